From an optimization exercise on the open Yosys and OpenROAD flow, aimed at small area; shortcuts taken in it are not production practice.
Where RTL was checked, it was by simulation tests only, not by an equivalence proof against the original.
The runs stand in the order in which they began. Some may have run side by side, so a run need not build on the results above it, and the first need not be the original design.
Not every run is shown, and edits may drop behaviour that the tests do not exercise.
No functional check of the RTL was part of runs 8 and 9.

`flow/design.v`:
```
module sps_serial_reader (
    input  wire        clk,
    input  wire        rst,
    input  wire        start,
    input  wire        init,
    output wire        busy,
    output reg         done,
    input  wire [7:0]  rx_count,    
    input  wire [7:0]  rx_head,     
    output wire        rx_pop,      
    output wire        rx_discard,  
    output reg  [3:0]  last_result,
    output reg         rec_valid,
    output wire [2:0]  health,
    output reg  [31:0] bad_cnt,
    output reg  [31:0] good_cnt,
    input  wire [3:0]  rec_sel,
    output wire [31:0] rec_data
);
    localparam [7:0]  START_BYTE  = 8'h7E;
    localparam [7:0]  END_BYTE    = 8'h7E;
    localparam [7:0]  ESC_BYTE    = 8'h7D;
    localparam [7:0]  MIN_FRAME   = 8'd47;
    localparam [5:0]  PAYLOAD_LEN = 6'd40;
    localparam [31:0] DEGRADE_LIMIT = 32'd5;
    localparam [3:0] RES_OK       = 4'h0;
    localparam [3:0] RES_NODATA   = 4'h1;
    localparam [3:0] RES_RESYNC   = 4'h2;
    localparam [3:0] RES_INCOMPL  = 4'h3;
    localparam [3:0] RES_SENSOR   = 4'h4;
    localparam [3:0] RES_CHECKSUM = 4'h5;
    localparam [3:0] RES_FRAMING  = 4'h6;
    localparam [3:0] RES_NONE     = 4'hF;
    localparam [1:0] LS_INIT     = 2'd0;
    localparam [1:0] LS_HEALTHY  = 2'd1;
    localparam [1:0] LS_DEGRADED = 2'd2;
    localparam [3:0] S_IDLE    = 4'd0;
    localparam [3:0] S_FIRST   = 4'd1;    
    localparam [3:0] S_HDR     = 4'd2;    
    localparam [3:0] S_HDR_CHK = 4'd3;    
    localparam [3:0] S_PAY     = 4'd4;    
    localparam [3:0] S_ESC     = 4'd5;    
    localparam [3:0] S_CHK     = 4'd6;    
    localparam [3:0] S_END     = 4'd7;    
    localparam [3:0] S_FINAL   = 4'd8;    
    localparam [3:0] S_DISCARD = 4'd9;    
    localparam [3:0] S_COMMIT  = 4'd10;   
    reg  [3:0]  state;
    reg  [7:0]  n_sample;           
    reg  [7:0]  head_sample;        
    reg  [2:0]  hdr_cnt;
    reg  [7:0]  hdr [0:4];
    reg  [5:0]  pay_cnt;
    reg  [7:0]  payload [0:39];
    reg  [7:0]  sum;
    reg  [7:0]  chk_byte;
    reg  [7:0]  end_byte;
    reg  [3:0]  code;               
    reg  [31:0] record [0:9];
    reg  [1:0]  link_state;
    integer i;
    reg       unesc_ok;
    reg [7:0] unesc_val;
    always @(*) begin
        unesc_ok  = 1'b1;
        unesc_val = 8'h00;
        case (rx_head)
            8'h5E:   unesc_val = 8'h7E;
            8'h5D:   unesc_val = 8'h7D;
            8'h31:   unesc_val = 8'h11;
            8'h33:   unesc_val = 8'h13;
            default: unesc_ok  = 1'b0;
        endcase
    end
    wire have_byte = (rx_count != 8'd0);
    wire [7:0] fcs = ~sum;          
    assign busy       = (state != S_IDLE);
    assign rx_pop     = have_byte &&
                        (state == S_HDR || state == S_PAY || state == S_ESC ||
                         state == S_CHK || state == S_END);
    assign rx_discard = (state == S_DISCARD);
    assign health   = {link_state, link_state == LS_HEALTHY};
    assign rec_data = (rec_sel < 4'd10) ? record[rec_sel] : 32'h0;
    wire [31:0] bad_inc  = (bad_cnt  == 32'hFFFF_FFFF) ? bad_cnt  : bad_cnt  + 32'd1;
    wire [31:0] good_inc = (good_cnt == 32'hFFFF_FFFF) ? good_cnt : good_cnt + 32'd1;
    always @(posedge clk) begin
        if (state == S_HDR && have_byte)
            hdr[hdr_cnt] <= rx_head;
        if (state == S_PAY && have_byte && rx_head != ESC_BYTE)
            payload[pay_cnt] <= rx_head;
        if (state == S_ESC && have_byte && unesc_ok)
            payload[pay_cnt] <= unesc_val;
    end
    always @(posedge clk) begin
        if (state == S_COMMIT && code == RES_OK)
            for (i = 0; i < 10; i = i + 1)
                record[i] <= {payload[4*i], payload[4*i+1], payload[4*i+2], payload[4*i+3]};
    end
    always @(posedge clk) begin
        if (rst) begin
            state       <= S_IDLE;
            done        <= 1'b0;
            last_result <= RES_NONE;
            rec_valid   <= 1'b0;
            link_state  <= LS_INIT;
            bad_cnt     <= 32'd0;
            good_cnt    <= 32'd1;
        end else begin
            done <= 1'b0;
            case (state)
                S_IDLE: begin
                    if (start) begin
                        n_sample    <= rx_count;
                        head_sample <= rx_head;
                        state       <= S_FIRST;
                    end else if (init) begin
                        link_state <= LS_INIT;
                        bad_cnt    <= 32'd0;
                        good_cnt   <= 32'd1;
                    end
                end
                S_FIRST: begin
                    hdr_cnt <= 3'd0;
                    pay_cnt <= 6'd0;
                    if (n_sample == 8'd0) begin
                        code  <= RES_NODATA;
                        state <= S_COMMIT;
                    end else if (head_sample != START_BYTE) begin
                        code  <= RES_RESYNC;
                        state <= S_DISCARD;
                    end else if (n_sample < MIN_FRAME) begin
                        code  <= RES_INCOMPL;
                        state <= S_COMMIT;
                    end else begin
                        state <= S_HDR;
                    end
                end
                S_HDR: begin
                    if (have_byte) begin
                        hdr_cnt <= hdr_cnt + 3'd1;
                        if (hdr_cnt == 3'd4)
                            state <= S_HDR_CHK;
                    end
                end
                S_HDR_CHK: begin
                    sum <= hdr[1] + hdr[2] + hdr[3] + hdr[4];
                    if (hdr[3] != 8'h00) begin
                        code  <= RES_SENSOR;
                        state <= S_DISCARD;
                    end else begin
                        state <= S_PAY;
                    end
                end
                S_PAY: begin
                    if (have_byte) begin
                        if (rx_head == ESC_BYTE) begin
                            state <= S_ESC;
                        end else begin
                            sum     <= sum + rx_head;
                            pay_cnt <= pay_cnt + 6'd1;
                            if (pay_cnt == PAYLOAD_LEN - 6'd1)
                                state <= S_CHK;
                        end
                    end
                end
                S_ESC: begin
                    if (have_byte) begin
                        if (!unesc_ok) begin
                            code  <= RES_FRAMING;
                            state <= S_DISCARD;
                        end else begin
                            sum     <= sum + unesc_val;
                            pay_cnt <= pay_cnt + 6'd1;
                            state   <= (pay_cnt == PAYLOAD_LEN - 6'd1) ? S_CHK : S_PAY;
                        end
                    end
                end
                S_CHK: begin
                    if (have_byte) begin
                        chk_byte <= rx_head;
                        state    <= S_END;
                    end
                end
                S_END: begin
                    if (have_byte) begin
                        end_byte <= rx_head;
                        state    <= S_FINAL;
                    end
                end
                S_FINAL: begin
                    if (end_byte != END_BYTE) begin
                        code  <= RES_FRAMING;
                        state <= S_DISCARD;
                    end else if (fcs != chk_byte) begin
                        code  <= RES_CHECKSUM;
                        state <= S_DISCARD;
                    end else begin
                        code  <= RES_OK;
                        state <= S_COMMIT;
                    end
                end
                S_DISCARD, S_COMMIT: begin
                    state       <= S_IDLE;
                    done        <= 1'b1;
                    last_result <= code;
                    if (code == RES_OK) begin
                        rec_valid  <= 1'b1;
                        bad_cnt    <= 32'd0;
                        good_cnt   <= good_inc;
                        link_state <= LS_HEALTHY;
                    end else begin
                        bad_cnt <= bad_inc;
                        if (bad_inc >= DEGRADE_LIMIT)
                            link_state <= LS_DEGRADED;
                    end
                end
                default: state <= S_IDLE;
            endcase
        end
    end
endmodule
```
`flow/config.mk`:
```
export PLATFORM = sky130hd
export DESIGN_NAME = sps_serial_reader
export DESIGN_NICKNAME = sps_serial_reader
export VERILOG_FILES = /design/flow/design.v
export SDC_FILE = /design/flow/constraint.sdc
export NUM_CORES = 4
export LEC_CHECK = 0
export CAP_MARGIN = 20
export CORE_MARGIN = 2
export CORE_UTILIZATION = 40
export SLEW_MARGIN = 20
```
`flow/run.sh`:
```
#!/bin/bash
# synth_recipe.tcl (not shown) runs the flow's synth.tcl, then flattens the netlist and writes it again
# the make line also repeats each setting of config.mk as NAME=value (left out here)
make -C /OpenROAD-flow-scripts/flow DESIGN_CONFIG=/design/flow/config.mk WORK_HOME=/design/flow/orfs CLKGATE_MAP_FILE= SYNTH_SCRIPT=/design/flow/synth_recipe.tcl finish
```
`flow/constraint.sdc`:
```
create_clock -name core_clock -period 10.0 [get_ports {clk}]
set_input_delay 2.0000 -clock core_clock [delete_from_list [all_inputs] [get_ports {clk}]]
set_output_delay 2.0000 -clock core_clock [all_outputs]
set_load 0.01 [all_outputs]
```
==> results of run 1 <==
[synth_stat cells (5+ instances only)]
cell type / count / share of area [%]
a211oi_1: 10 / 0.25
nand4_1: 47 / 0.98
fa_1: 15 / 1.0
a22oi_1: 77 / 1.9
nor4_1: 20 / 0.42
ha_1: 19 / 0.79
nor2_1: 165 / 2.1
nor3_1: 27 / 0.45
a311oi_1: 13 / 0.38
o21ai_0: 39 / 0.65
buf_4: 6 / 0.15
or3_1: 7 / 0.15
a31oi_1: 22 / 0.46
xnor2_1: 30 / 0.88
xor2_1: 46 / 1.3
and3_1: 15 / 0.31
nand4b_1: 5 / 0.15
nor2b_1: 6 / 0.13
nand2_1: 99 / 1.2
and4_1: 6 / 0.18
inv_1: 24 / 0.30
a21oi_1: 52 / 0.87
nand3_1: 30 / 0.50
a21o_1: 5 / 0.13
o21bai_1: 6 / 0.15
edfxtp_1: 724 / 72
nand2b_1: 6 / 0.13
clkbuf_1: 69 / 0.86
a22o_1: 41 / 1.2
buf_2: 7 / 0.12
dfxtp_1: 76 / 5.1
nand3b_1: 6 / 0.15
and2_1: 7 / 0.15
a221oi_1: 42 / 1.2
[worst register-to-register path, stage by stage (launching register included)]
cell and delay, ns:
dfxtp_1 0.59, nor3b_1 0.35, nand2_1 0.20, a21oi_1 0.42, a31oi_1 0.07, nor2_1 0.57, nand4b_1 0.52, nor2_1 0.97
[cell type report]
cell class                 instances  share of cell area (%)
clock inverter                    48                   1.347
inverter                          25                  0.2666
multi-input combinational        943                   18.17
timing repair buffer             170                   4.511
sequential                       800                   66.09
clock buffer                     105                   6.164
tap                              969                   3.445
[per-stage QoR]
| step | utilization, % | hold WS (ns) | area (um^2) | setup WS, ns | cells |
|---|---|---|---|---|---|
| floorplan | - | 0.4003 | 30010 | 1.037 | 1857 |
| global placement | 43.69 | 0.4005 | 32470 | 2.932 | 2903 |
| detailed placement | 43.73 | 0.4045 | 32500 | 2.881 | 2904 |
| CTS | 47.29 | 0.3956 | 35150 | 2.937 | 3057 |
| global route | 47.36 | 0.4051 | 35200 | 2.794 | 3060 |
| finish | 47.36 | 0.3908 | 35200 | 2.954 | 3060 |
[metal layers]
metal  routed length (um)  GRT usage (%)
met1                27920          22.34
met2                33580          29.80
met3                 4640          4.144
met4                 1299          4.574
met5                   13              0
[logic make-up (layout without fill, tap and decap cells)]
family	Yosys count	after routing	synth area share [%]
muxes	5	5	0.1876
and+or+nand+nor	486	486	8.414
adders and majority gates	34	34	1.793
AOI/OAI and AO/OA	342	342	8.276
xor gates and xnor gates	76	76	2.218
buffers and inverters	114	348	1.597
DFF	800	800	77.52
[how the worst max path moves through the flow]
stage | endpoint | slack [ns] | cells after the start
2_1_floorplan | record[0][0] | 1.04 | 4
3_3_place_gp | rec_data[10] | 2.93 | 8
3_5_place_dp | rec_data[10] | 2.88 | 8
4_1_cts | rec_data[10] | 2.94 | 8
5_1_grt | rec_data[8] | 2.79 | 8
6_report | rec_data[10] | 2.95 | 8
[registers in the layout (all words and copies together) (netlist names), 4 cells and up]
name         count
end_byte         8
last_result      4
hdr             32
state            4
n_sample         8
payload        320
record         320
sum              8
head_sample      8
chk_byte         8
bad_cnt         32
pay_cnt          6
good_cnt        32
==> impl_metrics.tcl, run 1 <==
set metrics [dict create \
    register_area_mm2 0.02326 \
    yosys.cell_types.count 83 \
    drt-initial-drc-count 1517 \
    hold_path.class "reg2reg" \
    netlist_area_mm2 0.03001 \
    critPathMostFrequentCell "clkdlybuf4s50_1" \
    cts_buffers 83 \
    ys_seq_area_share_pct 77.52 \
    r2r_end "payload[24][6]" \
    finalSetupViolCount 0 \
    cts_root_buf "clkbuf_16" \
    rr_worst_depth 7 \
    holdCritStartpoint "payload[32][7]" \
    cts_max_level 3 \
    diodes 0 \
    final_cell_mix "edfxtp_1 (724), nor2_1 (158), clkdlybuf4s50_1 (123)" \
    finalHoldViolations 0 \
    final.setup.tns_ns 0 \
    grt_pass1_vias 16998 \
    clk_pin_slew_worst_paths_ns 0.06 \
    worstSetupPathType "in2out" \
    antenna_found_initial 1 \
    synth_cells 1857 \
    num_vias 16661 \
    grt_usage_pct 17.45 \
    rsz0062_at_grt "false" \
    layout-drive-gt1-share_pct 9.947 \
    clkSinkCount 800 \
    multiInputGateArea_mm2 0.006396 \
    maxSlewHeadroom_pct 26.00 \
    worst_pin_slew_ns 1.106 \
    cap_violations 0 \
    layout-area-overhead-vs-synth_pct 17.28 \
    drt-total-wl_mm 67.45 \
    wl_per_cell_um 22.04 \
    r2r_setup_slack_ns 5.94 \
    synth_area_per_cell_um2 16.16 \
    grt_max_degree 90 \
    cp_cell_sequence "clkdlybuf4s50_1 -> nand2b_1 -> nor2_4 -> buf_4 -> a22o_1 -> a221oi_1 -> a31oi_1 -> clkdlybuf4s50_1" \
    ys.flop_type "edfxtp_1" \
    die_h_um 277.9 \
    min_period_ns 7.046 \
    synth_edf_count 724 \
    holdBufCountCts 0 \
    whs_path_depth 0 \
    worst_setup_path_end_kind "output pin" \
    drc 0 \
    dp_hpwl_mm 38.74 \
    ys_warn_count 2 \
    overflow 0 \
    layout.nets 2081 \
    crit_fanout 17 \
    skew_ns 0.04918 \
    num_io_pins 132 \
    ys_ff_latch 800 \
    ant_nets 0 \
    fillers 6322 \
    min_to "record[8][31]" \
    startpoint "rec_sel[3]" \
    max_stage_delay_ns 0.58 \
    arrival_ns 5.05 \
    row_count 100 \
    cts-resized-gates 0 \
    gp_congestion 0.8523 \
    startpoint_type "input port" \
    finalMaxSlewViolations 0 \
    period_share_pct 70.46 \
    cp_top_family "buffers and inverters" \
    mostFrequentLayoutCell "edfxtp_1" \
    cts.path.max_buffers 3 \
    outcome "complete, no violations" \
    first_pass_iters 6 \
    max_freq_mhz 141.9 \
    vias_per_cell 5.445 \
    cts_tree "done" \
    die_w_um 277.9 \
    regToRegStartpoint "state[2]" \
    port_buffers 131 \
    synth-async-reset-ratio_pct 0 \
    postCtsSetupRepairBufs 0 \
    cp_slowest_cell "nor2_4" \
    grt_pass1_wl_mm 102.8 \
    required_ns 8.00 \
    start_util_pct 40.38 \
    clk_latency_ns 0.65 \
    fp.coreArea_mm2 0.07432 \
    worstPathBufferInverterCount 3 \
    die_area_mm2 0.07723 \
]
Power of run 1 is not shown: the default activity estimate is doubtful for this run.
==> run 2: changes to the inputs <==
==> flow/design.v (replaced) <==
module sps_serial_reader (
    input  wire        clk,
    input  wire        rst,
    input  wire        start,
    input  wire        init,
    output wire        busy,
    output reg         done,
    input  wire [7:0]  rx_count,    
    input  wire [7:0]  rx_head,     
    output wire        rx_pop,      
    output wire        rx_discard,  
    output reg  [3:0]  last_result,
    output reg         rec_valid,
    output wire [2:0]  health,
    output reg  [31:0] bad_cnt,
    output reg  [31:0] good_cnt,
    input  wire [3:0]  rec_sel,
    output wire [31:0] rec_data
);
    localparam [1:0] S_IDLE = 2'd0;
    localparam [1:0] S_POP  = 2'd1;    
    localparam [1:0] S_FIN  = 2'd2;    
    reg  [1:0]  state;
    reg  [2:0]  code;        
    reg  [5:0]  cnt;         
    reg         esc;         
    reg         sbad;        
    reg  [7:0]  sum;         
    reg  [3:0]  ph;          
    reg         cur;         
    reg         healthy, degraded;
    reg  [31:0] ra [0:9];
    reg  [31:0] rb [0:9];
    integer j;
    wire have_byte = (rx_count != 8'd0);
    wire in_hdr    = (cnt[5:3] == 3'b111) && (cnt[2:0] >= 3'd3);
    wire in_pay    = (cnt < 6'd40);
    wire is_chk    = (cnt == 6'd40);
    wire is_end    = (cnt == 6'd41);
    wire aligned   = (ph == cnt[5:2]);
    wire head_esc  = (rx_head == 8'h7D);
    wire esc_ok    = (rx_head == 8'h5E) || (rx_head == 8'h5D) ||
                     (rx_head == 8'h31) || (rx_head == 8'h33);
    wire [7:0] val = {rx_head[7:6], rx_head[5] ^ esc, rx_head[4:0]};
    wire popping   = (state == S_POP);
    wire pay_pop   = in_pay && (esc ? aligned : (head_esc || aligned));
    assign rx_pop  = popping && have_byte && (!in_pay || pay_pop);
    wire ins       = popping && have_byte && in_pay && aligned &&
                     (esc ? esc_ok : !head_esc);
    assign busy       = (state != S_IDLE);
    assign rx_discard = (state == S_FIN) && (!code[0] || code[2]);
    wire accept   = (state == S_IDLE) && start;
    wire do_init  = (state == S_IDLE) && !start && init;
    wire ok_end   = popping && have_byte && is_end && (rx_head == 8'h7E) && (sum == 8'h7D);
    wire fail_c   = (state == S_FIN);
    always @(posedge clk) begin
        for (j = 0; j < 9; j = j + 1) begin
            ra[j] <= ra[j+1];
            rb[j] <= rb[j+1];
        end
        ra[9] <= ra[0];
        rb[9] <= rb[0];
        if (ins && cur) begin
            case (cnt[1:0])
                2'd0: ra[9][31:24] <= val;
                2'd1: ra[9][23:16] <= val;
                2'd2: ra[9][15:8]  <= val;
                2'd3: ra[9][7:0]   <= val;
            endcase
        end
        if (ins && !cur) begin
            case (cnt[1:0])
                2'd0: rb[9][31:24] <= val;
                2'd1: rb[9][23:16] <= val;
                2'd2: rb[9][15:8]  <= val;
                2'd3: rb[9][7:0]   <= val;
            endcase
        end
        ph <= (rst || ph >= 4'd9) ? 4'd0 : ph + 4'd1;
    end
    wire [4:0] pdiff = {1'b0, rec_sel} - {1'b0, ph};
    wire [3:0] pos   = pdiff[4] ? pdiff[3:0] + 4'd10 : pdiff[3:0];
    reg  [31:0] rd;
    always @(*) begin
        rd = 32'h0;
        for (j = 0; j < 10; j = j + 1)
            if (pos == j)
                rd = rd | (cur ? rb[j] : ra[j]);
    end
    assign rec_data = rd;
    assign health = {degraded, healthy, healthy};
    wire [31:0] bad_inc  = (&bad_cnt)  ? bad_cnt  : bad_cnt  + 32'd1;
    wire [31:0] good_inc = (&good_cnt) ? good_cnt : good_cnt + 32'd1;
    always @(posedge clk) begin
        if (popping && have_byte && rx_pop) begin
            if (in_hdr || ins || is_chk)
                sum <= ((cnt == 6'd59) ? 8'd0 : sum) + val;
            if (cnt == 6'd62)
                sbad <= (rx_head != 8'h00);
        end
        if (accept) begin
            cnt  <= 6'd59;
            esc  <= 1'b0;
            code <= (rx_count == 8'd0) ? 3'd1 :
                    (rx_head != 8'h7E) ? 3'd2 :
                    (rx_count < 8'd47) ? 3'd3 : 3'd0;
        end else if (popping && have_byte) begin
            if (in_pay) begin
                if (!esc && head_esc)
                    esc <= 1'b1;
                else if (aligned) begin
                    esc <= 1'b0;
                    cnt <= cnt + 6'd1;
                    if (esc && !esc_ok)
                        code <= 3'd6;
                end
            end else begin
                cnt <= cnt + 6'd1;
                if (cnt == 6'd63 && sbad)
                    code <= 3'd4;
                if (is_end)
                    code <= (rx_head != 8'h7E) ? 3'd6 : 3'd5;
            end
        end
    end
    always @(posedge clk) begin
        if (rst) begin
            state       <= S_IDLE;
            done        <= 1'b0;
            cur         <= 1'b0;
            last_result <= 4'hF;
            rec_valid   <= 1'b0;
            healthy     <= 1'b0;
            degraded    <= 1'b0;
            bad_cnt     <= 32'd0;
            good_cnt    <= 32'd1;
        end else begin
            done <= 1'b0;
            case (state)
                S_IDLE: begin
                    if (start) begin
                        if (rx_count != 8'd0 && rx_head == 8'h7E && rx_count >= 8'd47)
                            state <= S_POP;
                        else
                            state <= S_FIN;
                    end else if (init) begin
                        healthy  <= 1'b0;
                        degraded <= 1'b0;
                        bad_cnt  <= 32'd0;
                        good_cnt <= 32'd1;
                    end
                end
                S_POP: begin
                    if (have_byte) begin
                        if (in_pay && esc && aligned && !esc_ok)
                            state <= S_FIN;
                        if (cnt == 6'd63 && sbad)
                            state <= S_FIN;
                        if (is_end) begin
                            if (ok_end) begin
                                state       <= S_IDLE;
                                done        <= 1'b1;
                                last_result <= 4'h0;
                                rec_valid   <= 1'b1;
                                bad_cnt     <= 32'd0;
                                good_cnt    <= good_inc;
                                healthy     <= 1'b1;
                                degraded    <= 1'b0;
                                cur         <= ~cur;
                            end else
                                state <= S_FIN;
                        end
                    end
                end
                default: begin    
                    state       <= S_IDLE;
                    done        <= 1'b1;
                    last_result <= {1'b0, code};
                    bad_cnt     <= bad_inc;
                    if (bad_cnt[31:2] != 30'd0) begin
                        healthy  <= 1'b0;
                        degraded <= 1'b1;
                    end
                end
            endcase
        end
    end
endmodule
==> run 2 against run 1 <==
Compared with the run above:
- still clean on timing, DRC and antenna
- sequential share of layout area is 15 points lower
- cell count shrank 10%
- via count decreased by 15%
- critical path depth grew 6
- global-route usage fell by 0.83 points
- die area decreased by 18%
- count of clock-buffer cells in the layout rose by 4
- final area shrank 18%
- critical path type unchanged
- highest routed layer is now met4
==> impl_metrics.tcl, run 2 <==
set metrics [dict create \
    port_buffers 131 \
    cts.path.max_buffers 3 \
    synth-async-reset-ratio_pct 0 \
    netlist_area_mm2 0.02453 \
    cts_root_buf "clkbuf_16" \
    overflow 0 \
    ys.flop_type "dfxtp_1" \
    holdBufCountCts 0 \
    finalSetupViolCount 0 \
    grt_max_degree 96 \
    die_area_mm2 0.06332 \
    die_h_um 251.6 \
    cts_max_level 3 \
    startpoint_type "input port" \
    cts_buffers 74 \
    first_pass_iters 4 \
    worst_setup_path_end_kind "output pin" \
    row_count 90 \
    final.setup.tns_ns 0 \
    cap_violations 0 \
    worst_pin_slew_ns 1.040 \
    layout-area-overhead-vs-synth_pct 18.23 \
    clk_latency_ns 0.59 \
    clkSinkCount 738 \
    fillers 5190 \
    grt_pass1_vias 14785 \
    synth_edf_count 12 \
    drt-total-wl_mm 52.10 \
    min_period_ns 8.399 \
    synth_top_area_share_pct 59.26 \
    finalHoldViolations 0 \
    max_stage_delay_ns 0.63 \
    period_share_pct 83.99 \
    holdCritStartpoint "ra[5][15]" \
    fp.coreArea_mm2 0.06047 \
    drt-initial-drc-count 783 \
    synthTopCellsByArea "dfxtp_1 (59%), mux4_2 (15%), mux2_2 (4.4%)" \
    ant_nets 0 \
    cp_slowest_cell "clkdlybuf4s50_1" \
    grt_usage_pct 16.63 \
    drc 0 \
    finalMaxSlewViolations 0 \
    dp_hpwl_mm 32.60 \
    maxSlewHeadroom_pct 30.46 \
    ys_ff_latch 738 \
    vias_per_cell 5.146 \
    grt_pass1_wl_mm 83.55 \
    start_util_pct 40.56 \
    cp_cell_sequence "clkdlybuf4s50_1 -> inv_1 -> ha_4 -> fa_1 -> xor2_1 -> inv_1 -> ha_1 -> a211oi_1 -> a221o_4 -> buf_4 -> mux2i_1 -> mux2_2 -> mux2i_1 -> clkdlybuf4s50_1" \
    synth_cells 1778 \
    arrival_ns 6.40 \
    worstSetupPathType "in2out" \
    yosys.cell_types.count 57 \
    num_io_pins 132 \
    regToRegStartpoint "state[0]" \
    yosys.area.top_type "dfxtp_1" \
    ys_warn_count 3 \
    synth_common_cells "dfxtp_1 (726), mux4_2 (160), mux2i_1 (102)" \
    final_cell_mix "dfxtp_1 (725), mux4_2 (160), clkdlybuf4s50_1 (131)" \
    antenna_found_initial 1 \
    gp_congestion 0.8025 \
    crit_fanout 34 \
    wl_per_cell_um 18.98 \
    yosysMostFrequentCell "dfxtp_1" \
    postCtsSetupRepairBufs 0 \
    fin_util_pct 47.96 \
    ys_seq_area_share_pct 60.73 \
    startpoint "rec_sel[0]" \
    outcome "complete, no violations" \
    max_freq_mhz 119.1 \
    layout.nets 1955 \
    cts_tree "done" \
    placed_cell_area_mm2 0.02661 \
    clk_pin_slew_worst_paths_ns 0.06 \
    fin_area_mm2 0.02900 \
    synth_area_per_cell_um2 13.79 \
    mostFrequentLayoutCell "dfxtp_1" \
    required_ns 8.00 \
    die_w_um 251.6 \
    cts-resized-gates 0 \
    largestRegisters "ra (320), rb (320)" \
    num_vias 14125 \
    hold_path.class "reg2reg" \
    skew_ns 0.02430 \
    rsz0062_at_grt "false" \
    layout-drive-gt1-share_pct 20.23 \
]
==> run 2: cell types whose count changed in the layout (fill, tap and decap cells not counted), moves of 32 or more <==
cell	before	now
mux4_2	0	160
dfxtp_1	76	725
mux2_2	0	96
mux2i_1	3	102
a22oi_1	77	0
edfxtp_1	724	12
a221oi_1	42	0
a22o_1	41	0
nor2_1	158	89
xor2_1	46	14
==> run 2: metal layers <==
metal	wire length, um	GRT usage (%)	vias to the layer above	share of wire, %
li1	-	-	6689	-
met1	25070	23.26	7080	48
met2	24090	26.52	289	46
met3	1944	2.579	67	3.7
met4	993	5.357	0	1.9
met5	0	0	-	0
==> run 2: cell type report <==
cell class              instances  area, um^2  share of cell area, %
clock buffers                 109        2135                  7.361
diodes                          1       2.502               0.008629
well taps                     782       978.4                  3.374
inverters                      35       131.4                 0.4530
clock inverters                22       241.5                 0.8327
repair buffers                145        1441                  4.970
flip-flops and latches        738       14900                  51.37
multi-input cells             913        9171                  31.63
==> run 2: final timing paths <==
check,end,slack [ns],depth (start not counted)
min reg2reg,ra[4][15],0.33,0
max reg2reg,rb[9][24],6.98,6
max,rec_data[26],1.60,14
min,ra[4][15],0.33,0
==> run 2: cell families (layout without fill, tap and decap cells) <==
kind of cell    after synthesis  count (layout)  synth area share (%)
buf+inv                     127             311                 2.107
fa+ha+maj                    24              24                 1.286
flops                       738             738                 60.73
mux                         358             358                 23.26
simple gates                381             381                 8.050
other cells                   0               1                     0
compound gates               80              80                 2.071
xor+xnor                     70              70                 2.500
==> run 2: through the flow <==
step	hold slack (ns)	worst slack [ns]	cells
final	0.3343	1.601	2745
after global routing	0.3312	1.382	2744
after CTS	0.3276	1.563	2744
after detailed placement	0.3318	1.605	2613
after global placement	0.3296	1.648	2613
after floorplan	0.3259	3.282	1778
==> run 2: worst max-delay path, delay by kind of cell <==
kind                     cells  cell delay, ns
buffers and inverters        5            1.86
adder cells (fa/ha/maj)      3            0.90
AO/OA/AOI/OAI                2            0.48
XOR/XNOR                     1            0.27
multiplexers                 3            0.84
Power of run 2 is not shown: the default activity estimate is doubtful for this run.
==> run 3: changes to the inputs <==
--- a/flow/design.v
+++ b/flow/design.v
@@ -80,14 +80,30 @@
     end
     wire [4:0] pdiff = {1'b0, rec_sel} - {1'b0, ph};
     wire [3:0] pos   = pdiff[4] ? pdiff[3:0] + 4'd10 : pdiff[3:0];
-    reg  [31:0] rd;
-    always @(*) begin
-        rd = 32'h0;
-        for (j = 0; j < 10; j = j + 1)
-            if (pos == j)
-                rd = rd | (cur ? rb[j] : ra[j]);
-    end
-    assign rec_data = rd;
+    wire [20:0] rsel;
+    genvar q, b;
+    generate for (q = 0; q < 10; q = q + 1) begin : g_sel
+        assign rsel[2*q]   = (pos == q) && !cur;
+        assign rsel[2*q+1] = (pos == q) &&  cur;
+    end endgenerate
+    assign rsel[20] = 1'b0;
+    generate for (b = 0; b < 32; b = b + 1) begin : g_rd
+        wire [20:0] d;
+        wire [6:0]  t;
+        for (q = 0; q < 10; q = q + 1) begin : g_d
+            assign d[2*q]   = ra[q][b];
+            assign d[2*q+1] = rb[q][b];
+        end
+        assign d[20] = 1'b0;
+        for (q = 0; q < 7; q = q + 1) begin : g_aoi
+            srd_aoi222 u_aoi (
+                .a1(d[3*q]),   .a2(rsel[3*q]),
+                .b1(d[3*q+1]), .b2(rsel[3*q+1]),
+                .c1(d[3*q+2]), .c2(rsel[3*q+2]),
+                .y(t[q]));
+        end
+        srd_nand7 u_or (.a(t), .y(rec_data[b]));
+    end endgenerate
     assign health = {degraded, healthy, healthy};
     wire [31:0] bad_inc  = (&bad_cnt)  ? bad_cnt  : bad_cnt  + 32'd1;
     wire [31:0] good_inc = (&good_cnt) ? good_cnt : good_cnt + 32'd1;
@@ -186,3 +202,15 @@
         end
     end
 endmodule
+module srd_aoi222 (
+    input  wire a1, a2, b1, b2, c1, c2,
+    output wire y
+);
+    assign y = ~((a1 & a2) | (b1 & b2) | (c1 & c2));
+endmodule
+module srd_nand7 (
+    input  wire [6:0] a,
+    output wire       y
+);
+    assign y = ~(&a);
+endmodule
--- a/flow/config.mk
+++ b/flow/config.mk
@@ -7,5 +7,8 @@
 export LEC_CHECK = 0
 export CAP_MARGIN = 20
 export CORE_MARGIN = 2
-export CORE_UTILIZATION = 40
+export CORE_UTILIZATION = 65
+export CTS_BUF_LIST = sky130_fd_sc_hd__clkbuf_4
+export PLACE_DENSITY = 0.75
 export SLEW_MARGIN = 20
+export SYNTH_HIERARCHICAL = 1
==> run 3 against run 2 <==
Compared with the run above:
- count of clock-buffer cells in the layout increased by 133
- sequential cell count unchanged
- synthesized cell count is 4.9% lower
- via count up 13%
- non-clock buffer count grew 18
- register-to-register slack got worse by 0.38 ns
- first-iteration DRC count grew to 2.7 times the previous value
- highest routed layer unchanged
- clock skew grew 0.021 ns
- sequential share of layout area is 5.5 points higher
- worst hold slack worse by 0.017 ns
- synthesized area down 11%
- setup slack got worse by 0.31 ns
==> impl_metrics.tcl, run 3 <==
set metrics [dict create \
    cts_root_buf "clkbuf_4" \
    ys_ff_latch 738 \
    vias_per_cell 6.130 \
    worst_setup_path_end_kind "output pin" \
    wl_per_cell_um 21.50 \
    drc 0 \
    dp_hpwl_mm 33.68 \
    netlist_area_mm2 0.02190 \
    skew_ns 0.04544 \
    first_pass_iters 10 \
    cts.path.max_buffers 3 \
    grt_pass1_wl_mm 87.02 \
    fin_area_mm2 0.02618 \
    mostFrequentLayoutCell "dfxtp_1" \
    grt_max_degree 34 \
    clk_pin_slew_worst_paths_ns 0.07 \
    clk_latency_ns 0.83 \
    synth-simple-area-share_pct 10.74 \
    num_io_pins 132 \
    port_buffers 131 \
    synth_cells 1691 \
    cp_top_family "simple AND/OR/NAND/NOR gates" \
    layout-drive-gt1-share_pct 16.91 \
    antenna_found_initial 1 \
    layout-area-overhead-vs-synth_pct 19.54 \
    synth_area_per_cell_um2 12.95 \
    met1_length_mm 23.66 \
    synth_common_cells "dfxtp_1 (726), a222oi_1 (224), nor2_1 (105)" \
    cts-resized-gates 0 \
    finalHoldViolations 0 \
    finalSetupViolCount 0 \
    synth_comb_area_leader "compound AO/OA/AOI/OAI gates" \
    gp_congestion 0.8096 \
    hold_path.class "reg2reg" \
    cts_max_level 4 \
    startpoint_type "input port" \
    max_stage_delay_ns 0.76 \
    min_period_ns 8.713 \
    drt-total-wl_mm 55.81 \
    cts_tree "done" \
    yosys.area.top_type "dfxtp_1" \
    place_ws_ns 1.351 \
    synth_top_area_share_pct 66.35 \
    clkSinkCount 738 \
    num_vias 15914 \
    yosys.cell_types.count 58 \
    fillers 2275 \
    postCtsSetupRepairBufs 0 \
    maxSlewHeadroom_pct 27.85 \
    overflow 0 \
    finalMaxSlewViolations 0 \
    row_count 67 \
    cap_violations 0 \
    period_share_pct 87.13 \
    final.setup.tns_ns 0 \
    outcome "complete, no violations" \
    dr_wl_met2_mm 25.72 \
    arrival_ns 6.71 \
    wl_met3_mm 4.936 \
    synthTopCellsByArea "dfxtp_1 (66%), a222oi_1 (10%), mux2_2 (2.5%)" \
    grt_pass1_vias 16276 \
    ys.flop_type "dfxtp_1" \
    drt-initial-drc-count 2077 \
    yosysMostFrequentCell "dfxtp_1" \
    rsz0062_at_grt "false" \
    layout.nets 2095 \
    worstSetupPathType "in2out" \
    worstPathBufferInverterCount 4 \
    synth.mux.area_fraction_pct 2.925 \
    synth-async-reset-ratio_pct 0 \
    ys_warn_count 9 \
    synth_edf_count 12 \
    required_ns 8.00 \
    ant_nets 0 \
    die_w_um 187.6 \
    top_layer "met4" \
    setup_ws_ns 1.287 \
    largestRegisters "ra (320), rb (320)" \
    synth_compound_area_share_pct 12.61 \
    cp_cell_sequence "clkdlybuf4s50_1 -> inv_1 -> ha_1 -> fa_1 -> xnor2_1 -> ha_1 -> nor2_1 -> o211ai_1 -> a21boi_0 -> o211a_1 -> nor2_1 -> nand2_1 -> nor2_4 -> buf_4 -> a222oi_1 -> and4_1 -> nand4_1 -> clkdlybuf4s50_1" \
    fin_util_pct 78.48 \
    max_freq_mhz 114.8 \
    cts_buffers 168 \
    crit_fanout 19 \
    grt_usage_pct 31.57 \
    worst_pin_slew_ns 1.074 \
    placed_cell_area_mm2 0.02421 \
    yosys.area_share.adder_pct 1.439 \
    synth-xor-area-share_pct 2.999 \
    ys_seq_area_share_pct 68.00 \
    die_h_um 187.6 \
    start_util_pct 65.65 \
    holdBufCountCts 0 \
    die_area_mm2 0.03518 \
    fp.coreArea_mm2 0.03336 \
    cp_slowest_cell "nor2_4" \
    final_cell_mix "dfxtp_1 (726), clkbuf_4 (242), a222oi_1 (224)" \
]
==> run 3: cell families (layout without fill, tap and decap cells) <==
family / after synthesis / after routing
other: 1 / 65
flip-flops: 738 / 738
AND/OR/NAND/NOR: 424 / 424
AO/OA/AOI/OAI: 306 / 306
XOR/XNOR: 75 / 75
multiplexers: 57 / 57
adder cells (fa/ha/maj): 24 / 24
buffers and inverters: 66 / 459
==> run 3: worst register-to-register path, cell delays in order, from the launching register on <==
cell,delay (ns)
dfxtp_1,0.34
inv_1,0.12
ha_1,0.23
nor3b_1,0.36
nand3_1,0.12
or4_4,0.50
a211oi_2,0.71
buf_4,0.31
nand3_1,0.14
or3_1,0.33
a21oi_1,0.13
==> run 3: cell type report <==
cell class	instances	area (um^2)	area share (%)
multi-input combinational	950	7103	27.13
timing repair buffer	163	1551	5.925
clock inverter	28	157.7	0.6021
sequential	738	14890	56.88
clock buffer	242	1817	6.938
antenna	1	2.502	0.009557
inverter	26	97.59	0.3727
tap	448	560.5	2.141
==> run 3: per-stage QoR <==
stage / hold slack, ns / instances
final: 0.3177 / 2596
after global routing: 0.3262 / 2596
after CTS: 0.3103 / 2595
after detailed placement: 0.3351 / 2325
after global placement: 0.3324 / 2325
after floorplan: 0.3305 / 1754
==> run 3: final timing paths <==
| kind | cells after the start | endpoint | start | slack (ns) |
|---|---|---|---|---|
| setup / recovery | 18 | rec_data[28] | rec_sel[0] | 1.29 |
| setup reg to reg | 10 | good_cnt[29] | cnt[1] | 6.60 |
| hold / removal | 0 | ra[5][8] | ra[6][8] | 0.32 |
| hold reg to reg | 0 | ra[5][8] | ra[6][8] | 0.32 |
==> run 3: layer usage <==
layer	vias to the layer above	global-route usage, %
met5	-	0
met2	754	49.62
met1	7696	41.88
met4	0	14.99
li1	7340	-
met3	124	6.906
==> run 3: per-module statistics from Yosys, one instance, submodules excluded <==
module	times used	flip-flops and latches	cell area [um^2]
sps_serial_reader	1	738	19180
srd_aoi222	224	0	10.01
srd_nand7	32	0	15.01
Power of run 3 is not shown: the default activity estimate is doubtful for this run.
==> run 4: changes to the inputs <==
--- a/flow/design.v
+++ b/flow/design.v
@@ -26,18 +26,19 @@
     reg         esc;         
     reg         sbad;        
     reg  [7:0]  sum;         
-    reg  [3:0]  ph;          
+    reg  [4:0]  ph;          
     reg         cur;         
     reg         healthy, degraded;
-    reg  [31:0] ra [0:9];
-    reg  [31:0] rb [0:9];
+    reg  [31:0] ring [0:19];
     integer j;
     wire have_byte = (rx_count != 8'd0);
     wire in_hdr    = (cnt[5:3] == 3'b111) && (cnt[2:0] >= 3'd3);
     wire in_pay    = (cnt < 6'd40);
     wire is_chk    = (cnt == 6'd40);
     wire is_end    = (cnt == 6'd41);
-    wire aligned   = (ph == cnt[5:2]);
+    wire [4:0] tgt_raw = (cur ? 5'd0 : 5'd10) + {1'b0, cnt[5:2]} + {2'b0, cnt[1:0], 1'b0};
+    wire [4:0] tgt     = (tgt_raw >= 5'd20) ? tgt_raw - 5'd20 : tgt_raw;
+    wire aligned   = (ph == tgt);
     wire head_esc  = (rx_head == 8'h7D);
     wire esc_ok    = (rx_head == 8'h5E) || (rx_head == 8'h5D) ||
                      (rx_head == 8'h31) || (rx_head == 8'h33);
@@ -54,54 +55,43 @@
     wire ok_end   = popping && have_byte && is_end && (rx_head == 8'h7E) && (sum == 8'h7D);
     wire fail_c   = (state == S_FIN);
     always @(posedge clk) begin
-        for (j = 0; j < 9; j = j + 1) begin
-            ra[j] <= ra[j+1];
-            rb[j] <= rb[j+1];
-        end
-        ra[9] <= ra[0];
-        rb[9] <= rb[0];
-        if (ins && cur) begin
+        for (j = 0; j < 19; j = j + 1)
+            ring[j] <= ring[j+1];
+        ring[19] <= ring[0];
+        if (ins)
             case (cnt[1:0])
-                2'd0: ra[9][31:24] <= val;
-                2'd1: ra[9][23:16] <= val;
-                2'd2: ra[9][15:8]  <= val;
-                2'd3: ra[9][7:0]   <= val;
+                2'd0: ring[19][31:24] <= val;
+                2'd1: ring[17][23:16] <= val;
+                2'd2: ring[15][15:8]  <= val;
+                2'd3: ring[13][7:0]   <= val;
             endcase
-        end
-        if (ins && !cur) begin
-            case (cnt[1:0])
-                2'd0: rb[9][31:24] <= val;
-                2'd1: rb[9][23:16] <= val;
-                2'd2: rb[9][15:8]  <= val;
-                2'd3: rb[9][7:0]   <= val;
-            endcase
-        end
-        ph <= (rst || ph >= 4'd9) ? 4'd0 : ph + 4'd1;
+        ph <= (rst || ph >= 5'd19) ? 5'd0 : ph + 5'd1;
     end
-    wire [4:0] pdiff = {1'b0, rec_sel} - {1'b0, ph};
-    wire [3:0] pos   = pdiff[4] ? pdiff[3:0] + 4'd10 : pdiff[3:0];
-    wire [20:0] rsel;
+    wire [5:0] pdiff = (cur ? 6'd10 : 6'd0) + {2'b0, rec_sel} - {1'b0, ph};
+    wire [4:0] pos   = pdiff[5] ? pdiff[4:0] + 5'd20 :
+                       (pdiff[4:0] >= 5'd20) ? pdiff[4:0] - 5'd20 : pdiff[4:0];
+    wire [19:0] rsel;
     genvar q, b;
-    generate for (q = 0; q < 10; q = q + 1) begin : g_sel
-        assign rsel[2*q]   = (pos == q) && !cur;
-        assign rsel[2*q+1] = (pos == q) &&  cur;
+    generate for (q = 0; q < 20; q = q + 1) begin : g_sel
+        assign rsel[q] = (pos == q);
     end endgenerate
-    assign rsel[20] = 1'b0;
     generate for (b = 0; b < 32; b = b + 1) begin : g_rd
-        wire [20:0] d;
+        wire [19:0] d;
         wire [6:0]  t;
-        for (q = 0; q < 10; q = q + 1) begin : g_d
-            assign d[2*q]   = ra[q][b];
-            assign d[2*q+1] = rb[q][b];
-        end
-        assign d[20] = 1'b0;
-        for (q = 0; q < 7; q = q + 1) begin : g_aoi
+        for (q = 0; q < 20; q = q + 1) begin : g_d
+            assign d[q] = ring[q][b];
+        end
+        for (q = 0; q < 6; q = q + 1) begin : g_aoi
             srd_aoi222 u_aoi (
                 .a1(d[3*q]),   .a2(rsel[3*q]),
                 .b1(d[3*q+1]), .b2(rsel[3*q+1]),
                 .c1(d[3*q+2]), .c2(rsel[3*q+2]),
                 .y(t[q]));
         end
+        srd_aoi22 u_aoi6 (
+            .a1(d[18]), .a2(rsel[18]),
+            .b1(d[19]), .b2(rsel[19]),
+            .y(t[6]));
         srd_nand7 u_or (.a(t), .y(rec_data[b]));
     end endgenerate
     assign health = {degraded, healthy, healthy};
@@ -208,6 +198,12 @@
 );
     assign y = ~((a1 & a2) | (b1 & b2) | (c1 & c2));
 endmodule
+module srd_aoi22 (
+    input  wire a1, a2, b1, b2,
+    output wire y
+);
+    assign y = ~((a1 & a2) | (b1 & b2));
+endmodule
 module srd_nand7 (
     input  wire [6:0] a,
     output wire       y
==> flow/flow/run.sh (new file) <==
#!/bin/bash
# Standard layout, with two changes: port buffers use the smallest buffer cell,
# and clock-tree sinks are clustered into larger groups without dummy loads.
set -euo pipefail
cd "$(dirname "$0")/.."
bash standard.sh finish \
  "BUFFER_PORTS_ARGS=-buffer_cell sky130_fd_sc_hd__buf_1" \
  "CTS_ARGS=-sink_clustering_enable -repair_clock_nets -buf_list sky130_fd_sc_hd__clkbuf_8 -sink_clustering_size 16 -sink_clustering_max_diameter 50 -dont_use_dummy_load" \
  > flow_make.log 2>&1
==> flow/standard.sh (new file) <==
#!/bin/bash
# synth_recipe.tcl (not shown) runs the flow's synth.tcl, then flattens the netlist and writes it again
# the make line also repeats each setting of config.mk as NAME=value (left out here)
make -C /OpenROAD-flow-scripts/flow DESIGN_CONFIG=/design/flow/config.mk WORK_HOME=/design/flow/orfs CLKGATE_MAP_FILE= SYNTH_SCRIPT=/design/flow/synth_recipe.tcl "${@:-finish}"
removed: flow/run.sh
==> run 4 against run 3 <==
Compared with the run above:
- still clean
- synthesized cell count rose by 1.1%
- synthesized area rose by 0.73%
- via count fell by 4.7%
- worst hold slack got worse by 0.015 ns
- clock skew rose by 0.042 ns
- sequential share of layout area rose by 4.9 points
- die area rose by 0.71%
- wire length fell by 3.4%
- utilization fell by 6.3 points
- final area fell by 7.8%
- global-route usage fell by 1.4 points
- largest cell class unchanged
==> impl_metrics.tcl, run 4 <==
set metrics [dict create \
    outcome "complete, no violations" \
    worstSetupPathType "in2out" \
    clk_latency_ns 0.69 \
    start_util_pct 65.96 \
    maxSlewHeadroom_pct 24.96 \
    dp_hpwl_mm 33.61 \
    diodes 0 \
    largestRegisters "ring (640), bad_cnt (32), good_cnt (32)" \
    cts.path.max_buffers 3 \
    postCtsSetupRepairBufs 0 \
    clk_pin_slew_worst_paths_ns 0.09 \
    whs_path_depth 0 \
    drc 0 \
    rsz0062_at_grt "false" \
    overflow 0 \
    gp_congestion 0.8442 \
    final_cell_mix "dfxtp_1 (727), a222oi_1 (192), buf_1 (131)" \
    finalMaxSlewViolations 0 \
    cap_violations 0 \
    synth_common_cells "dfxtp_1 (727), a222oi_1 (192), nor2_1 (101)" \
    vias_per_cell 6.467 \
    drt-initial-drc-count 1762 \
    final.setup.tns_ns 0 \
    yosys.cell_types.count 69 \
    grt_pass1_wl_mm 83.57 \
    synth_top_area_share_pct 65.96 \
    mostFrequentLayoutCell "dfxtp_1" \
    layout.nets 1958 \
    ys_seq_area_share_pct 67.60 \
    first_pass_iters 8 \
    yosysMostFrequentCell "dfxtp_1" \
    layout-area-overhead-vs-synth_pct 9.391 \
    grt_usage_pct 30.21 \
    fp.coreArea_mm2 0.03345 \
    max_freq_mhz 112.1 \
    rr_worst_depth 14 \
    stdcell_count 2344 \
    ys_ff_latch 739 \
    place_ws_ns 1.176 \
    setup_ws_ns 1.078 \
    startpoint_type "input port" \
    hold_path.class "reg2reg" \
    required_ns 8.00 \
    wl_per_cell_um 23.00 \
    regMostFlops "ring" \
    yosys.area.top_type "dfxtp_1" \
    period_share_pct 89.22 \
    ant_nets 0 \
    worst_setup_path_end_kind "output pin" \
    synth-async-reset-ratio_pct 0 \
    ys_warn_count 8 \
    synth_cells 1710 \
    largest_reg_flops 640 \
    cts_buffers 55 \
    cts-resized-gates 0 \
    synth_area_per_cell_um2 12.90 \
    port_buffers 131 \
    place_inst 2289 \
    die_area_mm2 0.03543 \
    skew_ns 0.08733 \
    clkSinkCount 739 \
    synth_edf_count 12 \
    cts_tree "done" \
    layout-drive-gt1-share_pct 8.070 \
    finalHoldViolations 0 \
    synthTopCellsByArea "dfxtp_1 (66%), a222oi_1 (8.7%), nand4_1 (1.8%)" \
    die_h_um 188.2 \
    drt-total-wl_mm 53.92 \
    netlist_area_mm2 0.02206 \
    cts_root_buf "clkbuf_8" \
    crit_fanout 18 \
    fin_util_pct 72.16 \
    fillers 2392 \
    num_vias 15159 \
    worst_pin_slew_ns 1.123 \
    multiInputGateArea_mm2 0.006964 \
    num_io_pins 132 \
    finalSetupViolCount 0 \
    ys.flop_type "dfxtp_1" \
    min_period_ns 8.922 \
    arrival_ns 6.92 \
    cts_max_level 2 \
    die_w_um 188.2 \
    grt_max_degree 33 \
    register_area_mm2 0.01491 \
    row_count 67 \
    holdBufCountCts 0 \
    antenna_found_initial 1 \
    grt_pass1_vias 14745 \
]
[run 4: cell types whose count changed after synthesis, sizes merged, moves of 18 or more]
cell / before / now
xnor2: 19 / 38
a222oi: 224 / 192
mux2: 56 / 33
inv: 25 / 43
a22oi: 0 / 35
xor2: 56 / 26
[run 4: kinds of logic (layout without fill, tap and decap cells)]
logic type | after synthesis | after routing | share of synthesized area (%)
DFF | 739 | 739 | 67.60
and+or+nand+nor | 427 | 427 | 10.79
AOI/OAI and AO/OA | 328 | 328 | 13.54
buffers and inverters | 80 | 266 | 1.474
xor gates and xnor gates | 64 | 64 | 2.541
adders and majority gates | 36 | 36 | 2.246
muxes | 36 | 36 | 1.820
[run 4: final cells by class]
type | instances | area share, %
sequential | 739 | 61.79
multi-input combinational | 891 | 28.85
timing repair buffer | 167 | 3.209
clock buffer | 55 | 3.136
tap | 448 | 2.322
inverter | 44 | 0.6843
[run 4: per-stage QoR]
step	hold slack (ns)	cell area, um^2
2_1_floorplan	0.3305	22060
4_1_cts	0.3062	24140
3_3_place_gp	0.3325	23370
3_5_place_dp	0.3359	23380
6_report	0.3030	24140
5_1_grt	0.2987	24140
[run 4: final timing paths]
path,start,to,slack [ns]
worst min register to register,ring[16][4],ring[15][4],0.30
worst min-delay path,ring[16][4],ring[15][4],0.30
worst max-delay path,rec_sel[1],rec_data[18],1.08
worst max register to register,cnt[0],ring[17][18],5.35
[run 4: per-layer routing]
metal  vias up  part of all wire, %  global-route usage [%]
met5         -                    0                       0
met4         0                  2.9                   11.87
met3       105                  8.1                   4.638
met2       668                   45                   47.57
met1      7462                   44                   42.29
li1       6924                    -                       -
[run 4: worst max-delay path, cell delays in order]
cell and delay (ns):
buf_1 0.11, inv_1 0.07, fa_1 0.46, inv_1 0.07, ha_1 0.17, inv_1 0.06
fa_1 0.40, xnor2_1 0.37, inv_1 0.13, ha_1 0.20, a311oi_1 0.37, o21ai_0 0.17
a2bb2oi_1 0.29, nand2b_1 0.28, nor2_4 0.63, buf_4 0.40, a222oi_1 0.14, and4_1 0.29
nand4_1 0.15, buf_1 0.18
[run 4: modules after synthesis, one instance, submodules excluded]
module | cell area, um^2 | flip-flops and latches | cells | copies in the design
srd_aoi22 | 12.51 | 0 | 1 | 32
srd_aoi222 | 10.01 | 0 | 1 | 192
srd_nand7 | 15.01 | 0 | 2 | 32
sps_serial_reader | 19260 | 739 | 1422 | 1
Power of run 4 is not shown: the default activity estimate is doubtful for this run.
==> run 5: changes to the inputs <==
==> flow/flow/run.sh (replaced) <==
#!/bin/bash
# Standard layout, with two changes: port buffers use the smallest buffer cell,
# and clock-tree sinks are clustered into larger groups without dummy loads.
set -euo pipefail
cd "$(dirname "$0")/.."
bash standard.sh finish \
  "BUFFER_PORTS_ARGS=-buffer_cell sky130_fd_sc_hd__buf_1" \
  "CTS_ARGS=-sink_clustering_enable -repair_clock_nets -buf_list sky130_fd_sc_hd__clkbuf_4 -sink_clustering_size 10 -sink_clustering_max_diameter 40 -dont_use_dummy_load" \
  > flow_make.log 2>&1
==> run 5 against run 4 <==
Compared with the run above:
- wire length about the same
- non-clock buffer count stayed put
- count of clock-buffer cells in the layout grew 34
- worst hold slack got worse by 0.026 ns
- final area down 0.33%
- cell count is 1.6% higher
- utilization is 0.24 points lower
- critical path depth unchanged
- via count up 1.8%
- die area unchanged
- sequential cell count unchanged
- clock skew increased by 0.029 ns
==> impl_metrics.tcl, run 5 <==
set metrics [dict create \
    max_freq_mhz 112.0 \
    maxSlewHeadroom_pct 23.08 \
    final_cell_mix "dfxtp_1 (727), a222oi_1 (192), buf_1 (131)" \
    layout.nets 1992 \
    postCtsSetupRepairBufs 0 \
    place_inst 2289 \
    top_layer "met4" \
    num_io_pins 132 \
    met1_length_mm 23.09 \
    drt-total-wl_mm 53.88 \
    holdCritStartpoint "ring[16][4]" \
    synth_area_per_cell_um2 12.90 \
    drt-initial-drc-count 1685 \
    netlist_area_mm2 0.02206 \
    wl_per_cell_um 22.62 \
    dr_wl_met2_mm 24.30 \
    finalHoldViolations 0 \
    crit_fanout 18 \
    ant_nets 0 \
    worst_pin_slew_ns 1.151 \
    yosys.area.top_type "dfxtp_1" \
    r2r_setup_slack_ns 5.30 \
    die_h_um 188.2 \
    overflow 0 \
    grt_pass1_wl_mm 84.00 \
    layout-drive-gt1-share_pct 9.689 \
    min_to "ring[15][4]" \
    drc 0 \
    regToRegStartpoint "cnt[0]" \
    ys_warn_count 8 \
    wl_met3_mm 4.742 \
    cts_tree "done" \
    yosysMostFrequentCell "dfxtp_1" \
    clkSinkCount 739 \
    mostFrequentLayoutCell "dfxtp_1" \
    ys_seq_area_share_pct 67.60 \
    cts.path.max_buffers 3 \
    ys.flop_type "dfxtp_1" \
    worst_setup_path_end_kind "output pin" \
    yosys.cell_types.count 69 \
    arrival_ns 6.93 \
    clk_latency_ns 0.80 \
    cap_violations 0 \
    row_count 67 \
    layout-area-overhead-vs-synth_pct 9.034 \
    cp_cell_sequence "buf_1 -> inv_1 -> fa_1 -> inv_1 -> ha_1 -> inv_1 -> fa_1 -> xnor2_1 -> inv_1 -> ha_1 -> a311oi_1 -> o21ai_0 -> a2bb2oi_1 -> nand2b_1 -> nor2_4 -> buf_4 -> a222oi_1 -> and4_1 -> nand4_1 -> buf_1" \
    cp_slowest_cell "nor2_4" \
    num_vias 15428 \
    outcome "complete, no violations" \
    die_area_mm2 0.03543 \
    synth_edf_count 12 \
    dp_hpwl_mm 33.61 \
    cts_root_buf "clkbuf_4" \
    port_buffers 131 \
    holdWs_ns 0.2772 \
    finalMaxSlewViolations 0 \
    start_util_pct 65.96 \
    regMostFlops "ring" \
    hold_path.class "reg2reg" \
    grt_usage_pct 30.41 \
    largest_reg_flops 640 \
    skew_ns 0.1162 \
    finalSetupViolCount 0 \
    stdcell_count 2382 \
    rsz0062_at_grt "false" \
    critPathMostFrequentCell "inv_1" \
    fp.coreArea_mm2 0.03345 \
    worstSetupPathType "in2out" \
    vias_per_cell 6.477 \
    ys_ff_latch 739 \
    whs_path_depth 0 \
    grt_pass1_vias 15079 \
    cts_max_level 3 \
    cts-resized-gates 0 \
    startpoint_type "input port" \
    final.setup.tns_ns 0 \
    max_stage_delay_ns 0.61 \
    synth-async-reset-ratio_pct 0 \
    first_pass_iters 8 \
    period_share_pct 89.31 \
    synth_common_cells "dfxtp_1 (727), a222oi_1 (192), nor2_1 (101)" \
    required_ns 8.00 \
    synth_cells 1710 \
    die_w_um 188.2 \
    antenna_found_initial 3 \
    synth_top_area_share_pct 65.96 \
    gp_congestion 0.8442 \
    clk_pin_slew_worst_paths_ns 0.10 \
    fin_area_mm2 0.02406 \
    r2r_end "ring[17][18]" \
    largestRegisters "ring (640), bad_cnt (32), good_cnt (32)" \
    rr_worst_depth 14 \
    placed_cell_area_mm2 0.02338 \
    cts_buffers 89 \
    grt_max_degree 33 \
    holdBufCountCts 0 \
    min_period_ns 8.931 \
    synthTopCellsByArea "dfxtp_1 (66%), a222oi_1 (8.7%), nand4_1 (1.8%)" \
]
==> run 5: cell counts after synthesis <==
Identical to the previous run, type by type.
==> run 5: worst max-delay path by stage <==
stage	start	end	slack [ns]	depth (start not counted)
after floorplan	rec_sel[1]	rec_data[0]	0.10	17
after global placement	rec_sel[1]	rec_data[9]	1.39	20
after detailed placement	rec_sel[1]	rec_data[18]	1.18	20
after CTS	rec_sel[1]	rec_data[18]	1.17	20
after global routing	rec_sel[1]	rec_data[7]	0.79	20
final	rec_sel[1]	rec_data[18]	1.07	20
==> run 5: worst max-delay path, delay by kind of cell <==
family,cells,cell delay (ns)
buf+inv,7,1.03
compound gates,4,0.97
simple gates,4,1.34
fa+ha+maj,4,1.23
xor+xnor,1,0.37
==> run 5: logic make-up (layout without fill, tap and decap cells) <==
family / count (synthesis) / in the layout / synth area share [%]
buf+inv: 80 / 300 / 1.474
xor+xnor: 64 / 64 / 2.541
other cells: 0 / 4 / 0
mux: 36 / 36 / 1.820
simple gates: 427 / 427 / 10.79
fa+ha+maj: 36 / 36 / 2.246
flops: 739 / 739 / 67.60
compound gates: 328 / 328 / 13.54
==> run 5: final cells by class <==
class | count | area [um^2]
Clock buffer | 89 | 668.1
Antenna cell | 4 | 10.01
Fill cell | 2435 | 9392
Tap cell | 448 | 560.5
Timing Repair Buffer | 167 | 774.5
Multi-Input combinational cell | 891 | 6964
Inverter | 44 | 165.2
Sequential cell | 739 | 14910
==> run 5: layer usage <==
layer / track usage, % / up-vias
met1: 41.94 / 7538
li1: - / 7031
met3: 5.923 / 115
met5: 0 / -
met2: 47.47 / 744
met4: 12.33 / 0
==> run 5: per-module statistics from Yosys, one instance, submodules excluded <==
module	times used	flip-flops and latches
srd_aoi222	192	0
srd_aoi22	32	0
sps_serial_reader	1	739
srd_nand7	32	0
==> run 5: stage by stage <==
stage	util (%)	setup WS, ns
after floorplan	-	0.1007
after global placement	69.87	1.388
after detailed placement	69.89	1.176
after CTS	71.89	1.173
after global routing	71.91	0.7901
final	71.92	1.069
Power of run 5 is not shown: the default activity estimate is doubtful for this run.
==> run 6: changes to the inputs <==
==> flow/config.mk (replaced) <==
export PLATFORM = sky130hd
export DESIGN_NAME = sps_serial_reader
export DESIGN_NICKNAME = sps_serial_reader
export VERILOG_FILES = /design/flow/design.v
export SDC_FILE = /design/flow/constraint.sdc
export NUM_CORES = 4
export LEC_CHECK = 0
export CAP_MARGIN = 0
export CORE_MARGIN = 2
export CORE_UTILIZATION = 75
export PLACE_DENSITY = 0.85
export SLEW_MARGIN = 0
export SYNTH_HIERARCHICAL = 1
==> run 6 against run 5 <==
Compared with the run above:
- sequential cell count unchanged
- worst hold slack improved by 0.022 ns
- utilization increased by 11 points
- still clean
- clock skew decreased by 0.014 ns
- first-iteration DRC count increased by 24%
==> impl_metrics.tcl, run 6 <==
set metrics [dict create \
    startpoint "rec_sel[1]" \
    num_io_pins 132 \
    die_h_um 175.5 \
    fin_util_pct 82.68 \
    synth_edf_count 12 \
    grt_pass1_wl_mm 83.23 \
    min_period_ns 8.946 \
    yosys.cell_types.count 69 \
    worst_pin_slew_ns 1.297 \
    yosys.area.top_type "dfxtp_1" \
    cts_max_level 3 \
    largestRegisters "ring (640), bad_cnt (32), good_cnt (32)" \
    place_ws_ns 1.171 \
    ys_warn_count 8 \
    finalMaxSlewViolations 0 \
    port_buffers 131 \
    regMostFlops "ring" \
    layout-drive-gt1-share_pct 9.115 \
    ys_ff_latch 739 \
    rr_worst_depth 14 \
    maxSlewHeadroom_pct 13.24 \
    start_util_pct 76.46 \
    row_count 62 \
    grt_max_degree 33 \
    yosysMostFrequentCell "dfxtp_1" \
    setup_ws_ns 1.054 \
    synth_cells 1710 \
    rsz0062_at_grt "false" \
    cts_root_buf "clkbuf_4" \
    clk_latency_ns 0.78 \
    worst_setup_path_end_kind "output pin" \
    holdWs_ns 0.2989 \
    clkSinkCount 739 \
    crit_fanout 21 \
    dp_hpwl_mm 33.49 \
    final.setup.tns_ns 0 \
    final_cell_mix "dfxtp_1 (727), a222oi_1 (192), buf_1 (131)" \
    r2r_end "sum[3]" \
    fp.coreArea_mm2 0.02886 \
    cts.path.max_buffers 3 \
    outcome "complete, no violations" \
    netlist_area_mm2 0.02206 \
    r2r_setup_slack_ns 4.93 \
    drc 0 \
    ys_seq_area_share_pct 67.60 \
    gp_congestion 0.8542 \
    skew_ns 0.1026 \
    finalSetupViolCount 0 \
    hold_path.class "reg2reg" \
    cts-resized-gates 0 \
    fillers 1642 \
    drt-total-wl_mm 53.24 \
    clk_pin_slew_worst_paths_ns 0.09 \
    required_ns 8.00 \
    ant_nets 0 \
    cts_buffers 87 \
    die_area_mm2 0.03081 \
    layout-area-overhead-vs-synth_pct 8.138 \
    synth_common_cells "dfxtp_1 (727), a222oi_1 (192), nor2_1 (101)" \
    register_area_mm2 0.01491 \
    vias_per_cell 6.750 \
    whs_path_depth 0 \
    drt-initial-drc-count 2093 \
    die_w_um 175.5 \
    finalHoldViolations 0 \
    synthTopCellsByArea "dfxtp_1 (66%), a222oi_1 (8.7%), nand4_1 (1.8%)" \
    first_pass_iters 10 \
    synth_top_area_share_pct 65.96 \
    max_freq_mhz 111.8 \
    layout.nets 1982 \
    synth-async-reset-ratio_pct 0 \
    worstSetupPathType "in2out" \
    cts_tree "done" \
    wl_per_cell_um 23.10 \
    startpoint_type "input port" \
    antenna_found_initial 3 \
    overflow 0 \
    multiInputGateArea_mm2 0.006942 \
    grt_pass1_vias 15564 \
    postCtsSetupRepairBufs 0 \
    period_share_pct 89.46 \
    synth_area_per_cell_um2 12.90 \
    crit_path_end "rec_data[18]" \
    arrival_ns 6.95 \
    num_vias 15559 \
    cap_violations 0 \
    regToRegStartpoint "cnt[0]" \
    holdBufCountCts 0 \
    largest_reg_flops 640 \
    grt_usage_pct 34.35 \
    ys.flop_type "dfxtp_1" \
    mostFrequentLayoutCell "dfxtp_1" \
]
## run 6: cell counts after synthesis
No cell type changed its count.
## run 6: logic make-up (layout without fill, tap and decap cells)
kind of cell,after synthesis,after routing,share of synthesized area [%]
AO/OA/AOI/OAI,328,328,13.54
XOR/XNOR,64,64,2.541
adder cells (fa/ha/maj),36,36,2.246
buffers and inverters,80,290,1.474
flip-flops,739,739,67.60
multiplexers,36,36,1.820
other,0,1,0
AND/OR/NAND/NOR,427,427,10.79
## run 6: modules after synthesis (local to each module, per instance)
module / times used / cell area [um^2] / cells inside
srd_aoi22: 32 / 12.51 / 1
srd_aoi222: 192 / 10.01 / 1
srd_nand7: 32 / 15.01 / 2
sps_serial_reader: 1 / 19260 / 1422
## run 6: worst min-delay path by stage
stage | startpoint | to | slack, ns
3_5_place_dp | ring[9][0] | ring[8][0] | 0.33
5_1_grt | ring[4][14] | ring[3][14] | 0.29
4_1_cts | ring[4][14] | ring[3][14] | 0.29
2_1_floorplan | ring[12][0] | ring[11][0] | 0.33
3_3_place_gp | ring[9][25] | ring[8][25] | 0.33
6_report | ring[4][14] | ring[3][14] | 0.30
## run 6: through the flow
| step | area, um^2 | cells |
|---|---|---|
| finish | 23860 | 2305 |
| global route | 23860 | 2305 |
| CTS | 23860 | 2304 |
| detailed placement | 23200 | 2217 |
| global placement | 23200 | 2217 |
| floorplan | 22060 | 1710 |
## run 6: area by class of cell
| class | instances | area share (%) |
|---|---|---|
| inverter | 44 | 0.6922 |
| clock buffer | 87 | 2.737 |
| tap | 384 | 2.014 |
| multi-input combinational | 891 | 29.09 |
| sequential | 739 | 62.51 |
| timing repair buffer | 159 | 2.942 |
| antenna | 1 | 0.01049 |
## run 6: metal layers
layer  GRT usage (%)  part of all wire, %  vias to the layer above
met1           45.29                   40                     7596
met5          0.6410                0.024                        -
met2           55.35                   47                      801
met3           7.424                  9.3                      149
met4           14.57                  3.2                        2
li1                -                    -                     7011
## run 6: worst max-delay path, stage by stage
cell	delay, ns
buf_1	0.08
inv_1	0.07
fa_1	0.47
inv_1	0.07
ha_1	0.16
inv_1	0.06
fa_1	0.40
xnor2_1	0.37
inv_1	0.13
ha_1	0.20
a311oi_1	0.38
o21ai_0	0.18
a2bb2oi_1	0.31
nand2b_1	0.26
nor2_2	0.56
buf_4	0.45
a222oi_1	0.17
and4_1	0.28
nand4_1	0.16
buf_1	0.17
Power of run 6 is not shown: the default activity estimate is doubtful for this run.
==> run 7: changes to the inputs <==
==> flow/flow/run.sh (replaced) <==
#!/bin/bash
# Standard synthesis and layout, with three changes: after synthesis every
# cell is set to the smallest drive strength of its family (repair sizes
# up again where needed), port buffers use the smallest buffer cell, and
# clock-tree sinks are clustered into larger groups without dummy loads.
set -euo pipefail
cd "$(dirname "$0")/.."
ARGS=(
  "BUFFER_PORTS_ARGS=-buffer_cell sky130_fd_sc_hd__buf_1"
  "CTS_ARGS=-sink_clustering_enable -repair_clock_nets -buf_list sky130_fd_sc_hd__clkbuf_4 -sink_clustering_size 10 -sink_clustering_max_diameter 40 -dont_use_dummy_load"
)
bash standard.sh synth "${ARGS[@]}" > flow_synth.log 2>&1
DOWNSIZE_ODB=orfs/results/sky130hd/sps_serial_reader/base/1_synth.odb \
  openroad -no_init -exit flow/downsize.tcl > flow_downsize.log 2>&1
bash standard.sh finish "${ARGS[@]}" > flow_make.log 2>&1
==> flow/flow/downsize.tcl (new file) <==
# Swap every standard cell of the synthesized netlist to the smallest drive
# strength of its own cell family (same function and pins). Placement and the
# later repair steps size cells up again wherever timing, slew or load needs it.
set odb $::env(DOWNSIZE_ODB)
read_db $odb
set db [ord::get_db]
set dont_use {probe_p lpflow_ fill decap tapvpwrvgnd diode}
set best [dict create]
foreach lib [$db getLibs] {
  foreach m [$lib getMasters] {
    set n [$m getName]
    if {![regexp {^(sky130_fd_sc_hd__[a-z0-9]+)_([0-9]+)$} $n -> fam drv]} { continue }
    set skip 0
    foreach d $dont_use { if {[string first $d $n] >= 0} { set skip 1 } }
    if {$skip} { continue }
    set a [expr {[$m getWidth] * [$m getHeight]}]
    if {![dict exists $best $fam] || $a < [lindex [dict get $best $fam] 0]} {
      dict set best $fam [list $a $m]
    }
  }
}
set before 0.0
set after 0.0
set swapped 0
foreach inst [[ord::get_db_block] getInsts] {
  set m [$inst getMaster]
  set n [$m getName]
  set before [expr {$before + [$m getWidth] * [$m getHeight] / 1e6}]
  if {[regexp {^(sky130_fd_sc_hd__[a-z0-9]+)_([0-9]+)$} $n -> fam drv] && [dict exists $best $fam]} {
    set nm [lindex [dict get $best $fam] 1]
    if {[$nm getName] ne $n} {
      if {[$inst swapMaster $nm]} { incr swapped; set m $nm }
    }
  }
  set after [expr {$after + [$m getWidth] * [$m getHeight] / 1e6}]
}
puts "downsize: swapped $swapped cells, area [format %.1f $before] -> [format %.1f $after] um2"
write_db $odb
==> flow/config.mk (replaced) <==
export PLATFORM = sky130hd
export DESIGN_NAME = sps_serial_reader
export DESIGN_NICKNAME = sps_serial_reader
export VERILOG_FILES = /design/flow/design.v
export SDC_FILE = /design/flow/constraint.sdc
export NUM_CORES = 4
export LEC_CHECK = 0
export CAP_MARGIN = 20
export CORE_MARGIN = 2
export CORE_UTILIZATION = 65
export CTS_BUF_LIST = sky130_fd_sc_hd__clkbuf_4
export PLACE_DENSITY = 0.75
export SLEW_MARGIN = 20
export SYNTH_HIERARCHICAL = 1
==> run 7 against run 6 <==
Compared with the run above:
- cell count up 2.8%
- setup slack better by 0.015 ns
- register-to-register slack better by 0.34 ns
- final area down 0.23%
- die area up 14%
- sequential cell count unchanged
- non-clock buffer count unchanged
- sequential share of layout area up 0.14 points
- first-iteration DRC count down 7.1%
- utilization down 11 points
- wire length up 0.66%
==> impl_metrics.tcl, run 7 <==
set metrics [dict create \
    finalMaxSlewViolations 0 \
    netlist_area_mm2 0.02184 \
    grt_pass1_vias 14822 \
    min_period_ns 8.930 \
    grt_pass1_wl_mm 83.06 \
    largestRegisters "ring (640), bad_cnt (32), good_cnt (32)" \
    clkSinkCount 739 \
    rsz0062_at_grt "false" \
    cap_violations 0 \
    drt-total-wl_mm 53.60 \
    cts-resized-gates 0 \
    grt_max_degree 33 \
    fin_util_pct 71.53 \
    max_freq_mhz 112.0 \
    ant_nets 0 \
    grt_usage_pct 30.29 \
    startpoint_type "input port" \
    maxSlewHeadroom_pct 22.11 \
    clk_pin_slew_worst_paths_ns 0.09 \
    port_buffers 131 \
    fillers 2409 \
    final_cell_mix "dfxtp_1 (727), a222oi_1 (192), buf_1 (131)" \
    outcome "complete, no violations" \
    whs_path_depth 0 \
    mostFrequentLayoutCell "dfxtp_1" \
    largest_reg_flops 640 \
    place_inst 2281 \
    final.setup.tns_ns 0 \
    antenna_found_initial 1 \
    synth_cells 1710 \
    die_area_mm2 0.03509 \
    worstSetupPathType "in2out" \
    drt-initial-drc-count 1945 \
    arrival_ns 6.93 \
    clk_latency_ns 0.82 \
    die_w_um 187.3 \
    die_h_um 187.3 \
    required_ns 8.00 \
    period_share_pct 89.30 \
    skew_ns 0.1090 \
    cts_root_buf "clkbuf_4" \
    holdBufCountCts 0 \
    first_pass_iters 8 \
    worst_pin_slew_ns 1.166 \
    wl_per_cell_um 22.61 \
    postCtsSetupRepairBufs 0 \
    layout-area-overhead-vs-synth_pct 8.976 \
    crit_fanout 18 \
    hold_path.class "reg2reg" \
    finalSetupViolCount 0 \
    rr_worst_depth 14 \
    synth_area_per_cell_um2 12.77 \
    drc 0 \
    regToRegStartpoint "cnt[0]" \
    ys_warn_count 8 \
    worst_setup_path_end_kind "output pin" \
    gp_congestion 0.8497 \
    vias_per_cell 6.430 \
    num_vias 15239 \
    stdcell_count 2370 \
    num_io_pins 132 \
    overflow 0 \
    cts_max_level 3 \
    holdWs_ns 0.2897 \
    fp.coreArea_mm2 0.03328 \
    dp_hpwl_mm 32.72 \
    holdCritStartpoint "ring[16][0]" \
    layout-drive-gt1-share_pct 7.184 \
    start_util_pct 65.63 \
    row_count 67 \
    min_to "ring[15][0]" \
    cts_buffers 88 \
    finalHoldViolations 0 \
    layout.nets 1983 \
    regMostFlops "ring" \
    r2r_end "ring[19][28]" \
    r2r_setup_slack_ns 5.27 \
    cts_tree "done" \
    cts.path.max_buffers 3 \
]
-- run 7: cell types whose count changed in the layout (fill, tap and decap cells not counted), sizes merged --
| cell | previous run | this run |
|---|---|---|
| clkbuf | 87 | 88 |
-- run 7: worst max path at each step --
| stage | to | startpoint | slack [ns] | depth (start not counted) |
|---|---|---|---|---|
| 2_1_floorplan | rec_data[0] | rec_sel[1] | 1.22 | 16 |
| 3_3_place_gp | rec_data[1] | rec_sel[1] | 1.32 | 20 |
| 3_5_place_dp | rec_data[30] | rec_sel[1] | 1.14 | 20 |
| 4_1_cts | rec_data[30] | rec_sel[1] | 1.11 | 20 |
| 5_1_grt | rec_data[30] | rec_sel[1] | 0.62 | 20 |
| 6_report | rec_data[30] | rec_sel[1] | 1.07 | 20 |
-- run 7: routing by layer --
metal  global-route usage [%]  vias up  routed length [um]
met2                    47.24      706               24250
met3                    5.779       99                4950
li1                         -     7006                   -
met4                    10.81        0                1289
met5                        0        -                   0
met1                    42.48     7428               23110
-- run 7: layout make-up --
type	count	area, um^2	area share, %
Sequential cell	739	14910	62.65
Clock buffer	88	660.6	2.775
Inverter	44	165.2	0.6938
Multi-Input combinational cell	891	6774	28.46
Timing Repair Buffer	159	726.9	3.054
Tap cell	448	560.5	2.355
Antenna cell	1	2.502	0.01051
-- run 7: critical path, cell delays in order --
cell      delay [ns]
buf_1           0.09
inv_1           0.07
fa_1            0.47
inv_1           0.07
ha_1            0.16
inv_1           0.05
fa_1            0.40
xnor2_1         0.37
inv_1           0.12
ha_1            0.21
a311oi_1        0.36
o21ai_0         0.13
o22ai_1         0.29
or2_0           0.54
nor2_4          0.30
buf_4           0.31
a222oi_1        0.33
and4_1          0.25
nand4_1         0.20
buf_1           0.19
-- run 7: stage by stage --
stage | setup slack [ns] | area (um^2)
floorplan | 1.217 | 21840
global placement | 1.324 | 23130
detailed placement | 1.135 | 23140
CTS | 1.107 | 23800
global route | 0.6231 | 23800
finish | 1.070 | 23800
Power of run 7 is not shown: the default activity estimate is doubtful for this run.
==> run 8: changes to the inputs <==
==> flow/design.v (replaced) <==
module sps_serial_reader (
    input  wire        clk,
    input  wire        rst,
    input  wire        start,
    input  wire        init,
    output wire        busy,
    output reg         done,
    input  wire [7:0]  rx_count,    
    input  wire [7:0]  rx_head,     
    output wire        rx_pop,      
    output wire        rx_discard,  
    output reg  [3:0]  last_result,
    output reg         rec_valid,
    output wire [2:0]  health,
    output reg  [31:0] bad_cnt,
    output reg  [31:0] good_cnt,
    input  wire [3:0]  rec_sel,
    output wire [31:0] rec_data
);
    reg         pop_st;      
    reg         fin_st;      
    reg  [2:0]  code;        
    reg  [5:0]  cnt;         
    reg         esc;         
    reg         sbad;        
    reg  [7:0]  sum;         
    reg  [4:0]  ph;          
    reg         cur;         
    reg         healthy, degraded;
    reg  [31:0] ring [0:19];
    integer j;
    wire have      = |rx_count;
    wire head_7e   = (rx_head == 8'h7E);
    wire head_7d   = (rx_head == 8'h7D);
    wire esc_ok    = (rx_head == 8'h5E) || (rx_head == 8'h5D) ||
                     (rx_head == 8'h31) || (rx_head == 8'h33);
    wire in_hdr    = (cnt[5:3] == 3'b111) && (cnt[2:0] >= 3'd3);
    wire in_pay    = (cnt < 6'd40);
    wire is_chk    = (cnt == 6'd40);
    wire is_end    = (cnt == 6'd41);
    wire is_h3     = (cnt == 6'd62);
    wire is_h4     = (cnt == 6'd63);
    wire [4:0] tgt_raw = (cur ? 5'd0 : 5'd10) + {1'b0, cnt[5:2]} + {2'b0, cnt[1:0], 1'b0};
    wire [4:0] tgt     = (tgt_raw >= 5'd20) ? tgt_raw - 5'd20 : tgt_raw;
    wire aligned   = (ph == tgt);
    wire [7:0] val = {rx_head[7:6], rx_head[5] ^ esc, rx_head[4:0]};
    wire busy_i    = pop_st | fin_st;
    wire accept    = !busy_i && start;
    wire acc_go    = accept && have && head_7e && (rx_count >= 8'd47);
    wire do_init   = !busy_i && !start && init;
    wire pop_have  = pop_st && have;
    wire sum_ok    = (sum == 8'h7D);
    wire succ      = pop_have && is_end && head_7e && sum_ok;
    wire fail_ev   = pop_have && ((in_pay && esc && aligned && !esc_ok) ||
                                  (is_h4 && sbad) ||
                                  (is_end && !(head_7e && sum_ok)));
    wire leave     = pop_have && is_end;
    wire adv       = pop_have && (!in_pay || (aligned && (esc || !head_7d)));
    wire ins       = pop_have && in_pay && aligned && (esc ? esc_ok : !head_7d);
    wire add       = pop_have && (in_hdr || is_chk || ins);
    assign busy       = busy_i;
    assign rx_pop     = pop_have && (!in_pay || aligned || (!esc && head_7d));
    assign rx_discard = fin_st && (!code[0] || code[2]);
    assign health     = {degraded, healthy, healthy};
    always @(posedge clk) begin
        for (j = 0; j < 19; j = j + 1)
            ring[j] <= ring[j+1];
        ring[19] <= ring[0];
        if (ins)
            case (cnt[1:0])
                2'd0: ring[19][31:24] <= val;
                2'd1: ring[17][23:16] <= val;
                2'd2: ring[15][15:8]  <= val;
                2'd3: ring[13][7:0]   <= val;
            endcase
        ph <= (rst || ph == 5'd19) ? 5'd0 : ph + 5'd1;
    end
    wire [5:0] pdiff = (cur ? 6'd10 : 6'd0) + {2'b0, rec_sel} - {1'b0, ph};
    wire [4:0] pos   = pdiff[5] ? pdiff[4:0] + 5'd20 :
                       (pdiff[4:0] >= 5'd20) ? pdiff[4:0] - 5'd20 : pdiff[4:0];
    wire [19:0] rsel;
    genvar q, b;
    generate for (q = 0; q < 20; q = q + 1) begin : g_sel
        assign rsel[q] = (pos == q);
    end endgenerate
    generate for (b = 0; b < 32; b = b + 1) begin : g_rd
        wire [19:0] d;
        wire [6:0]  t;
        for (q = 0; q < 20; q = q + 1) begin : g_d
            assign d[q] = ring[q][b];
        end
        for (q = 0; q < 6; q = q + 1) begin : g_aoi
            srd_aoi222 u_aoi (
                .a1(d[3*q]),   .a2(rsel[3*q]),
                .b1(d[3*q+1]), .b2(rsel[3*q+1]),
                .c1(d[3*q+2]), .c2(rsel[3*q+2]),
                .y(t[q]));
        end
        srd_aoi22 u_aoi6 (
            .a1(d[18]), .a2(rsel[18]),
            .b1(d[19]), .b2(rsel[19]),
            .y(t[6]));
        srd_nand7 u_or (.a(t), .y(rec_data[b]));
    end endgenerate
    always @(posedge clk) begin
        if (add)
            sum <= ((cnt == 6'd59) ? 8'd0 : sum) + val;
        if (pop_st && is_h3)
            sbad <= (rx_head != 8'h00);
        if (accept) begin
            cnt <= 6'd59;
            esc <= 1'b0;
        end else begin
            if (adv)
                cnt <= cnt + 6'd1;
            if (pop_have && in_pay)
                esc <= esc ? !aligned : head_7d;
        end
        if (!fin_st)
            code <= pop_st ? {1'b1, !is_h4 && !(is_end && head_7e), is_end && head_7e}
                           : {1'b0, have, !have || head_7e};
    end
    wire bad_clr  = rst || do_init || succ;
    wire good_set = rst || do_init;
    wire bad_all  = &bad_cnt;
    wire good_all = &good_cnt;
    wire [32:0] bc, gc;
    assign bc[0] = fin_st && !bad_all;
    assign gc[0] = succ && !good_all;
    genvar i;
    generate for (i = 0; i < 32; i = i + 1) begin : g_cnt
        assign bc[i+1] = bc[i] & bad_cnt[i];
        assign gc[i+1] = gc[i] & good_cnt[i];
        always @(posedge clk) begin
            bad_cnt[i] <= !bad_clr & (bad_cnt[i] ^ bc[i]);
            if (i == 0)
                good_cnt[i] <= good_set | (good_cnt[i] ^ gc[i]);
            else
                good_cnt[i] <= !good_set & (good_cnt[i] ^ gc[i]);
        end
    end endgenerate
    always @(posedge clk) begin
        if (rst) begin
            pop_st      <= 1'b0;
            fin_st      <= 1'b0;
            done        <= 1'b0;
            cur         <= 1'b0;
            last_result <= 4'hF;
            rec_valid   <= 1'b0;
            healthy     <= 1'b0;
            degraded    <= 1'b0;
        end else begin
            pop_st <= acc_go || (pop_st && !leave && !fail_ev);
            fin_st <= (accept && !acc_go) || fail_ev;
            done   <= fin_st || succ;
            if (succ) begin
                last_result <= 4'h0;
                rec_valid   <= 1'b1;
                healthy     <= 1'b1;
                degraded    <= 1'b0;
                cur         <= ~cur;
            end else if (fin_st) begin
                last_result <= {1'b0, code};
                if (bad_cnt[31:2] != 30'd0) begin
                    healthy  <= 1'b0;
                    degraded <= 1'b1;
                end
            end else if (do_init) begin
                healthy  <= 1'b0;
                degraded <= 1'b0;
            end
        end
    end
endmodule
module srd_aoi222 (
    input  wire a1, a2, b1, b2, c1, c2,
    output wire y
);
    assign y = ~((a1 & a2) | (b1 & b2) | (c1 & c2));
endmodule
module srd_aoi22 (
    input  wire a1, a2, b1, b2,
    output wire y
);
    assign y = ~((a1 & a2) | (b1 & b2));
endmodule
module srd_nand7 (
    input  wire [6:0] a,
    output wire       y
);
    assign y = ~(&a);
endmodule
--- a/flow/flow/run.sh
+++ b/flow/flow/run.sh
@@ -7,7 +7,7 @@
 cd "$(dirname "$0")/.."
 ARGS=(
   "BUFFER_PORTS_ARGS=-buffer_cell sky130_fd_sc_hd__buf_1"
-  "CTS_ARGS=-sink_clustering_enable -repair_clock_nets -buf_list sky130_fd_sc_hd__clkbuf_4 -sink_clustering_size 10 -sink_clustering_max_diameter 40 -dont_use_dummy_load"
+  "CTS_ARGS=-sink_clustering_enable -repair_clock_nets -buf_list sky130_fd_sc_hd__clkbuf_4 -sink_clustering_size 12 -sink_clustering_max_diameter 30 -dont_use_dummy_load"
 )
 bash standard.sh synth "${ARGS[@]}" > flow_synth.log 2>&1
 DOWNSIZE_ODB=orfs/results/sky130hd/sps_serial_reader/base/1_synth.odb \
==> flow/config.mk (replaced) <==
export PLATFORM = sky130hd
export DESIGN_NAME = sps_serial_reader
export DESIGN_NICKNAME = sps_serial_reader
export VERILOG_FILES = /design/flow/design.v
export SDC_FILE = /design/flow/constraint.sdc
export NUM_CORES = 4
export LEC_CHECK = 0
export CAP_MARGIN = 0
export CORE_MARGIN = 2
export CORE_UTILIZATION = 75
export PLACE_DENSITY = 0.85
export SLEW_MARGIN = 0
export SYNTH_HIERARCHICAL = 1
==> run 8 against run 7 <==
Compared with the run above:
- die area down 14%
- setup slack better by 0.078 ns
- wire length down 3.7%
- worst hold slack worse by 0.052 ns
- critical path depth down 1
- sequential share of layout area up 0.64 points
- clock skew up 0.031 ns
- synthesized cell count down 8.8%
- utilization up 11 points
- count of clock-buffer cells in the layout up 12
- final area down 1.0%
- critical endpoint is now rec_data[24]
==> impl_metrics.tcl, run 8 <==
set metrics [dict create \
    layout-drive-gt1-share_pct 8.713 \
    grt_max_degree 33 \
    startpoint_type "input port" \
    crit_fanout 26 \
    largestRegisters "ring (640), bad_cnt (32), good_cnt (32)" \
    cts_max_level 3 \
    regMostFlops "ring" \
    finalMaxSlewViolations 0 \
    die_w_um 173.5 \
    cts-resized-gates 0 \
    worst_pin_slew_ns 0.9566 \
    grt_pass1_wl_mm 81.28 \
    clkSinkCount 739 \
    vias_per_cell 6.696 \
    grt_pass1_vias 15073 \
    finalSetupViolCount 0 \
    cap_violations 0 \
    antenna_found_initial 1 \
    synth_cells 1560 \
    grtUsageMet3_pct 7.434 \
    fillers 1627 \
    final.setup.tns_ns 0 \
    final_cell_mix "dfxtp_1 (727), a222oi_1 (192), buf_1 (131)" \
    port_buffers 131 \
    clk_pin_slew_worst_paths_ns 0.12 \
    critPathMostFrequentCell "inv_1" \
    die_area_mm2 0.03010 \
    worst_setup_path_end_kind "output pin" \
    r2r_setup_slack_ns 2.90 \
    cts_tree "done" \
    min_period_ns 8.852 \
    ant_nets 0 \
    cts.path.max_buffers 3 \
    dp_hpwl_mm 30.72 \
    maxSlewHeadroom_pct 36.23 \
    largest_reg_flops 640 \
    die_h_um 173.5 \
    grt_usage_pct 34.43 \
    hold_path.class "reg2reg" \
    grt.busiest_layer "met2" \
    drt-initial-drc-count 1925 \
    layout.nets 1924 \
    fp.coreArea_mm2 0.02847 \
    overflow 0 \
    required_ns 8.00 \
    synth_area_per_cell_um2 13.81 \
    outcome "complete, no violations" \
    period_share_pct 88.52 \
    cp_cell_sequence "buf_1 -> inv_1 -> fa_1 -> inv_1 -> ha_1 -> inv_1 -> fa_1 -> xnor2_1 -> inv_1 -> ha_1 -> a211oi_1 -> o211ai_1 -> o21a_1 -> nor3_2 -> buf_12 -> a222oi_1 -> and4_1 -> nand4_1 -> buf_1" \
    netlist_area_mm2 0.02154 \
    rsz0062_at_grt "false" \
    stdcell_count 2187 \
    cts_buffers 100 \
    drt-total-wl_mm 51.63 \
    gp_congestion 0.8710 \
    met2_usage_pct 55.32 \
    skew_ns 0.1402 \
    arrival_ns 6.85 \
    num_vias 14644 \
    ys_warn_count 8 \
    max_stage_delay_ns 0.86 \
    num_io_pins 132 \
    postCtsSetupRepairBufs 0 \
    holdBufCountCts 0 \
    clk_latency_ns 0.83 \
    drc 0 \
    finalHoldViolations 0 \
    max_freq_mhz 113.0 \
    start_util_pct 75.67 \
    holdWs_ns 0.2378 \
    cts_root_buf "clkbuf_4" \
    cp_slowest_cell "nor3_2" \
    mostFrequentLayoutCell "dfxtp_1" \
    gr-usage-met1_pct 45.58 \
    first_pass_iters 11 \
    layout-area-overhead-vs-synth_pct 9.374 \
    row_count 62 \
    wl_per_cell_um 23.61 \
    place_inst 2086 \
    worstSetupPathType "in2out" \
]
==> run 8: final cells by class <==
| type | instances | area (um^2) | area share, % |
|---|---|---|---|
| Tap cell | 384 | 480.5 | 2.039 |
| Sequential cell | 739 | 14910 | 63.30 |
| Multi-Input combinational cell | 760 | 6505 | 27.61 |
| Clock buffer | 100 | 750.7 | 3.186 |
| Timing Repair Buffer | 167 | 774.5 | 3.287 |
| Antenna cell | 1 | 2.502 | 0.01062 |
| Inverter | 36 | 135.1 | 0.5735 |
==> run 8: routing by layer <==
layer  vias to the layer above  share of wire [%]
met5                         -                  0
met3                       159                 11
met2                       872                 46
met4                         0                3.7
met1                      7048                 40
li1                       6565                  -
==> run 8: stage by stage <==
| stage | utilization, % | cell area, um^2 | setup WS [ns] |
|---|---|---|---|
| global route | 82.76 | 23560 | 0.9159 |
| CTS | 82.75 | 23560 | 1.244 |
| global placement | 80.12 | 22810 | 0.9119 |
| floorplan | - | 21540 | 0.8145 |
| detailed placement | 80.12 | 22810 | 0.7231 |
| finish | 82.76 | 23560 | 1.148 |
==> run 8: final timing paths <==
path	start	to	depth (start not counted)
worst max-delay path	rec_sel[1]	rec_data[24]	19
worst max register to register	cnt[1]	good_cnt[31]	38
worst min-delay path	ring[0][17]	ring[19][17]	0
worst min register to register	ring[0][17]	ring[19][17]	0
==> run 8: worst max-delay path: cells and delay by family <==
kind,cells,cell delay [ns]
AOI/OAI and AO/OA,4,0.99
and+or+nand+nor,3,1.30
xor gates and xnor gates,1,0.38
buffers and inverters,7,0.92
adders and majority gates,4,1.24
Power of run 8 is not shown: the default activity estimate is doubtful for this run.
==> run 9: changes to the inputs <==
--- a/flow/flow/run.sh
+++ b/flow/flow/run.sh
@@ -7,7 +7,7 @@
 cd "$(dirname "$0")/.."
 ARGS=(
   "BUFFER_PORTS_ARGS=-buffer_cell sky130_fd_sc_hd__buf_1"
-  "CTS_ARGS=-sink_clustering_enable -repair_clock_nets -buf_list sky130_fd_sc_hd__clkbuf_4 -sink_clustering_size 12 -sink_clustering_max_diameter 30 -dont_use_dummy_load"
+  "CTS_ARGS=-sink_clustering_enable -repair_clock_nets -buf_list sky130_fd_sc_hd__clkbuf_4 -sink_clustering_size 10 -sink_clustering_max_diameter 40 -dont_use_dummy_load"
 )
 bash standard.sh synth "${ARGS[@]}" > flow_synth.log 2>&1
 DOWNSIZE_ODB=orfs/results/sky130hd/sps_serial_reader/base/1_synth.odb \
==> run 9 against run 8 <==
Compared with the run above:
- non-clock buffer count unchanged
- count of clock-buffer cells in the layout down 14
- sequential share of layout area up 0.28 points
- clock skew down 0.046 ns
- via count down 0.23%
- still clean
- utilization down 0.36 points
- largest cell class unchanged
- setup slack better by 0.013 ns
- die area unchanged
==> impl_metrics.tcl, run 9 <==
set metrics [dict create \
    place_inst 2086 \
    final_cell_mix "dfxtp_1 (727), a222oi_1 (192), buf_1 (131)" \
    grt_usage_pct 34.39 \
    start_util_pct 75.67 \
    synth_area_per_cell_um2 13.81 \
    antenna_found_initial 1 \
    place_ws_ns 0.7231 \
    num_io_pins 132 \
    cts_buffers 86 \
    finalHoldViolations 0 \
    maxSlewHeadroom_pct 38.16 \
    postCtsSetupRepairBufs 0 \
    clk_latency_ns 0.79 \
    grt.busiest_layer "met2" \
    synth_cells 1560 \
    fillers 1622 \
    cts_root_buf "clkbuf_4" \
    rsz0062_at_grt "false" \
    regMostFlops "ring" \
    ant_nets 0 \
    grt_max_degree 33 \
    first_pass_iters 13 \
    wl_per_cell_um 23.77 \
    largest_reg_flops 640 \
    grt_pass1_wl_mm 81.16 \
    die_area_mm2 0.03010 \
    arrival_ns 6.84 \
    period_share_pct 88.39 \
    gp_congestion 0.8710 \
    layout-drive-gt1-share_pct 7.998 \
    max_freq_mhz 113.1 \
    port_buffers 131 \
    cts.path.max_buffers 3 \
    finalMaxSlewViolations 0 \
    crit_fanout 26 \
    drc 0 \
    layout-area-overhead-vs-synth_pct 8.898 \
    cap_violations 0 \
    final.setup.tns_ns 0 \
    hold_path.class "reg2reg" \
    cts-resized-gates 0 \
    overflow 0 \
    startpoint_type "input port" \
    setup_ws_ns 1.161 \
    fp.coreArea_mm2 0.02847 \
    row_count 62 \
    mostFrequentLayoutCell "dfxtp_1" \
    cts_max_level 3 \
    min_period_ns 8.839 \
    met2_usage_pct 54.83 \
    netlist_area_mm2 0.02154 \
    largestRegisters "ring (640), bad_cnt (32), good_cnt (32)" \
    die_h_um 173.5 \
    cts_tree "done" \
    die_w_um 173.5 \
    clkSinkCount 739 \
    ys_warn_count 8 \
    grt_pass1_vias 15015 \
    grtUsageMet3_pct 6.952 \
    vias_per_cell 6.720 \
    drt-initial-drc-count 2155 \
    worst_pin_slew_ns 0.9226 \
    outcome "complete, no violations" \
    stdcell_count 2174 \
    worstSetupPathType "in2out" \
    finalSetupViolCount 0 \
    dp_hpwl_mm 30.72 \
    drt-total-wl_mm 51.67 \
    skew_ns 0.09442 \
    required_ns 8.00 \
    num_vias 14610 \
    holdBufCountCts 0 \
    worst_setup_path_end_kind "output pin" \
    clk_pin_slew_worst_paths_ns 0.10 \
    gr-usage-met1_pct 46.44 \
    layout.nets 1910 \
]
## run 9: changes by cell type in the layout (fill, tap and decap cells not counted), sizes merged
cell and delta:
clkbuf -14, diode +1
## run 9: stage by stage
step	hold slack, ns	instance area [um^2]	util [%]
2_1_floorplan	0.3305	21540	-
3_5_place_dp	0.3345	22810	80.12
5_1_grt	0.2975	23460	82.39
6_report	0.2941	23460	82.40
3_3_place_gp	0.3323	22810	80.12
4_1_cts	0.2978	23460	82.39
## run 9: path summary, 6_finish.rpt
kind / startpoint / end / slack, ns / depth (start not counted)
worst max-delay path: rec_sel[1] / rec_data[24] / 1.16 / 19
worst min register to register: ring[13][14] / ring[12][14] / 0.29 / 0
worst min-delay path: ring[13][14] / ring[12][14] / 0.29 / 0
worst max register to register: cnt[1] / good_cnt[31] / 2.90 / 38
## run 9: layout make-up
class                           instances  area [um^2]  area share [%]
Sequential cell                       739        14910           63.57
Multi-Input combinational cell        760         6505           27.73
Timing Repair Buffer                  167        774.5           3.301
Clock buffer                           86        645.6           2.752
Tap cell                              384        480.5           2.048
Inverter                               36        135.1          0.5760
Antenna cell                            2        5.005         0.02133
## run 9: critical path, cell delays in order
cell	delay, ns
buf_1	0.08
inv_1	0.07
fa_1	0.47
inv_1	0.07
ha_1	0.16
inv_1	0.06
fa_1	0.40
xnor2_1	0.38
inv_1	0.13
ha_1	0.21
a211oi_1	0.34
o211ai_1	0.17
o21a_1	0.35
nor3_2	0.85
buf_12	0.31
a222oi_1	0.13
and4_1	0.25
nand4_1	0.20
buf_1	0.19
## run 9: metal layers
layer  vias to the layer above  wire (um)
li1                       6536          -
met1                      7059      20240
met2                       870      24000
met3                       145       5794
met4                         0       1629
met5                         -          0
Power of run 9 is not shown: the default activity estimate is doubtful for this run.
==> run 10: changes to the inputs <==
--- a/flow/design.v
+++ b/flow/design.v
@@ -24,7 +24,8 @@
     reg         esc;         
     reg         sbad;        
     reg  [7:0]  sum;         
-    reg  [4:0]  ph;          
+    reg  [1:0]  ph4;
+    reg  [4:0]  ph5;
     reg         cur;         
     reg         healthy, degraded;
     reg  [31:0] ring [0:19];
@@ -40,9 +41,10 @@
     wire is_end    = (cnt == 6'd41);
     wire is_h3     = (cnt == 6'd62);
     wire is_h4     = (cnt == 6'd63);
-    wire [4:0] tgt_raw = (cur ? 5'd0 : 5'd10) + {1'b0, cnt[5:2]} + {2'b0, cnt[1:0], 1'b0};
-    wire [4:0] tgt     = (tgt_raw >= 5'd20) ? tgt_raw - 5'd20 : tgt_raw;
-    wire aligned   = (ph == tgt);
+    wire [1:0] t4 = {cnt[3] ^ cnt[1] ^ !cur ^ (cnt[2] & cnt[0]), cnt[2] ^ cnt[0]};
+    wire [4:0] w5;
+    srd_mod5 u_w5 (.v(cnt[5:2]), .h(w5));
+    wire aligned   = (ph4 == t4) && |(ph5 & w5);
     wire [7:0] val = {rx_head[7:6], rx_head[5] ^ esc, rx_head[4:0]};
     wire busy_i    = pop_st | fin_st;
     wire accept    = !busy_i && start;
@@ -69,19 +71,25 @@
         if (ins)
             case (cnt[1:0])
                 2'd0: ring[19][31:24] <= val;
-                2'd1: ring[17][23:16] <= val;
-                2'd2: ring[15][15:8]  <= val;
-                2'd3: ring[13][7:0]   <= val;
+                2'd1: ring[14][23:16] <= val;
+                2'd2: ring[9][15:8]   <= val;
+                2'd3: ring[4][7:0]    <= val;
             endcase
-        ph <= (rst || ph == 5'd19) ? 5'd0 : ph + 5'd1;
+        ph4 <= rst ? 2'd0 : ph4 + 2'd1;
+        ph5 <= rst ? 5'b00001 : {ph5[3:0], ph5[4]};
     end
-    wire [5:0] pdiff = (cur ? 6'd10 : 6'd0) + {2'b0, rec_sel} - {1'b0, ph};
-    wire [4:0] pos   = pdiff[5] ? pdiff[4:0] + 5'd20 :
-                       (pdiff[4:0] >= 5'd20) ? pdiff[4:0] - 5'd20 : pdiff[4:0];
+    wire [1:0] p4 = {rec_sel[1] ^ cur ^ ph4[1] ^ (!rec_sel[0] & ph4[0]), rec_sel[0] ^ ph4[0]};
+    wire [3:0] h4 = {p4 == 2'd3, p4 == 2'd2, p4 == 2'd1, p4 == 2'd0};
+    wire [4:0] s5;
+    srd_mod5 u_s5 (.v(rec_sel), .h(s5));
+    wire [4:0] h5;
     wire [19:0] rsel;
     genvar q, b;
+    generate for (q = 0; q < 5; q = q + 1) begin : g_h5
+        assign h5[q] = |(ph5 & {s5[(q+4)%5], s5[(q+3)%5], s5[(q+2)%5], s5[(q+1)%5], s5[q]});
+    end endgenerate
     generate for (q = 0; q < 20; q = q + 1) begin : g_sel
-        assign rsel[q] = (pos == q);
+        assign rsel[q] = h4[q % 4] & h5[q % 5];
     end endgenerate
     generate for (b = 0; b < 32; b = b + 1) begin : g_rd
         wire [19:0] d;
@@ -190,3 +198,13 @@
 );
     assign y = ~(&a);
 endmodule
+module srd_mod5 (
+    input  wire [3:0] v,
+    output wire [4:0] h
+);
+    assign h[0] = (v == 4'd0) || (v == 4'd5);
+    assign h[1] = (v == 4'd1) || (v == 4'd6);
+    assign h[2] = (v == 4'd2) || (v == 4'd7);
+    assign h[3] = (v == 4'd3) || (v == 4'd8);
+    assign h[4] = (v == 4'd4) || (v == 4'd9);
+endmodule
==> run 10 against run 9 <==
Compared with the run above:
- still clean
- sequential cell count up 2
- sequential share of layout area up 1.8 points
- global-route usage up 0.16 points
- clock skew up 0.00050 ns
- critical path depth up 20
- wire length down 2.4%
- die area down 2.1%
==> impl_metrics.tcl, run 10 <==
set metrics [dict create \
    outcome "complete, no violations" \
    hold_path.class "reg2reg" \
    startpoint_type "input port" \
    layout-area-overhead-vs-synth_pct 8.448 \
    largestRegisters "ring (640), bad_cnt (32), good_cnt (32)" \
    ant_nets 0 \
    crit_path_end "good_cnt[31]" \
    cts.path.max_buffers 3 \
    rsz0062_at_grt "false" \
    r2r_setup_slack_ns 2.75 \
    first_pass_iters 9 \
    num_vias 14105 \
    die_area_mm2 0.02948 \
    final_cell_mix "dfxtp_1 (729), a222oi_1 (198), buf_1 (131)" \
    clkSinkCount 741 \
    path_depth 39 \
    maxSlewHeadroom_pct 29.37 \
    row_count 61 \
    worst_setup_path_end_kind "flop" \
    clk_latency_ns 0.76 \
    startpoint "rx_head[7]" \
    worst_pin_slew_ns 1.056 \
    skew_ns 0.09492 \
    worstPathBufferInverterCount 1 \
    grt_max_degree 33 \
    holdBufCountCts 0 \
    worstSetupPathType "in2reg" \
    regMostFlops "ring" \
    overflow 0 \
    finalSetupViolCount 0 \
    clk_pin_slew_worst_paths_ns 0.10 \
    synth_cells 1497 \
    cts_buffers 86 \
    max_stage_delay_ns 0.36 \
    antenna_found_initial 3 \
    r2r_end "good_cnt[31]" \
    grt_usage_pct 34.55 \
    drc 0 \
    dp_hpwl_mm 30.34 \
    finalHoldViolations 0 \
    netlist_area_mm2 0.02109 \
    grt_pass1_vias 14225 \
    gp_congestion 0.8348 \
    port_buffers 131 \
    period_share_pct 85.72 \
    fillers 1541 \
    cap_violations 0 \
    cts_max_level 3 \
    vias_per_cell 6.729 \
    layout-drive-gt1-share_pct 7.804 \
    ys_warn_count 8 \
    critPathMostFrequentCell "ha_1" \
    rr_worst_depth 37 \
    synth_area_per_cell_um2 14.09 \
    regToRegStartpoint "cnt[2]" \
    postCtsSetupRepairBufs 0 \
    max_freq_mhz 116.7 \
    cp_slowest_cell "buf_1" \
    arrival_ns 9.20 \
    required_ns 10.62 \
    layout.nets 1820 \
    final.setup.tns_ns 0 \
    largest_reg_flops 640 \
    crit_fanout 7 \
    cp_top_family "adder cells" \
    cts_root_buf "clkbuf_4" \
    drt-total-wl_mm 50.43 \
    min_period_ns 8.572 \
    fp.coreArea_mm2 0.02771 \
    start_util_pct 76.12 \
    die_w_um 171.7 \
    drt-initial-drc-count 1781 \
    cts_tree "done" \
    die_h_um 171.7 \
    finalMaxSlewViolations 0 \
    num_io_pins 132 \
    cts-resized-gates 0 \
    mostFrequentLayoutCell "dfxtp_1" \
    grt_pass1_wl_mm 76.91 \
    wl_per_cell_um 24.06 \
]
-- run 10: cell count changes in the layout (fill, tap and decap cells not counted), sizes merged, moves of 6 or more --
| cell | change |
|---|---|
| nor3 | -24 |
| a222oi | +6 |
| nor2b | +9 |
| buf | -10 |
| inv | -19 |
| nor2 | +13 |
| ha | -14 |
-- run 10: worst min path at each step --
| stage | endpoint | startpoint | cells past startpoint |
|---|---|---|---|
| 3_5_place_dp | ring[18][5] | ring[19][5] | 0 |
| 4_1_cts | ring[7][30] | ring[8][30] | 0 |
| 2_1_floorplan | ring[11][0] | ring[12][0] | 0 |
| 3_3_place_gp | ring[16][13] | ring[17][13] | 0 |
| 6_report | ring[7][30] | ring[8][30] | 0 |
| 5_1_grt | ring[7][30] | ring[8][30] | 0 |
-- run 10: area by class of cell --
cell class                 count  area [um^2]  share of cell area (%)
antenna                        1        2.502                 0.01094
clock buffer                  86        645.6                   2.823
inverter                      17        63.81                  0.2790
multi-input combinational    716         6046                   26.43
sequential                   741        14950                   65.38
tap                          378        473.0                   2.068
timing repair buffer         157        686.9                   3.003
-- run 10: metrics by stage --
stage / hold slack (ns) / cells / setup slack (ns) / instance area, um^2 / utilization (%)
after floorplan: 0.3305 / 1497 / 1.293 / 21090 / -
after global placement: 0.3328 / 2009 / 0.8866 / 22220 / 80.22
after detailed placement: 0.3356 / 2009 / 0.6742 / 22220 / 80.22
after CTS: 0.2775 / 2095 / 1.426 / 22870 / 82.55
after global routing: 0.2986 / 2096 / 1.075 / 22870 / 82.55
final: 0.2921 / 2096 / 1.428 / 22870 / 82.55
-- run 10: metal layers --
layer | wire length [um] | part of all wire (%) | vias up | global-route usage, %
met5 | 25 | 0.050 | - | 0
met4 | 1985 | 3.9 | 4 | 16.99
met3 | 4878 | 9.7 | 164 | 6.282
met2 | 24220 | 48 | 761 | 57.41
met1 | 19320 | 38 | 6868 | 43.79
li1 | - | - | 6308 | -
Power of run 10 is not shown: the default activity estimate is doubtful for this run.
==> run 11: changes to the inputs <==
--- a/flow/config.mk
+++ b/flow/config.mk
@@ -8,6 +8,7 @@
 export CAP_MARGIN = 0
 export CORE_MARGIN = 2
 export CORE_UTILIZATION = 75
+export GPL_TIMING_DRIVEN = 0
 export PLACE_DENSITY = 0.85
 export SLEW_MARGIN = 0
 export SYNTH_HIERARCHICAL = 1
==> run 11 against run 10 <==
Compared with the run above:
- still clean
- worst hold slack lost 0.013 ns
- global-route usage shrank 0.47 points
- sequential share of layout area shrank 1.2 points
- critical path depth grew 1
- register-to-register slack lost 0.15 ns
- non-clock buffer count grew 17
- utilization grew 1.6 points
- via count shrank 0.83%
- first-iteration DRC count shrank 1.8%
- setup slack lost 0.40 ns
- critical endpoint unchanged
==> impl_metrics.tcl, run 11 <==
set metrics [dict create \
    outcome "complete, no violations" \
    port_buffers 130 \
    cts.path.max_buffers 3 \
    cp_slowest_cell "clkbuf_1" \
    finalMaxSlewViolations 0 \
    startpoint_type "input port" \
    overflow 0 \
    ys_warn_count 8 \
    grt_max_degree 25 \
    layout-area-overhead-vs-synth_pct 10.51 \
    die_area_mm2 0.02948 \
    clk_pin_slew_worst_paths_ns 0.10 \
    cts_tree "done" \
    drc 0 \
    required_ns 10.55 \
    layout.nets 1836 \
    cts_buffers 85 \
    mostFrequentLayoutCell "dfxtp_1" \
    cap_violations 0 \
    critPathMostFrequentCell "ha_1" \
    grt_usage_pct 34.08 \
    antenna_found_initial 2 \
    synth_cells 1497 \
    wl_per_cell_um 23.56 \
    finalHoldViolations 0 \
    start_util_pct 76.12 \
    grt_pass1_wl_mm 76.58 \
    final.setup.tns_ns 0 \
    setup_ws_ns 1.033 \
    maxSlewHeadroom_pct 3.673 \
    grt_pass1_vias 14230 \
    cts-resized-gates 0 \
    num_vias 13988 \
    worst_setup_path_end_kind "flop" \
    synth_area_per_cell_um2 14.09 \
    die_w_um 171.7 \
    clkSinkCount 741 \
    r2r_setup_slack_ns 2.60 \
    drt-total-wl_mm 49.75 \
    dp_hpwl_mm 32.11 \
    vias_per_cell 6.623 \
    skew_ns 0.1007 \
    rsz0062_at_grt "false" \
    period_share_pct 89.67 \
    fp.coreArea_mm2 0.02771 \
    hold_path.class "reg2reg" \
    finalSetupViolCount 0 \
    largestRegisters "ring (640), bad_cnt (32), good_cnt (32)" \
    place_ws_ns 0.3396 \
    drt-initial-drc-count 1749 \
    first_pass_iters 10 \
    die_h_um 171.7 \
    gp_congestion 0.8206 \
    netlist_area_mm2 0.02109 \
    arrival_ns 9.51 \
    clk_latency_ns 0.74 \
    min_period_ns 8.967 \
    row_count 61 \
    holdBufCountCts 0 \
    cts_root_buf "clkbuf_4" \
    crit_fanout 10 \
    worst_pin_slew_ns 1.445 \
    largest_reg_flops 640 \
    num_io_pins 132 \
    max_stage_delay_ns 0.65 \
    ant_nets 0 \
    regMostFlops "ring" \
    final_cell_mix "dfxtp_1 (729), a222oi_1 (198), buf_1 (140)" \
    postCtsSetupRepairBufs 0 \
    cts_max_level 3 \
    layout-drive-gt1-share_pct 7.328 \
    max_freq_mhz 111.5 \
    worstSetupPathType "in2reg" \
]
[run 11: area by class of cell]
class	count	area [um^2]
diodes	1	2.502
plain buffers	23	86.33
clock buffers	85	638.1
fillers	1428	4398
inverters	17	63.81
multi-input cells	716	6141
flip-flops and latches	741	14950
well taps	378	473.0
repair buffers	151	948.4
[run 11: metal layers]
layer  routed length, um  GRT usage, %  vias up
met5                  13             0        -
met2               24440         58.36      671
met1               19780         42.66     6846
li1                    -             -     6341
met3                3864         5.292      128
met4                1655         15.81        2
[run 11: final timing paths]
path,startpoint,to,depth (start not counted)
worst max-delay path,rx_head[0],good_cnt[31],40
worst min-delay path,ring[4][3],ring[3][3],0
worst max register to register,cnt[3],good_cnt[31],38
worst min register to register,ring[4][3],ring[3][3],0
[run 11: critical path: cells and delay by family]
family,cells,cell delay (ns)
simple gates,5,0.75
fa+ha+maj,31,5.65
buf+inv,2,0.76
compound gates,1,0.17
xor+xnor,1,0.16
[run 11: metrics by stage]
stage,cell area [um^2],util [%],cells,hold slack (ns)
6_report,23310,84.13,2112,0.2793
5_1_grt,23310,84.13,2112,0.2763
4_1_cts,23300,84.09,2110,0.2705
3_5_place_dp,22660,81.79,2025,0.3360
3_3_place_gp,22050,79.59,2005,0.3321
2_1_floorplan,21090,-,1497,0.3305
Power of run 11 is not shown: the default activity estimate is doubtful for this run.
==> run 12: changes to the inputs <==
--- a/flow/config.mk
+++ b/flow/config.mk
@@ -7,8 +7,7 @@
 export LEC_CHECK = 0
 export CAP_MARGIN = 0
 export CORE_MARGIN = 2
-export CORE_UTILIZATION = 75
-export GPL_TIMING_DRIVEN = 0
-export PLACE_DENSITY = 0.85
+export CORE_UTILIZATION = 60
+export PLACE_DENSITY = 0.7
 export SLEW_MARGIN = 0
 export SYNTH_HIERARCHICAL = 1
==> run 12 against run 11 <==
Compared with the run above:
- die area increased by 24%
- cell count increased by 3.5%
- clock skew decreased by 0.037 ns
- count of clock-buffer cells in the layout increased by 1
- final area decreased by 0.77%
- critical path depth decreased by 2
- worst hold slack improved by 0.022 ns
- critical endpoint unchanged
==> impl_metrics.tcl, run 12 <==
set metrics [dict create \
    die_w_um 191.5 \
    ant_nets 0 \
    die_area_mm2 0.03667 \
    startpoint_type "input port" \
    num_io_pins 132 \
    fillers 2592 \
    clkSinkCount 741 \
    required_ns 10.68 \
    maxSlewHeadroom_pct 13.61 \
    cts.path.max_buffers 3 \
    grt_pass1_wl_mm 77.43 \
    cap_violations 0 \
    row_count 68 \
    wl_per_cell_um 23.22 \
    r2r_setup_slack_ns 2.74 \
    vias_per_cell 6.268 \
    hold_path.class "reg2reg" \
    whs_path_depth 0 \
    clk_pin_slew_worst_paths_ns 0.10 \
    worst_pin_slew_ns 1.296 \
    worst_setup_path_end_kind "flop" \
    grt_usage_pct 27.91 \
    grt_max_degree 33 \
    antenna_found_initial 2 \
    crit_fanout 2 \
    skew_ns 0.06414 \
    cp_slowest_cell "or4_1" \
    netlist_area_mm2 0.02109 \
    min_period_ns 8.546 \
    finalSetupViolCount 0 \
    max_stage_delay_ns 0.53 \
    layout.nets 1829 \
    die_h_um 191.5 \
    port_buffers 131 \
    drc 0 \
    max_freq_mhz 117.0 \
    rr_worst_depth 36 \
    first_pass_iters 8 \
    cts_buffers 86 \
    largest_reg_flops 640 \
    period_share_pct 85.46 \
    synth_cells 1497 \
    cts_max_level 3 \
    regMostFlops "ring" \
    gp_congestion 0.8102 \
    cts_root_buf "clkbuf_4" \
    regToRegStartpoint "good_cnt[21]" \
    layout-area-overhead-vs-synth_pct 9.664 \
    worstPathBufferInverterCount 1 \
    holdBufCountCts 0 \
    fp.coreArea_mm2 0.03454 \
    critPathMostFrequentCell "ha_1" \
    num_vias 13695 \
    holdCritStartpoint "ring[6][18]" \
    final_cell_mix "dfxtp_1 (729), a222oi_1 (198), buf_1 (131)" \
    layout-drive-gt1-share_pct 8.227 \
    final.setup.tns_ns 0 \
    finalHoldViolations 0 \
    drt-total-wl_mm 50.75 \
    mostFrequentLayoutCell "dfxtp_1" \
    start_util_pct 61.05 \
    clk_latency_ns 0.78 \
    postCtsSetupRepairBufs 0 \
    min_to "ring[5][18]" \
    dp_hpwl_mm 29.89 \
    outcome "complete, no violations" \
    grt_pass1_vias 13505 \
    overflow 0 \
    cts-resized-gates 0 \
    r2r_end "good_cnt[31]" \
    synth_area_per_cell_um2 14.09 \
    finalMaxSlewViolations 0 \
    cts_tree "done" \
    rsz0062_at_grt "false" \
    largestRegisters "ring (640), bad_cnt (32), good_cnt (32)" \
    cp_top_family "adder cells" \
    drt-initial-drc-count 1666 \
    arrival_ns 9.23 \
    ys_warn_count 8 \
    worstSetupPathType "in2reg" \
]
==> run 12: cell type report <==
cell class / instances / area, um^2 / area share, %
Inverter: 17 / 63.81 / 0.2759
Timing Repair Buffer: 166 / 754.5 / 3.262
Sequential cell: 741 / 14950 / 64.66
Tap cell: 455 / 569.3 / 2.461
Multi-Input combinational cell: 716 / 6131 / 26.51
Clock buffer: 86 / 645.6 / 2.791
Antenna cell: 4 / 10.01 / 0.04328
==> run 12: through the flow <==
step | utilization (%) | hold slack, ns | setup WS, ns | instances | cell area [um^2]
2_1_floorplan | - | 0.3305 | 1.293 | 1497 | 21090
3_3_place_gp | 65.06 | 0.3327 | 0.7459 | 2095 | 22470
3_5_place_dp | 65.06 | 0.3351 | 0.5860 | 2095 | 22470
4_1_cts | 66.93 | 0.2940 | 1.403 | 2181 | 23120
5_1_grt | 66.95 | 0.3089 | 1.061 | 2184 | 23130
6_report | 66.96 | 0.3016 | 1.454 | 2185 | 23130
==> run 12: worst max path at each step <==
stage                           start            to  slack (ns)  depth (start not counted)
after detailed placement  rx_count[3]  good_cnt[30]        0.59                         37
after global placement    rx_count[3]  good_cnt[30]        0.75                         37
after global routing      rx_count[2]  good_cnt[31]        1.06                         38
final                     rx_count[3]  good_cnt[31]        1.45                         38
after floorplan           rx_count[3]  good_cnt[31]        1.29                         37
after CTS                 rx_count[3]  good_cnt[31]        1.40                         38
==> run 12: per-layer routing <==
layer / up-vias / routed length (um) / track usage [%] / share of wire (%)
met3: 104 / 4168 / 4.681 / 8.2
met1: 6679 / 21900 / 38.40 / 43
met5: - / 0 / 0 / 0
met2: 579 / 23160 / 44.50 / 46
li1: 6333 / - / - / -
met4: 0 / 1522 / 10.24 / 3.0
==> run 12: worst register-to-register path, delay by kind of cell, from the launching register on <==
kind,cells,cell delay (ns)
DFF,1,0.38
AOI/OAI and AO/OA,1,0.21
adders and majority gates,31,5.70
xor gates and xnor gates,1,0.12
and+or+nand+nor,3,0.79
Power of run 12 is not shown: the default activity estimate is doubtful for this run.

separate check: timing with driven ports:
No port has a modelled driver above. Below, the same layouts with a new extraction and two added sets of constraints.
Step 1 assumes that a clkbuf_16 drives the clock port and a buf_2 every other input.
Step 2 times the ports against the registers' clock, not the clock port: input delays grow and output delays shrink by t, the midpoint of the rising clock arrivals with the driver on.
Three values: ideal ports, drivers, drivers and shift; two values: the first two.
| run | shift t [ns] | slack for setup (ns) | worst register clock-pin slew, ns | pins driven straight from the clock port |
|---|---|---|---|---|
| run 1 | 0.676 | 2.954 / 2.932 / 2.932 | 0.07 / 0.07 | 1 |
| run 2 | 0.641 | 1.601 / 1.571 / 1.571 | 0.06 / 0.06 | 1 |
| run 3 | 0.863 | 1.287 / 1.249 / 1.249 | 0.08 / 0.08 | 1 |
| run 4 | 0.698 | 1.078 / 1.054 / 1.054 | 0.10 / 0.10 | 1 |
| run 5 | 0.791 | 1.069 / 1.046 / 1.046 | 0.11 / 0.11 | 1 |
| run 6 | 0.775 | 1.054 / 1.021 / 1.021 | 0.11 / 0.11 | 1 |
| run 7 | 0.817 | 1.070 / 1.031 / 1.031 | 0.11 / 0.11 | 1 |
| run 8 | 0.798 | 1.148 / 1.121 / 0.700 | 0.12 / 0.12 | 1 |
| run 9 | 0.792 | 1.161 / 1.135 / 0.678 | 0.11 / 0.11 | 1 |
| run 10 | 0.756 | 1.428 / 1.451 / 0.695 | 0.11 / 0.11 | 1 |
| run 11 | 0.737 | 1.033 / 1.056 / 0.320 | 0.11 / 0.11 | 1 |
| run 12 | 0.791 | 1.454 / 1.481 / 0.690 | 0.11 / 0.11 | 1 |
After both steps every run listed still meets setup and hold. The setup slack of run 12, which loses most, moves by +0.027 ns with the drivers and by -0.764 ns with both steps.
